Source: an optimization exercise on an open RTL-to-GDS flow (aim: a short achievable clock period). Production flows keep margins and buffers that such runs may drop.
RTL that was checked went through simulation tests only; none was proved equivalent to the original.
Runs are listed by start time; runs that overlapped did not see each other's results, and the first one shown may already differ from the original design.
Not every run is shown, and edits may drop behaviour that the tests do not exercise.
For runs 4, 8, 10 and 11, only the layout was checked, not whether the RTL still works.
Power is estimated from default activity; no workload was simulated.

<file path="flow/run.sh">
#!/bin/bash
# synth_recipe.tcl (not shown) runs the flow's synth.tcl, then flattens the netlist and writes it again
# the make line also repeats each setting of config.mk as NAME=value (left out here)
make -C /OpenROAD-flow-scripts/flow DESIGN_CONFIG=/design/flow/config.mk WORK_HOME=/design/flow/orfs CLKGATE_MAP_FILE= SYNTH_SCRIPT=/design/flow/synth_recipe.tcl finish
</file>
<file path="flow/config.mk">
export PLATFORM = sky130hd
export DESIGN_NAME = clock_core
export DESIGN_NICKNAME = clock_core
export VERILOG_FILES = /design/flow/design.v
export SDC_FILE = /design/flow/constraint.sdc
export NUM_CORES = 4
export LEC_CHECK = 0
export CAP_MARGIN = 20
export CORE_MARGIN = 2
export CORE_UTILIZATION = 40
export SLEW_MARGIN = 20
</file>
<file path="flow/constraint.sdc">
create_clock -name core_clock -period 14.0 [get_ports {clk}]
set_input_delay 2.8000 -clock core_clock [delete_from_list [all_inputs] [get_ports {clk}]]
set_output_delay 2.8000 -clock core_clock [all_outputs]
set_load 0.01 [all_outputs]
</file>
<file path="flow/design.v">
module bcd_decode (
    input  wire [15:0] p,
    output wire        ok,
    output wire [6:0]  m,
    output wire [6:0]  s
);
    assign ok = (p[15:12] <= 4'd9) && (p[11:8] <= 4'd9) &&
                (p[7:4]   <= 4'd9) && (p[3:0]  <= 4'd9);
    assign m  = {3'd0, p[15:12]} * 7'd10 + {3'd0, p[11:8]};
    assign s  = {3'd0, p[7:4]}   * 7'd10 + {3'd0, p[3:0]};
endmodule
module bcd_time_increment (
    input  wire [15:0] p,
    output wire [15:0] q,
    output wire        sec_wrap,
    output wire        hour_ovf
);
    wire [3:0] so = p[3:0];
    wire [3:0] st = p[7:4];
    wire [3:0] mo = p[11:8];
    wire [3:0] mt = p[15:12];
    wire c0 = 1'b1;
    wire c1 = c0 & (so == 4'd9);
    wire c2 = c1 & (st == 4'd5);
    wire c3 = c2 & (mo == 4'd9);
    wire [3:0] so_n = !c0 ? so : (so == 4'd9) ? 4'd0 : so + 4'd1;
    wire [3:0] st_n = !c1 ? st : (st == 4'd5) ? 4'd0 : st + 4'd1;
    wire [3:0] mo_n = !c2 ? mo : (mo == 4'd9) ? 4'd0 : mo + 4'd1;
    wire [3:0] mt_n = !c3 ? mt : (mt == 4'd5) ? 4'd0 : mt + 4'd1;
    assign q        = {mt_n, mo_n, st_n, so_n};
    assign sec_wrap = c2;
    assign hour_ovf = (q == 16'h0000);
endmodule
module debounce_edge_detector (
    input  wire       clk,
    input  wire       rst,
    input  wire       edge_mode,      
    input  wire       active,         
    input  wire       btn_raw,
    input  wire [9:0] sw_raw,
    input  wire       tmr_timeout,
    input  wire       host_ack_btn,
    input  wire       host_ack_tick,
    input  wire       ack_tick,       
    output reg        btn_lvl,
    output reg  [9:0] sw_lvl,
    output reg        btn_cap,
    output reg        tick_pending,
    output reg  [2:0] ev_kind,
    output wire [5:0] ev_val
);
    localparam EV_NOOP = 3'd0, EV_SET_SEC = 3'd1, EV_SET_MIN = 3'd2,
               EV_SET_HRS = 3'd3, EV_BUMP = 3'd4, EV_EXIT = 3'd5;
    wire trans = (btn_lvl != btn_raw);
    reg ack_btn;
    always @(*) begin
        ev_kind = EV_NOOP;
        ack_btn = 1'b0;
        if (active) begin
            if (edge_mode) begin
                if (btn_cap) begin
                    ack_btn = 1'b1;
                    if (btn_lvl) ev_kind = EV_BUMP;
                end
            end else begin
                if (sw_lvl[7])               ev_kind = EV_EXIT;
                else if (sw_lvl[9:8] == 2'd1) ev_kind = EV_SET_SEC;
                else if (sw_lvl[9:8] == 2'd2) ev_kind = EV_SET_MIN;
                else if (sw_lvl[9:8] == 2'd3) ev_kind = EV_SET_HRS;
                else if (btn_lvl)            ev_kind = EV_BUMP;
            end
        end
    end
    assign ev_val = sw_lvl[5:0];
    always @(posedge clk) begin
        if (rst) begin
            btn_lvl      <= 1'b0;
            sw_lvl       <= 10'd0;
            btn_cap      <= 1'b0;
            tick_pending <= 1'b0;
        end else begin
            btn_lvl      <= btn_raw;
            sw_lvl       <= sw_raw;
            btn_cap      <= trans | (btn_cap & ~(ack_btn | host_ack_btn));
            tick_pending <= tmr_timeout | (tick_pending & ~(ack_tick | host_ack_tick));
        end
    end
endmodule
module clock_state_mux #(
    parameter [15:0] SEED_PACKED = 16'h0000,
    parameter [6:0]  SEED_HOURS  = 7'd0,
    parameter [4:0]  N_TICKS     = 5'd10,
    parameter [5:0]  BUMP_AMOUNT = 6'd2
) (
    input  wire        clk,
    input  wire        rst,
    input  wire        irq_mode,       
    input  wire        active,
    input  wire [2:0]  ev_kind,
    input  wire [5:0]  ev_val,
    input  wire        tick_pending,
    input  wire        btn_cap,
    output reg  [15:0] packed_time,
    output reg  [6:0]  hours,
    output reg  [3:0]  sub_tick_count,
    output reg         halted,
    output wire        ack_tick,
    output wire        refresh
);
    localparam EV_NOOP = 3'd0, EV_SET_SEC = 3'd1, EV_SET_MIN = 3'd2,
               EV_SET_HRS = 3'd3, EV_BUMP = 3'd4, EV_EXIT = 3'd5;
    wire       cur_ok;
    wire [6:0] cur_m, cur_s;
    bcd_decode u_dec_cur (.p(packed_time), .ok(cur_ok), .m(cur_m), .s(cur_s));
    wire [5:0]  set_v    = ev_val % 6'd60;
    wire [5:0]  set_tens = set_v / 6'd10;
    wire [5:0]  set_ones = set_v % 6'd10;
    wire [7:0]  set_bcd  = {set_tens[3:0], set_ones[3:0]};
    wire [11:0] bump_tot   = cur_m * 12'd60 + {5'd0, cur_s} + {6'd0, BUMP_AMOUNT};
    wire [11:0] bump_rem   = bump_tot % 12'd3600;
    wire [11:0] bump_min   = bump_rem / 12'd60;
    wire [11:0] bump_sec   = bump_rem % 12'd60;
    wire [11:0] bump_mt    = bump_min / 12'd10;
    wire [11:0] bump_mo    = bump_min % 12'd10;
    wire [11:0] bump_st    = bump_sec / 12'd10;
    wire [11:0] bump_so    = bump_sec % 12'd10;
    wire [15:0] bump_pt    = {bump_mt[3:0], bump_mo[3:0], bump_st[3:0], bump_so[3:0]};
    wire [11:0] bump_carry = bump_tot / 12'd3600;
    wire [7:0]  bump_hsum  = {1'b0, hours} + bump_carry[7:0];
    wire [7:0]  bump_hr    = bump_hsum % 8'd100;
    reg [15:0] pt1;
    reg [6:0]  hr1;
    reg        hl1;
    always @(*) begin
        pt1 = packed_time;
        hr1 = hours;
        hl1 = halted;
        case (ev_kind)
            EV_SET_SEC: pt1 = {packed_time[15:8], set_bcd};
            EV_SET_MIN: pt1 = {set_bcd, packed_time[7:0]};
            EV_SET_HRS: hr1 = {1'b0, ev_val} % 7'd100;
            EV_BUMP: if (cur_ok) begin
                pt1 = bump_pt;
                hr1 = bump_hr[6:0];
            end
            EV_EXIT:    hl1 = 1'b1;
            default: ;
        endcase
    end
    wire serve_tick = active && tick_pending && !hl1 && (!irq_mode || !btn_cap);
    wire [15:0] inc_q;
    wire        inc_sec_wrap, inc_hour_ovf;
    bcd_time_increment u_inc (.p(pt1), .q(inc_q), .sec_wrap(inc_sec_wrap),
                              .hour_ovf(inc_hour_ovf));
    wire [4:0] sub_next = {1'b0, sub_tick_count} + 5'd1;
    wire       advance  = serve_tick && (sub_next >= N_TICKS[4:0]);
    wire [7:0] hr_inc   = ({1'b0, hr1} + 8'd1) % 8'd100;
    assign ack_tick = serve_tick;
    assign refresh  = advance;
    always @(posedge clk) begin
        if (rst) begin
            packed_time    <= SEED_PACKED;
            hours          <= SEED_HOURS;
            sub_tick_count <= 4'd0;
            halted         <= 1'b0;
        end else begin
            halted <= hl1;
            if (advance) begin
                packed_time    <= inc_q;
                hours          <= inc_hour_ovf ? hr_inc[6:0] : hr1;
                sub_tick_count <= 4'd0;
            end else begin
                packed_time    <= pt1;
                hours          <= hr1;
                if (serve_tick) sub_tick_count <= sub_next[3:0];
            end
        end
    end
endmodule
module clock_core (
    input  wire        clk,
    input  wire        rst,
    input  wire        cfg_irq,        
    input  wire        cfg_edge,       
    input  wire        btn_raw,
    input  wire [9:0]  sw_raw,
    input  wire        tmr_timeout,
    input  wire        dispatch_en,
    input  wire        host_ack_btn,
    input  wire        host_ack_tick,
    output wire [15:0] packed_time,
    output wire [6:0]  hours,
    output wire [3:0]  sub_tick_count,
    output wire        halted,
    output wire        tick_pending,
    output wire        btn_cap,
    output wire        btn_lvl,
    output wire [9:0]  sw_lvl,
    output wire [6:0]  dec_min,
    output wire [6:0]  dec_sec,
    output wire        bcd_err,
    output wire        refresh,
    output wire        irq
);
    wire edge_mode = cfg_edge | cfg_irq;
    wire active    = dispatch_en & ~halted;
    wire [2:0] ev_kind;
    wire [5:0] ev_val;
    wire       ack_tick;
    debounce_edge_detector u_ed (
        .clk(clk), .rst(rst), .edge_mode(edge_mode), .active(active),
        .btn_raw(btn_raw), .sw_raw(sw_raw), .tmr_timeout(tmr_timeout),
        .host_ack_btn(host_ack_btn), .host_ack_tick(host_ack_tick),
        .ack_tick(ack_tick),
        .btn_lvl(btn_lvl), .sw_lvl(sw_lvl), .btn_cap(btn_cap),
        .tick_pending(tick_pending), .ev_kind(ev_kind), .ev_val(ev_val)
    );
    clock_state_mux u_csm (
        .clk(clk), .rst(rst), .irq_mode(cfg_irq), .active(active),
        .ev_kind(ev_kind), .ev_val(ev_val),
        .tick_pending(tick_pending), .btn_cap(btn_cap),
        .packed_time(packed_time), .hours(hours),
        .sub_tick_count(sub_tick_count), .halted(halted),
        .ack_tick(ack_tick), .refresh(refresh)
    );
    wire dec_ok;
    bcd_decode u_dec_out (.p(packed_time), .ok(dec_ok), .m(dec_min), .s(dec_sec));
    assign bcd_err = ~dec_ok;
    assign irq = cfg_irq & (btn_cap | tick_pending) & ~halted;
endmodule
</file>
==> summary.txt, run 1 <==
Worst-margin pin slew = 0.870 ns
Final hold vios = 0
Slew Viols, Final = 0
Max VDD drop = 0.0674 mV
Yosys Warn Count = 2
WS Path Type = reg2reg
Inserted Clock Buffers = 5
Final worst path period need = 13.12 ns
EDFF count, synth = 0
Total global routing overflow = 0
Initial core utilization = 40.9%
Final period utilization = 93.7%
Dpl hpwl = 18200 um
Initial antenna violation count = 0
Maxcap violations = 0
Nets = 1174
Fillers = 1911
Register area share after synthesis = 10.7%
Horiz. Die Dim = 142 um
Outcome = timing/DRC/antenna clean
TritonCTS clock tree = done
Io pins = 77
Mapped cell area = 7640 um2
Syn Inst Count = 1037
Synth area leaders = dfxtp_1 11%, ha_1 7.7%, xnor2_1 6.0%, nor2_1 5.1%, nand2_1 4.3%
Detailed Route WL = 22600 um
GP Congestion = 0.877
Number of global-route vias before repair = 7201
Antenna Nets Post-Route = 0
First-pass GRT wire length = 36800 um
Worst Skew = 0.00285 ns
R2R cell count = 47
Critical-path maximum fanout = 13
Synth unique cells = 116
Post-layout util = 47.1%
Top FF cell, synth = dfxtp_1
Largest net degree at the start of global routing = 31
Total number of vias = 8062
Row Count = 50
Drc violations = 0
Data arrival time of the worst path = 13.34 ns
Die area = 20200 um2
Most frequent cells in the layout = 104 x nor2_1, 88 x nand2_1, 76 x clkdlybuf4s50_1
Commonest non-fill, non-tap cell in the layout = nor2_1
Clock tree buffer depth = 2
Async SR Flop Fraction = 0%
Die Ht = 142 um
FMAX = 76.2 MHz
Wire per inst = 17.0 um
Power per cell area = 60.0 nW/um2
Critical path startpoint category = flip-flop
Clk slew on worst S/H paths = 0.06 ns
CP peak stage delay = 0.56 ns
Hold Path Depth = 2
GRT Resource Usage Total = 21.9%
CTS root buf = clkbuf_16
Mapped Avg Cell Area = 7.37 um2
Share of cells above drive strength 1 = 8.02%
CP required = 14.21 ns
Post-synth top area cell = dfxtp_1
Worst hold slack = 0.538 ns
Share of the synthesized area in the top cell type = 10.7%
Layout area overhead = 15.2%
Setup Total Neg Slack = 0 ns
CTS H-tree depth = 2
Max_slew headroom = 41.2%
Drt first-iter violations = 615
# diodes = 0
Drt via density = 6.06
First drt pass iteration count = 5
Synth Net Count = 1115
Most used cell, CP = ha_1
Synth Register Bits = 41
Core Box Area = 18700 um2
Slowest CP cell = or4_4
Clk sinks = 41
Final Setup Violations = 0
P_leak = 3.38 nW
Port Buf Inserts = 76
CP endpoint kind = flip-flop
Clk Latency, worst-skew pair = 0.29 ns
Min-delay worst type = reg2reg
## where the power goes
group	total, mW	leakage (nW)	internal, mW	switching [mW]
clock	0.137	0.0841	0.0892	0.0483
combinational	0.262	2.96	0.103	0.159
sequential	0.129	0.334	0.121	0.00815
total	0.529	3.38	0.313	0.215
## final cells by class
type,count,area (um2),share of cell area (%)
multi-input cells,898,6440,73.1
inverters,61,229,2.60
flip-flops and latches,41,821,9.32
clock buffers,7,143,1.62
repair buffers,89,856,9.72
well taps,234,293,3.32
clock inverters,1,30.0,0.341
## per-layer routing
layer  GRT usage (%)  up-vias  share of wire (%)
met1            30.3     3800                 47
li1                -     4001                  -
met3            1.78       26                4.2
met5               0        -                  0
met4            4.42        0                1.7
met2            37.5      235                 47
## state kept, by name, indices dropped and copies added, names as in the netlist
name,flops
u_csm.sub_tick_count,4
u_csm.hours,7
u_ed.btn_cap,1
u_ed.sw_lvl,10
u_ed.tick_pending,1
u_csm.packed_time,16
u_ed.btn_lvl,1
u_csm.halted,1
## synth_stat cells (all sizes together) (11+ instances only)
cell    instances
a211oi         13
a21o           16
a21oi          67
a22oi          14
a31oi          26
and2           13
and3           18
buf            12
clkbuf         25
dfxtp          41
fa             12
ha             47
inv            61
mux2i          18
nand2          88
nand2b         12
nand3          41
nand4          13
nor2          106
nor2b          21
nor3           34
o211ai         11
o21ai          59
or2            13
xnor2          53
xor2           24
## final timing paths
kind	startpoint	end	slack (ns)
min reg2reg	u_ed.btn_cap$_SDFF_PP0_	u_ed.btn_cap$_SDFF_PP0_	0.54
min	u_ed.btn_cap$_SDFF_PP0_	u_ed.btn_cap$_SDFF_PP0_	0.54
max	u_csm.packed_time[15]$_SDFF_PP0_	u_csm.packed_time[14]$_SDFF_PP0_	0.88
max reg2reg	u_csm.packed_time[15]$_SDFF_PP0_	u_csm.packed_time[14]$_SDFF_PP0_	0.88
## worst max-delay path: cells and delay by family (launching register included)
kind                       cells  cell delay, ns
xor gates and xnor gates       4            1.10
buffers and inverters          6            0.76
and+or+nand+nor               12            3.27
adders and majority gates      7            2.37
DFF                            1            0.42
AOI/OAI and AO/OA             17            4.60
muxes                          1            0.50
## cells by family after synthesis
| family | share of synthesized area, % |
|---|---|
| AND/OR/NAND/NOR | 28.7 |
| buffers and inverters | 5.22 |
| adder cells (fa/ha/maj) | 10.8 |
| XOR/XNOR | 8.92 |
| multiplexers | 2.96 |
| flip-flops | 10.7 |
| AO/OA/AOI/OAI | 32.6 |
## per-stage QoR
stage / instances / total power, mW / setup WS (ns) / instance area [um2]
floorplan: 1037 / 0.322 / 2.28 / 7640
global placement: 1318 / 0.388 / 0.711 / 8590
detailed placement: 1318 / 0.389 / 0.513 / 8590
CTS: 1326 / 0.528 / 0.445 / 8760
global route: 1331 / 0.560 / -0.0142 / 8810
finish: 1331 / 0.529 / 0.875 / 8810
## repair_timing
| item | in CTS | in global routing |
|---|---|---|
| endpoints found under the setup margin | 0 | 15 |
| hold buffers | 0 | 0 |
| setup buffers | 0 | 4 |
| gates resized for setup | 0 | 2 |
==> run 2, diff against run 1 <==
--- a/flow/design.v
+++ b/flow/design.v
@@ -202,29 +202,157 @@
     output wire        refresh,
     output wire        irq
 );
-    wire edge_mode = cfg_edge | cfg_irq;
-    wire active    = dispatch_en & ~halted;
-    wire [2:0] ev_kind;
-    wire [5:0] ev_val;
-    wire       ack_tick;
-    debounce_edge_detector u_ed (
-        .clk(clk), .rst(rst), .edge_mode(edge_mode), .active(active),
-        .btn_raw(btn_raw), .sw_raw(sw_raw), .tmr_timeout(tmr_timeout),
-        .host_ack_btn(host_ack_btn), .host_ack_tick(host_ack_tick),
-        .ack_tick(ack_tick),
-        .btn_lvl(btn_lvl), .sw_lvl(sw_lvl), .btn_cap(btn_cap),
-        .tick_pending(tick_pending), .ev_kind(ev_kind), .ev_val(ev_val)
-    );
-    clock_state_mux u_csm (
-        .clk(clk), .rst(rst), .irq_mode(cfg_irq), .active(active),
-        .ev_kind(ev_kind), .ev_val(ev_val),
-        .tick_pending(tick_pending), .btn_cap(btn_cap),
-        .packed_time(packed_time), .hours(hours),
-        .sub_tick_count(sub_tick_count), .halted(halted),
-        .ack_tick(ack_tick), .refresh(refresh)
-    );
-    wire dec_ok;
-    bcd_decode u_dec_out (.p(packed_time), .ok(dec_ok), .m(dec_min), .s(dec_sec));
-    assign bcd_err = ~dec_ok;
-    assign irq = cfg_irq & (btn_cap | tick_pending) & ~halted;
-endmodule
+    reg [15:0] pt;
+    reg [6:0]  hr;
+    reg [3:0]  sub;
+    reg        hlt, tp, bc, bl;
+    reg [9:0]  sw;
+    reg [6:0]  dm, ds;
+    reg        be;
+    reg        adv_rdy;    
+    reg        irq_rdy;    
+    assign packed_time    = pt;
+    assign hours          = hr;
+    assign sub_tick_count = sub;
+    assign halted         = hlt;
+    assign tick_pending   = tp;
+    assign btn_cap        = bc;
+    assign btn_lvl        = bl;
+    assign sw_lvl         = sw;
+    assign dec_min        = dm;
+    assign dec_sec        = ds;
+    assign bcd_err        = be;
+    function [15:0] inc1(input [15:0] p);
+        reg [3:0] so, st, mo, mt;
+        reg c1, c2, c3;
+        begin
+            so = p[3:0]; st = p[7:4]; mo = p[11:8]; mt = p[15:12];
+            c1 = (so == 4'd9);
+            c2 = c1 & (st == 4'd5);
+            c3 = c2 & (mo == 4'd9);
+            inc1 = {(!c3 ? mt : (mt == 4'd5) ? 4'd0 : mt + 4'd1),
+                    (!c2 ? mo : (mo == 4'd9) ? 4'd0 : mo + 4'd1),
+                    (!c1 ? st : (st == 4'd5) ? 4'd0 : st + 4'd1),
+                    ((so == 4'd9) ? 4'd0 : so + 4'd1)};
+        end
+    endfunction
+    function [16:0] add2(input [15:0] p);
+        reg [3:0] so, st, mo, mt;
+        reg c1, c2, c3, c4;
+        begin
+            so = p[3:0]; st = p[7:4]; mo = p[11:8]; mt = p[15:12];
+            c1 = (so >= 4'd8);
+            c2 = c1 & (st == 4'd5);
+            c3 = c2 & (mo == 4'd9);
+            c4 = c3 & (mt == 4'd5);
+            add2 = {c4,
+                    (!c3 ? mt : (mt == 4'd5) ? 4'd0 : mt + 4'd1),
+                    (!c2 ? mo : (mo == 4'd9) ? 4'd0 : mo + 4'd1),
+                    (!c1 ? st : (st == 4'd5) ? 4'd0 : st + 4'd1),
+                    (c1 ? so - 4'd8 : so + 4'd2)};
+        end
+    endfunction
+    function [6:0] hinc(input [6:0] h);
+        reg [7:0] t;
+        begin
+            t = ({1'b0, h} + 8'd1) % 8'd100;
+            hinc = t[6:0];
+        end
+    endfunction
+    function [7:0] set_bcd(input [5:0] v);
+        reg [5:0] m, t, o;
+        begin
+            m = v % 6'd60;
+            t = m / 6'd10;
+            o = m % 6'd10;
+            set_bcd = {t[3:0], o[3:0]};
+        end
+    endfunction
+    function [26:0] tick(input [15:0] p, input [6:0] h, input [3:0] s, input serve);
+        reg [15:0] q;
+        begin
+            q = inc1(p);
+            if (serve && s >= 4'd9)
+                tick = {q, ((q == 16'h0000) ? hinc(h) : h), 4'd0};
+            else if (serve)
+                tick = {p, h, s + 4'd1};
+            else
+                tick = {p, h, s};
+        end
+    endfunction
+    wire [16:0] b2     = add2(pt);
+    wire        do_bmp = bc & bl;
+    wire [15:0] pe1    = do_bmp ? b2[15:0] : pt;
+    wire [6:0]  he1    = (do_bmp && b2[16]) ? hinc(hr) : hr;
+    wire [5:0]  v     = sw[5:0];
+    wire [1:0]  sel   = sw[9:8];
+    wire        lexit = sw[7];
+    reg  [15:0] pl1;
+    reg  [6:0]  hl1;
+    always @(*) begin
+        pl1 = pt;
+        hl1 = hr;
+        if (!lexit) begin
+            case (sel)
+                2'd1: pl1 = {pt[15:8], set_bcd(v)};
+                2'd2: pl1 = {set_bcd(v), pt[7:0]};
+                2'd3: hl1 = {1'b0, v};
+                default: if (bl) begin
+                    pl1 = b2[15:0];
+                    hl1 = b2[16] ? hinc(hr) : hr;
+                end
+            endcase
+        end
+    end
+    wire [26:0] cur_t = {pt, hr, sub};
+    wire [26:0] edg_t = hlt ? cur_t : tick(pe1, he1, sub, tp);
+    wire [26:0] irq_t = hlt ? cur_t : tick(pe1, he1, sub, tp & ~bc);
+    wire [26:0] lvl_t = hlt ? cur_t : tick(pl1, hl1, sub, tp & ~lexit);
+    wire [26:0] nxt_t = !dispatch_en ? cur_t :
+                        cfg_irq      ? irq_t :
+                        cfg_edge     ? edg_t : lvl_t;
+    wire act     = dispatch_en & ~hlt;
+    wire serve   = act & tp & (cfg_irq ? ~bc : (cfg_edge | ~lexit));
+    wire ack_btn = act & (cfg_irq | cfg_edge) & bc;
+    wire hlt_n   = hlt | (dispatch_en & ~cfg_irq & ~cfg_edge & lexit);
+    wire tp_n    = tmr_timeout | (tp & ~(serve | host_ack_tick));
+    wire bc_n    = (bl ^ btn_raw) | (bc & ~(ack_btn | host_ack_btn));
+    wire [15:0] pt_n  = nxt_t[26:11];
+    wire [6:0]  hr_n  = nxt_t[10:4];
+    wire [3:0]  sub_n = nxt_t[3:0];
+    always @(posedge clk) begin
+        if (rst) begin
+            pt      <= 16'h0000;
+            hr      <= 7'd0;
+            sub     <= 4'd0;
+            hlt     <= 1'b0;
+            tp      <= 1'b0;
+            bc      <= 1'b0;
+            bl      <= 1'b0;
+            sw      <= 10'd0;
+            dm      <= 7'd0;
+            ds      <= 7'd0;
+            be      <= 1'b0;
+            adv_rdy <= 1'b0;
+            irq_rdy <= 1'b0;
+        end else begin
+            pt      <= pt_n;
+            hr      <= hr_n;
+            sub     <= sub_n;
+            hlt     <= hlt_n;
+            tp      <= tp_n;
+            bc      <= bc_n;
+            bl      <= btn_raw;
+            sw      <= sw_raw;
+            dm      <= {3'd0, pt_n[15:12]} * 7'd10 + {3'd0, pt_n[11:8]};
+            ds      <= {3'd0, pt_n[7:4]}   * 7'd10 + {3'd0, pt_n[3:0]};
+            be      <= (pt_n[15:12] > 4'd9) | (pt_n[11:8] > 4'd9) |
+                       (pt_n[7:4]   > 4'd9) | (pt_n[3:0]  > 4'd9);
+            adv_rdy <= ~hlt_n & tp_n & (sub_n >= 4'd9);
+            irq_rdy <= ~hlt_n & (bc_n | tp_n);
+        end
+    end
+    assign refresh = dispatch_en & adv_rdy & ~(cfg_irq & bc) &
+                     (cfg_irq | cfg_edge | ~lexit);
+    assign irq     = cfg_irq & irq_rdy;
+endmodule
==> run 2 against run 1 <==
  * Still clean
  * Synthesized cell count grew 17%
  * Via count grew 17%
  * Clock-buffer cell count shrank 2
  * Die area grew 12%
  * Final cell count grew 11%
  * Design area grew 5.7%
  * Clock power grew 3%
  * Critical path depth shrank 41
  * Clock skew grew 0.0097 ns
  * Global-route usage grew 4.2 points
  * Combinational power shrank 8.8%
  * Non-clock buffer count shrank 5
  * Largest power group unchanged
  * Highest routed layer unchanged
==> summary.txt, run 2 <==
FMAX = 128 MHz (+69%)
Data arrival time of the worst path = 4.99 ns (-8.35 ns)
Share of cells above drive strength 1 = 7.28% (-0.74 points)
Yosys Warn Count = 1 (-1)
Fillers = 2222 (+16%)
CTS H-tree depth = 2 (unchanged)
Final period utilization = 55.6% (-38 points)
Post-layout util = 44.3% (-2.8 points)
Io pins = 77 (unchanged)
Clock tree buffer depth = 2 (unchanged)
Total number of vias = 9450 (+17%)
GP Congestion = 0.954 (+8.8%)
Max_slew headroom = 37.8% (-3.4 points)
Die Ht = 150 um (+5.6%)
Sequential power share = 34.7% (+10 points)
P_int = 0.339 mW (+8.2%)
Inst Count DP = 1475 (+12%)
Register area share after synthesis = 13.1% (+2.4 points)
Total global routing overflow = 0 (unchanged)
Detailed Route WL = 29700 um (+31%)
Most frequent cells in the layout = 132 x nand2_1, 110 x nor2_1, 91 x o21ai_0
Top FF cell, synth = dfxtp_1
GRT Resource Usage Total = 26.2% (+4.2 points)
Drc violations = 0 (unchanged)
Horiz. Die Dim = 150 um (+5.6%)
Synth Register Bits = 56 (+37%)
Setup Total Neg Slack = 0 ns (unchanged)
Worst Skew = 0.0126 ns (+0.00972 ns)
Critical-path maximum fanout = 29 (+16)
Placed Area = 9160 um2 (+6.7%)
# resized after CTS = 0 (unchanged)
Post-CTS setup buffer count = 0 (unchanged)
Row Count = 53 (+6.0%)
Inserted Clock Buffers = 5 (unchanged)
Initial antenna violation count = 0 (unchanged)
Logic pwr share = 41.1% (-8.4 points)
Final Setup Violations = 0 (unchanged)
Mapped cell area = 8550 um2 (+12%)
Mapped Avg Cell Area = 7.07 um2 (-4.1%)
Number of global-route vias before repair = 8540 (+19%)
CTS root buf = clkbuf_16
Outcome = timing/DRC/antenna clean
WS Path Type = in2out
Syn Inst Count = 1210 (+17%)
Commonest non-fill, non-tap cell in the layout = nand2_1
# diodes = 0 (unchanged)
Dpl ws = 6.29 ns (+5.78 ns)
Final instance area = 9310 um2 (+5.7%)
Wire per inst = 20.1 um (+18%)
Reported net switching power = 0.244 mW (+13%)
Largest registers = pt: 14 flops, sw: 10 flops
List of most frequent post-synthesis cells = 132 x nand2_1, 111 x nor2_1, 91 x o21ai_0, 64 x a21oi_1, 56 x dfxtp_1
Drt first-iter violations = 1087 (+77%)
Most common cell in the netlist = nand2_1
Slew Viols, Final = 0 (unchanged)
Critical path startpoint category = input port
Sw Share = 41.8% (+1.1 points)
Largest net degree at the start of global routing = 56 (+81%)
Min-delay worst type = reg2reg
Clk sinks = 56 (+37%)
TritonCTS clock tree = done
Port Buf Inserts = 76 (unchanged)
CP endpoint kind = primary output
Core Box Area = 21000 um2 (+12%)
Final WS setup = 6.21 ns (+5.34 ns)
Drt via density = 6.37 (+5.2%)
Final worst path period need = 7.79 ns (-5.34 ns)
Hold_buf cts = 0 (unchanged)
Max reg flops = 14 (-2)
Synth unique cells = 114 (-1.7%)
Largest reg by FF count = pt
CP required = 11.20 ns (-3.01 ns)
Power per cell area = 62.6 nW/um2 (+4.2%)
EDFF count, synth = 0 (unchanged)
Maxcap violations = 0 (unchanged)
Worst hold slack = 0.525 ns (-0.0126 ns)
Synth area leaders = dfxtp_1 13%, nand2_1 5.8%, o21ai_0 5.3%, ha_1 5.3%, nor2_1 4.9%
Initial core utilization = 40.7% (-0.17 points)
Share of the synthesized area in the top cell type = 13.1% (+2.4 points)
Final hold vios = 0 (unchanged)
Clk Latency, worst-skew pair = 0.32 ns (+0.03 ns)
Post-synth top area cell = dfxtp_1
Async SR Flop Fraction = 0% (unchanged)
Dpl hpwl = 22100 um (+22%)
Clk slew on worst S/H paths = 0.08 ns (+0.02 ns)
First drt pass iteration count = 5 (unchanged)
Die area = 22600 um2 (+12%)
Nets = 1266 (+7.8%)
First-pass GRT wire length = 47100 um (+28%)
Worst-margin pin slew = 0.932 ns (+0.0620 ns)
RSZ-0062 raised after global routing = no
Total Power = 0.583 mW (+10%)
Max VDD drop = 0.0511 mV (-24%)
Clock power share = 24.2% (-1.8 points)
Layout area overhead = 8.88%
Antenna Nets Post-Route = 0 (unchanged)
P_leak = 3.31 nW (-2.1%)
Finished Layout Cells = 1483 (+11%)
Synth Net Count = 1269 (+14%)
run 2: cell types whose count changed after synthesis, moves of 11 or more:
cell	delta
o21ai_0	+42
nor2b_1	+14
ha_1	-11
xnor2_1	-34
buf_2	+24
nand2_1	+44
dfxtp_1	+15
xor2_1	-13
buf_4	+12
buf_6	+11
inv_1	-11
run 2: metal layers:
metal / GRT usage (%) / share of wire, %
met1: 38.0 / 48
met2: 40.0 / 43
met3: 3.27 / 6.1
met4: 8.30 / 3.0
met5: 0 / 0
run 2: final timing paths:
kind	start	to	slack (ns)	cells after the start
setup / recovery	cfg_edge	refresh	6.21	6
hold / removal	sub[1]$_SDFF_PP0_	sub[1]$_SDFF_PP0_	0.53	2
hold reg to reg	sub[1]$_SDFF_PP0_	sub[1]$_SDFF_PP0_	0.53	2
setup reg to reg	sw[3]$_SDFF_PP0_	dm[6]$_SDFF_PP0_	7.15	26
run 2: area by class of cell:
type	count	area [um2]	share of cell area (%)
inverter	49	184	1.98
tap	275	344	3.69
sequential	56	1120	12.0
timing repair buffer	84	816	8.76
clock buffer	5	125	1.34
clock inverter	3	25.0	0.269
multi-input combinational	1011	6700	71.9
run 2: cells by family after synthesis:
kind of cell	Yosys count	synth area share [%]
and+or+nand+nor	501	30.8
AOI/OAI and AO/OA	410	34.5
buffers and inverters	143	8.62
DFF	56	13.1
adders and majority gates	40	6.20
muxes	31	3.80
xor gates and xnor gates	29	2.97
run 2: power by group through the flow:
stage | sequential [mW] | clock (mW) | combinational (mW)
floorplan | 0.189 | 0 | 0.176
global placement | 0.205 | 0 | 0.234
detailed placement | 0.205 | 0 | 0.235
CTS | 0.201 | 0.146 | 0.236
global route | 0.205 | 0.151 | 0.262
finish | 0.202 | 0.141 | 0.239
run 2: critical path, stage by stage:
cell	delay, ns
clkdlybuf4s50_1	0.40
buf_4	0.24
nor2_1	0.58
a22oi_1	0.22
and3_1	0.26
clkdlybuf4s50_1	0.48
==> run 3, diff against run 2 <==
==> flow/flow/run.sh (new file) <==
#!/bin/bash
set -euo pipefail
bash standard.sh SETUP_SLACK_MARGIN=8.5 finish > standard.log 2>&1
==> flow/standard.sh (new file) <==
#!/bin/bash
# synth_recipe.tcl (not shown) runs the flow's synth.tcl, then flattens the netlist and writes it again
# the make line also repeats each setting of config.mk as NAME=value (left out here)
make -C /OpenROAD-flow-scripts/flow DESIGN_CONFIG=/design/flow/config.mk WORK_HOME=/design/flow/orfs CLKGATE_MAP_FILE= SYNTH_SCRIPT=/design/flow/synth_recipe.tcl "${@:-finish}"
removed: flow/run.sh
==> run 3 against run 2 <==
  * Still clean
  * Sequential share of layout area shrank 0.96 points
  * Final cell count grew 4.4%
  * Combinational power rose by about 20%
  * Non-clock buffer count is 65 higher
  * Flip-flop and latch count unchanged
  * First-iteration DRC count up 7.9%
  * Synthesized cell count stayed put
  * Area after synthesis unchanged
  * Wire length rose by 7.3%
  * Setup slack improved by 1.5 ns
  * Worst hold slack better by 0.037 ns
  * Critical path type unchanged
  * Highest routed layer unchanged
==> summary.txt, run 3 <==
Synth area leaders = dfxtp_1 13%, nand2_1 5.8%, o21ai_0 5.3%, ha_1 5.3%, nor2_1 4.9%
Clk slew on worst S/H paths = 0.09 ns (about the same)
Most frequent cells in the layout = 127 x nand2_1, 108 x nor2_1, 87 x o21ai_0
WS Path Type = in2out
Worst hold slack = 0.563 ns (+0.0371 ns)
Die Ht = 150 um (unchanged)
Clock tree buffer depth = 2 (unchanged)
Final period utilization = 45.0% (-11 points)
Delay-heaviest family, CP = buffers and inverters
Syn Inst Count = 1210 (unchanged)
Final worst path period need = 6.30 ns (-1.49 ns)
Most common cell in the netlist = nand2_1
Yosys Warn Count = 1 (unchanged)
Sw Share = 40.3% (-1.6 points)
Sequential power share = 31.0% (-3.7 points)
Worst hold start = sub[1]$_SDFF_PP0_
Inserted Clock Buffers = 5 (unchanged)
CP endpoint kind = primary output
List of most frequent post-synthesis cells = 132 x nand2_1, 111 x nor2_1, 91 x o21ai_0, 64 x a21oi_1, 56 x dfxtp_1
Drt via density = 6.41 (+0.52%)
Drt first-iter violations = 1173 (+7.9%)
Drc violations = 0 (unchanged)
# diodes = 0 (unchanged)
Initial core utilization = 40.7% (unchanged)
Outcome = timing/DRC/antenna clean
Hold EP = sub[1]$_SDFF_PP0_
Total global routing overflow = 0 (unchanged)
Total number of vias = 9915 (+4.9%)
Final instance area = 10300 um2 (+11%)
TritonCTS clock tree = done
Fillers = 2043 (-8.1%)
Max reg flops = 14 (unchanged)
Finished Layout Cells = 1548 (+4.4%)
Post-synth top area cell = dfxtp_1
Mapped cell area = 8550 um2 (unchanged)
Worst Skew = 0.0160 ns (+0.00346 ns)
Crit-path cells = buf_8, buf_12, a22oi_2, and3_4, buf_6
Min-delay worst type = reg2reg
Initial antenna violation count = 0 (unchanged)
P_int = 0.382 mW (+13%)
Multi-input gate area = 7000 um2 (+4.5%)
Synth Net Count = 1269 (unchanged)
Share of the synthesized area in the top cell type = 13.1% (unchanged)
EDFF count, synth = 0 (unchanged)
Register area share after synthesis = 13.1% (unchanged)
Antenna Nets Post-Route = 0 (unchanged)
Data arrival time of the worst path = 3.50 ns (-1.49 ns)
Critical-path maximum fanout = 3 (-90%)
Power per cell area = 61.8 nW/um2 (-1.1%)
Top FF cell, synth = dfxtp_1
Register area = 1150 um2 (+2.2%)
Slew Viols, Final = 0 (unchanged)
CP bufs+invs = 3 (unchanged)
Slowest CP cell = and3_4
First-pass GRT wire length = 49100 um (+4.3%)
Async SR Flop Fraction = 0% (unchanged)
Critical path startpoint category = input port
R2R cell count = 22 (-15%)
Total Power = 0.640 mW (+9.8%)
Nets = 1331 (+5.1%)
First drt pass iteration count = 6 (+1)
Io pins = 77 (unchanged)
Share of cells above drive strength 1 = 16.5% (+9.2 points)
Max_slew headroom = 37.6% (-0.14 points)
Critical R2R Capture = dm[6]$_SDFF_PP0_
Largest registers = pt: 14 flops, sw: 10 flops
Port Buf Inserts = 76 (unchanged)
Synth unique cells = 114 (unchanged)
Reported net switching power = 0.258 mW (+5.7%)
Worst-margin pin slew = 0.934 ns (+0.00216 ns)
Clock power share = 24.3% (about the same)
CP required = 11.20 ns (about the same)
CTS root buf = clkbuf_16
Synth Register Bits = 56 (unchanged)
P_leak = 3.79 nW (+14%)
Wire per inst = 20.6 um (+2.8%)
Clk sinks = 56 (unchanged)
Logic pwr share = 44.8% (+3.7 points)
Horiz. Die Dim = 150 um (unchanged)
Final hold vios = 0 (unchanged)
Worst reg2reg setup slack = 8.41 ns (+1.26 ns)
Core Box Area = 21000 um2 (unchanged)
CTS H-tree depth = 2 (unchanged)
Number of global-route vias before repair = 8807 (+3.1%)
RSZ-0062 raised after global routing = yes
Final Setup Violations = 0 (unchanged)
Placed Area = 9210 um2 (+0.46%)
Die area = 22600 um2 (unchanged)
Commonest non-fill, non-tap cell in the layout = nand2_1
Layout area overhead = 20.9%
Max VDD drop = 0.0630 mV (+23%)
R2R Path Start = pt[3]$_SDFF_PP0_
Largest net degree at the start of global routing = 56 (unchanged)
Clk Latency, worst-skew pair = 0.32 ns (about the same)
GP Congestion = 0.969 (+1.6%)
Inst Count DP = 1478 (+0.20%)
Largest reg by FF count = pt
Detailed Route WL = 31900 um (+7.3%)
FMAX = 159 MHz (+24%)
Mapped Avg Cell Area = 7.07 um2 (unchanged)
Hold_buf cts = 0 (unchanged)
Dpl hpwl = 22100 um (about the same)
GRT Resource Usage Total = 27.2% (+1.1 points)
Setup Total Neg Slack = 0 ns (unchanged)
Hold Path Depth = 2 (unchanged)
Row Count = 53 (unchanged)
CP peak stage delay = 0.21 ns (-0.37 ns)
Maxcap violations = 0 (unchanged)
run 3: kinds of logic after synthesis:
group	share of synthesized area, %
fa+ha+maj	6.20
simple gates	30.8
compound gates	34.5
mux	3.80
xor+xnor	2.97
buf+inv	8.62
flops	13.1
run 3: power by group through the flow:
stage	Clock (mW)	Sequential (mW)	Combinational [mW]
detailed placement	0	0.202	0.240
global route	0.163	0.200	0.309
finish	0.155	0.198	0.286
CTS	0.158	0.197	0.262
floorplan	0	0.189	0.178
global placement	0	0.201	0.240
run 3: worst reg2reg max path: stages (launching register included):
cell	delay (ns)
dfxtp_2	0.61
and4_4	0.43
nand2_1	0.10
xnor2_1	0.46
ha_1	0.33
nand2_1	0.12
o31ai_1	0.41
nand2_1	0.19
nor4_1	0.38
mux2_2	0.42
nand2_1	0.08
a31oi_1	0.08
o21ai_0	0.11
o221ai_2	0.20
inv_1	0.11
ha_1	0.23
ha_2	0.19
fa_1	0.51
nand2_1	0.07
nor2_2	0.09
xnor2_1	0.14
xnor2_1	0.14
nor2_1	0.05
run 3: metrics by stage:
stage | setup slack, ns | utilization [%]
after global routing | 7.69 | 49.2
after floorplan | 7.83 | -
after CTS | 7.71 | 47.1
after global placement | 6.53 | 43.8
after detailed placement | 6.53 | 43.8
final | 7.70 | 49.2
run 3: cell type report:
class | count | share of cell area [%]
Sequential cell | 56 | 11.1
Inverter | 49 | 1.85
Timing Repair Buffer | 149 | 14.4
Clock buffer | 5 | 1.21
Multi-Input combinational cell | 1011 | 67.7
Tap cell | 275 | 3.33
Clock inverter | 3 | 0.460
run 3: worst max path at each step:
stage               depth (start not counted)      end  slack, ns    start
floorplan                                   4      irq       7.83  cfg_irq
global placement                            6  refresh       6.53  cfg_irq
detailed placement                          6  refresh       6.53  cfg_irq
CTS                                         5  refresh       7.71  cfg_irq
global route                                6  refresh       7.69  cfg_irq
finish                                      5  refresh       7.70  cfg_irq
run 3: layer usage:
layer,GRT usage [%],routed length [um]
met1,38.5,14400
met2,42.2,14200
met3,4.97,2580
met4,7.41,776
met5,0,0
run 3: repair_timing:
item                                    in CTS  in global routing
pin swaps                                   10                 18
cloned                                       2                  0
endpoints found under the setup margin      15                 23
setup buffers                               42                 18
gates resized for setup                     66                 70
==> run 4, diff against run 3 <==
--- a/flow/design.v
+++ b/flow/design.v
@@ -352,7 +352,24 @@
             irq_rdy <= ~hlt_n & (bc_n | tp_n);
         end
     end
-    assign refresh = dispatch_en & adv_rdy & ~(cfg_irq & bc) &
-                     (cfg_irq | cfg_edge | ~lexit);
+    clock_core_outs u_outs (
+        .dispatch_en(dispatch_en), .cfg_irq(cfg_irq), .cfg_edge(cfg_edge),
+        .adv_rdy(adv_rdy), .irq_rdy(irq_rdy), .btn_cap(bc), .sw_exit(lexit),
+        .refresh(refresh), .irq(irq)
+    );
+endmodule
+module clock_core_outs (
+    input  wire dispatch_en,
+    input  wire cfg_irq,
+    input  wire cfg_edge,
+    input  wire adv_rdy,
+    input  wire irq_rdy,
+    input  wire btn_cap,
+    input  wire sw_exit,
+    output wire refresh,
+    output wire irq
+);
+    assign refresh = dispatch_en & adv_rdy & ~(cfg_irq & btn_cap) &
+                     (cfg_irq | cfg_edge | ~sw_exit);
     assign irq     = cfg_irq & irq_rdy;
 endmodule
--- a/flow/config.mk
+++ b/flow/config.mk
@@ -9,3 +9,5 @@
 export CORE_MARGIN = 2
 export CORE_UTILIZATION = 40
 export SLEW_MARGIN = 20
+export SYNTH_HIERARCHICAL = 1
+export SYNTH_MINIMUM_KEEP_SIZE = 0
==> run 4 against run 3 <==
  * Worst hold slack improved by 0.018 ns
  * Clock power is 6% lower
  * Utilization is 1.8 points lower
  * Still clean on timing, DRC and antenna
  * Fmax is 1.7% higher
  * First-iteration DRC count is 0.17% higher
==> summary.txt, run 4 <==
Final instance area = 9250 um2 (-11%)
First drt pass iteration count = 6 (unchanged)
Mapped cell area = 7970 um2 (-6.8%)
Final hold vios = 0 (unchanged)
Syn Inst Count = 1144 (-5.5%)
# diodes = 0 (unchanged)
Clock tree buffer depth = 2 (unchanged)
Antenna Nets Post-Route = 0 (unchanged)
Max reg flops = 14 (unchanged)
CTS root buf = clkbuf_16
P_leak = 3.33 nW (-12%)
Most frequent cells in the layout = 107 x nor2_1, 99 x nand2_1, 83 x a21oi_1
Final Setup Violations = 0 (unchanged)
Placed Area = 8760 um2 (-4.8%)
Core Box Area = 19500 um2 (-7.1%)
Power per cell area = 62.2 nW/um2 (+0.51%)
RSZ-0062 raised after global routing = yes
Max VDD drop = 0.0530 mV (-16%)
Hold_buf cts = 0 (unchanged)
Synth unique cells = 93 (-18%)
Maxcap violations = 0 (unchanged)
Yosys Warn Count = 7 (+6)
Final period utilization = 44.2% (-0.74 points)
GP Congestion = 0.965 (-0.43%)
Max_slew headroom = 32.3% (-5.4 points)
Horiz. Die Dim = 145 um (-3.4%)
Dpl ws = 6.72 ns (+0.199 ns)
Nets = 1224 (-8.0%)
Outcome = timing/DRC/antenna clean
Top FF cell, synth = dfxtp_1
CTS H-tree depth = 2 (unchanged)
Total global routing overflow = 0 (unchanged)
Row Count = 51 (-3.8%)
Total number of vias = 8993 (-9.3%)
Clk slew on worst S/H paths = 0.08 ns (about the same)
FMAX = 161 MHz (+1.7%)
Drt via density = 6.28 (-2.0%)
Worst-margin pin slew = 0.988 ns (+0.0537 ns)
List of most frequent post-synthesis cells = 110 x nor2_1, 101 x nand2_1, 85 x a21oi_1, 81 x o21ai_0, 56 x dfxtp_1
Clk sinks = 56 (unchanged)
Slowest CP cell = nor3b_4
Io pins = 77 (unchanged)
Final worst path period need = 6.19 ns (-0.103 ns)
Dpl hpwl = 20100 um (-9.4%)
Synth Register Bits = 56 (unchanged)
Share of cells above drive strength 1 = 8.91% (-7.6 points)
Drt first-iter violations = 1175 (+0.17%)
Synth area leaders = dfxtp_1 14%, ha_1 5.7%, a21oi_1 5.3%, nor2_1 5.2%, o21ai_0 5.1%
Critical-path maximum fanout = 2 (-1)
Crit-path cells = buf_8, buf_12, nor3b_4, a211oi_4, buf_2
Wire per inst = 19.5 um (-5.2%)
Final WS setup = 7.81 ns (+0.103 ns)
CP required = 11.20 ns (about the same)
Min-delay worst type = reg2reg
GRT Resource Usage Total = 25.2% (-2.0 points)
Largest registers = pt: 14 flops, sw: 10 flops
Die Ht = 145 um (-3.4%)
TritonCTS clock tree = done
Critical path startpoint category = input port
Clk Latency, worst-skew pair = 0.33 ns (about the same)
Mapped Avg Cell Area = 6.97 um2 (-1.5%)
Largest net degree at the start of global routing = 56 (unchanged)
Slew Viols, Final = 0 (unchanged)
Detailed Route WL = 28000 um (-12%)
Commonest non-fill, non-tap cell in the layout = nor2_1
Data arrival time of the worst path = 3.39 ns (-0.11 ns)
Register area share after synthesis = 14.1% (+0.96 points)
Share of the synthesized area in the top cell type = 14.1% (+0.96 points)
Initial core utilization = 40.8% (+0.12 points)
EDFF count, synth = 0 (unchanged)
Initial antenna violation count = 0 (unchanged)
Largest reg by FF count = pt
WS Path Type = in2out
Setup Total Neg Slack = 0 ns (unchanged)
Number of global-route vias before repair = 7761 (-12%)
Port Buf Inserts = 76 (unchanged)
First-pass GRT wire length = 43600 um (-11%)
Layout area overhead = 16.1%
Most common cell in the netlist = nor2_1
Worst Skew = 0.0169 ns (+0.000856 ns)
Inserted Clock Buffers = 5 (unchanged)
Drc violations = 0 (unchanged)
CP endpoint kind = primary output
Die area = 21100 um2 (-6.7%)
Synth Net Count = 1202 (-5.3%)
CP peak stage delay = 0.20 ns (about the same)
Post-synth top area cell = dfxtp_1
Async SR Flop Fraction = 0% (unchanged)
run 4: critical path: cells and delay by family:
| kind | cells | cell delay, ns |
|---|---|---|
| AO/OA/AOI/OAI | 1 | 0.04 |
| AND/OR/NAND/NOR | 1 | 0.20 |
| buffers and inverters | 3 | 0.35 |
run 4: cell families after synthesis:
kind of cell / share of synthesized area (%)
XOR/XNOR: 4.62
AO/OA/AOI/OAI: 31.0
multiplexers: 3.63
buffers and inverters: 7.18
flip-flops: 14.1
adder cells (fa/ha/maj): 6.41
AND/OR/NAND/NOR: 33.1
run 4: final cells by class:
type,count,area (um2)
fill,2010,10300
multi-input combinational,954,6410
sequential,56,1130
timing repair buffer,102,1040
tap,265,332
inverter,47,184
clock buffer,5,125
clock inverter,3,27.5
run 4: stage by stage:
stage / std cells / power, mW / hold WS, ns / utilization [%]
after floorplan: 1144 / 0.343 / 0.567 / -
after global placement: 1408 / 0.417 / 0.568 / 44.9
after detailed placement: 1408 / 0.417 / 0.558 / 44.9
after CTS: 1422 / 0.568 / 0.577 / 46.5
after global routing: 1432 / 0.608 / 0.642 / 47.4
final: 1432 / 0.575 / 0.580 / 47.4
run 4: timing repair:
action / in CTS / in global routing
endpoints found under the setup margin: 13 / 10
setup buffers: 4 / 10
gates resized for setup: 45 / 28
pin swaps: 2 / 5
gates cloned: 2 / 0
run 4: report_power, final:
| group | leakage [nW] | internal (mW) | total [mW] | switching, mW |
|---|---|---|---|---|
| sequential | 0.464 | 0.171 | 0.197 | 0.0266 |
| combinational | 2.80 | 0.101 | 0.233 | 0.132 |
| clock | 0.0719 | 0.0686 | 0.145 | 0.0762 |
run 4: per-module statistics from Yosys (local to each module, per instance):
| module | cell area, um2 | flops+latches | times used |
|---|---|---|---|
| clock_core_outs | 36.3 | 0 | 1 |
| clock_core | 7930 | 56 | 1 |
run 4: final timing paths:
path / start / end / slack (ns) / depth (start not counted)
worst min-delay path: sub[1]$_SDFF_PP0_ / sub[1]$_SDFF_PP0_ / 0.58 / 2
worst max-delay path: cfg_edge / refresh / 7.81 / 5
worst min register to register: sub[1]$_SDFF_PP0_ / sub[1]$_SDFF_PP0_ / 0.58 / 2
worst max register to register: sw[7]$_SDFF_PP0_ / dm[6]$_SDFF_PP0_ / 8.79 / 23
run 4: routing by layer:
layer  vias to the layer above  GRT usage (%)  part of all wire [%]
met5                         -              0                     0
met2                       444           37.2                    43
met3                        44           3.27                   7.6
li1                       4307              -                     -
met1                      4198           38.2                    48
met4                         0           6.37                   2.1
==> run 5, diff against run 4 <==
--- a/flow/design.v
+++ b/flow/design.v
@@ -308,13 +308,17 @@
     wire [26:0] edg_t = hlt ? cur_t : tick(pe1, he1, sub, tp);
     wire [26:0] irq_t = hlt ? cur_t : tick(pe1, he1, sub, tp & ~bc);
     wire [26:0] lvl_t = hlt ? cur_t : tick(pl1, hl1, sub, tp & ~lexit);
-    wire [26:0] nxt_t = !dispatch_en ? cur_t :
-                        cfg_irq      ? irq_t :
-                        cfg_edge     ? edg_t : lvl_t;
-    wire act     = dispatch_en & ~hlt;
-    wire serve   = act & tp & (cfg_irq ? ~bc : (cfg_edge | ~lexit));
-    wire ack_btn = act & (cfg_irq | cfg_edge) & bc;
-    wire hlt_n   = hlt | (dispatch_en & ~cfg_irq & ~cfg_edge & lexit);
+    wire m_irq, m_edge, m_lvl;
+    clock_core_mode u_mode (
+        .dispatch_en(dispatch_en), .cfg_irq(cfg_irq), .cfg_edge(cfg_edge),
+        .m_irq(m_irq), .m_edge(m_edge), .m_lvl(m_lvl)
+    );
+    wire [26:0] nxt_t = m_irq  ? irq_t :
+                        m_edge ? edg_t :
+                        m_lvl  ? lvl_t : cur_t;
+    wire serve   = ~hlt & tp & ((m_irq & ~bc) | m_edge | (m_lvl & ~lexit));
+    wire ack_btn = ~hlt & bc & (m_irq | m_edge);
+    wire hlt_n   = hlt | (m_lvl & lexit);
     wire tp_n    = tmr_timeout | (tp & ~(serve | host_ack_tick));
     wire bc_n    = (bl ^ btn_raw) | (bc & ~(ack_btn | host_ack_btn));
     wire [15:0] pt_n  = nxt_t[26:11];
@@ -373,3 +377,15 @@
                      (cfg_irq | cfg_edge | ~sw_exit);
     assign irq     = cfg_irq & irq_rdy;
 endmodule
+module clock_core_mode (
+    input  wire dispatch_en,
+    input  wire cfg_irq,
+    input  wire cfg_edge,
+    output wire m_irq,
+    output wire m_edge,
+    output wire m_lvl
+);
+    assign m_irq  = dispatch_en & cfg_irq;
+    assign m_edge = dispatch_en & ~cfg_irq & cfg_edge;
+    assign m_lvl  = dispatch_en & ~cfg_irq & ~cfg_edge;
+endmodule
==> run 5 against run 4 <==
  * Synthesized cell count increased by 2.9%
  * Die area increased by 2.2%
  * Global-route usage increased by 2.7 points
  * First-iteration DRC count increased by 4.0%
  * Clock power decreased by 3%
  * Combinational power increased by 17%
  * Largest power group unchanged
  * Still clean
  * Largest cell class unchanged
  * Clock-buffer cell count unchanged
  * Flip-flop and latch count unchanged
  * Sequential power decreased by 3%
==> summary.txt, run 5 <==
Share of the synthesized area in the top cell type = 13.8% (-0.31 points)
Most common cell in the netlist = nor2_1
Final worst path period need = 6.12 ns (-0.0752 ns)
CTS H-tree depth = 2 (unchanged)
Die area = 21500 um2 (+2.2%)
FMAX = 163 MHz (+1.2%)
Mapped Avg Cell Area = 6.92 um2 (-0.59%)
First-pass GRT wire length = 48500 um (+11%)
Setup Total Neg Slack = 0 ns (unchanged)
Synth Net Count = 1234 (+2.7%)
Dpl hpwl = 22300 um (+11%)
Drt first-iter violations = 1222 (+4.0%)
Outcome = timing/DRC/antenna clean
First drt pass iteration count = 6 (unchanged)
Max reg flops = 15 (+1)
Drc violations = 0 (unchanged)
P_leak = 3.78 nW (+13%)
Io pins = 77 (unchanged)
Nets = 1312 (+7.2%)
Share of cells above drive strength 1 = 17.4% (+8.5 points)
Hold Path Depth = 2 (unchanged)
Core Box Area = 20100 um2 (+3.0%)
Syn Inst Count = 1177 (+2.9%)
Largest net degree at the start of global routing = 56 (unchanged)
Detailed Route WL = 31600 um (+13%)
R2R cell count = 28 (+22%)
Worst Skew = 0.0124 ns (-0.00445 ns)
Final instance area = 10100 um2 (+9.6%)
EDFF count, synth = 0 (unchanged)
Synth unique cells = 104 (+12%)
Max VDD drop = 0.0542 mV (+2.3%)
List of most frequent post-synthesis cells = 121 x nor2_1, 97 x nand2_1, 84 x o21ai_0, 70 x a21oi_1, 56 x dfxtp_1
CTS root buf = clkbuf_16
Final period utilization = 43.7% (-0.54 points)
Slew Viols, Final = 0 (unchanged)
Drt via density = 6.40 (+1.9%)
Synth Register Bits = 56 (unchanged)
Clock tree buffer depth = 2 (unchanged)
GRT Resource Usage Total = 27.8% (+2.7 points)
Die Ht = 147 um (+1.1%)
Top sig layer = met4
Register area share after synthesis = 13.8% (-0.31 points)
Number of global-route vias before repair = 8748 (+13%)
Final hold vios = 0 (unchanged)
RSZ-0062 raised after global routing = yes
Row Count = 52 (+2.0%)
Horiz. Die Dim = 147 um (+1.1%)
Layout area overhead = 24.4%
Commonest non-fill, non-tap cell in the layout = nor2_1
Total Power = 0.603 mW (+4.9%)
Worst hold start = sub[3]$_SDFF_PP0_
Initial antenna violation count = 0 (unchanged)
Clk slew on worst S/H paths = 0.08 ns (about the same)
Data arrival time of the worst path = 3.32 ns (-0.07 ns)
Post-synth top area cell = dfxtp_1
Hold EP = sub[3]$_SDFF_PP0_
Async SR Flop Fraction = 0% (unchanged)
WS Path Type = in2out
Finished Layout Cells = 1526 (+6.6%)
Max_slew headroom = 41.9% (+9.6 points)
# diodes = 0 (unchanged)
CP required = 11.20 ns (about the same)
Top FF cell, synth = dfxtp_1
Port Buf Inserts = 76 (unchanged)
Antenna Nets Post-Route = 0 (unchanged)
Most frequent cells in the layout = 112 x nor2_1, 95 x nand2_1, 79 x o21ai_0
Min-delay worst type = reg2reg
Power per cell area = 59.5 nW/um2 (-4.3%)
Maxcap violations = 0 (unchanged)
Met3 WL = 2370 um (+11%)
Critical R2R Capture = dm[6]$_SDFF_PP0_
Largest registers = pt: 15 flops, sw: 10 flops
Critical-path maximum fanout = 4 (+2)
CP endpoint kind = primary output
Yosys Warn Count = 7 (unchanged)
Post-layout util = 50.4% (+3.0 points)
Mapped cell area = 8150 um2 (+2.3%)
Met2 wire len = 14400 um (+20%)
Critical path startpoint category = input port
Worst-margin pin slew = 0.871 ns (-0.117 ns)
TritonCTS clock tree = done
Inserted Clock Buffers = 5 (unchanged)
Total number of vias = 9764 (+8.6%)
Synth area leaders = dfxtp_1 14%, nor2_1 5.6%, ha_1 5.2%, o21ai_0 5.2%, nand2_1 4.5%
DRT met1 WL = 13500 um (+1.2%)
Clk Latency, worst-skew pair = 0.32 ns (about the same)
Worst reg2reg setup slack = 8.63 ns (-0.16 ns)
Clk sinks = 56 (unchanged)
Initial core utilization = 40.5% (-0.27 points)
Largest reg by FF count = pt
Total global routing overflow = 0 (unchanged)
Placed Area = 9000 um2 (+2.7%)
Wire per inst = 20.7 um (+6.0%)
R2R Path Start = sw[3]$_SDFF_PP0_
Inst Count DP = 1450 (+3.0%)
Final Setup Violations = 0 (unchanged)
GP Congestion = 0.958 (-0.69%)
-- run 5: layout make-up --
cell class                      instances  area (um2)
Timing Repair Buffer                  159        1450
Clock buffer                            5         125
Clock inverter                          3        27.5
Sequential cell                        56        1140
Fill cell                            2017        9960
Tap cell                              270         338
Multi-Input combinational cell        992        6900
Inverter                               41         160
-- run 5: repair_timing --
| action | CTS | global route |
|---|---|---|
| pin swaps | 16 | 34 |
| endpoints found under the setup margin | 26 | 16 |
| setup buffers | 23 | 44 |
| hold buffers | 0 | 0 |
| gates cloned | 1 | 0 |
| gates resized for setup | 74 | 63 |
-- run 5: Yosys stat by module (local to each module, per instance) --
module	copies in the design	cells	area, um2
clock_core_outs	1	4	36.3
clock_core	1	1170	8090
clock_core_mode	1	3	28.8
-- run 5: logic make-up (layout without fill, tap and decap cells) --
kind of cell / Yosys count / count (layout) / share of synthesized area (%)
and+or+nand+nor: 500 / 500 / 32.9
AOI/OAI and AO/OA: 391 / 391 / 33.2
buffers and inverters: 129 / 208 / 6.72
DFF: 56 / 56 / 13.8
xor gates and xnor gates: 41 / 41 / 4.41
adders and majority gates: 38 / 38 / 6.20
muxes: 22 / 22 / 2.79
-- run 5: how the worst max path moves through the flow --
stage | slack (ns) | to | from
after floorplan | 8.13 | refresh | dispatch_en
after global placement | 6.65 | dm[6]$_SDFF_PP0_ | cfg_irq
after detailed placement | 6.57 | dm[6]$_SDFF_PP0_ | cfg_irq
after CTS | 7.87 | refresh | cfg_irq
after global routing | 7.85 | refresh | cfg_edge
final | 7.88 | refresh | dispatch_en
-- run 5: routing by layer --
layer	vias to the layer above	track usage [%]
li1	4552	-
met2	516	44.3
met1	4601	38.0
met4	0	11.1
met5	-	0
met3	95	3.94
-- run 5: worst max-delay path: stages --
cell      delay (ns)
buf_4           0.11
nand2_4         0.05
a211oi_4        0.19
buf_2           0.16
-- run 5: stage by stage --
stage                     setup slack, ns  hold WS, ns
after floorplan                      8.13        0.566
after global placement               6.65        0.571
after detailed placement             6.57        0.581
after CTS                            7.87        0.594
after global routing                 7.85        0.627
final                                7.88        0.601
-- run 5: report_power, final --
part,switching (mW),internal (mW)
sequential,0.0194,0.171
combinational,0.154,0.119
clock,0.0718,0.0684
==> run 6, diff against run 5 <==
--- a/flow/design.v
+++ b/flow/design.v
@@ -210,6 +210,8 @@
     reg [6:0]  dm, ds;
     reg        be;
     reg        adv_rdy;    
+    reg        adv_irq;    
+    reg        adv_lvl;    
     reg        irq_rdy;    
     assign packed_time    = pt;
     assign hours          = hr;
@@ -338,6 +340,8 @@
             ds      <= 7'd0;
             be      <= 1'b0;
             adv_rdy <= 1'b0;
+            adv_irq <= 1'b0;
+            adv_lvl <= 1'b0;
             irq_rdy <= 1'b0;
         end else begin
             pt      <= pt_n;
@@ -353,12 +357,14 @@
             be      <= (pt_n[15:12] > 4'd9) | (pt_n[11:8] > 4'd9) |
                        (pt_n[7:4]   > 4'd9) | (pt_n[3:0]  > 4'd9);
             adv_rdy <= ~hlt_n & tp_n & (sub_n >= 4'd9);
+            adv_irq <= ~hlt_n & tp_n & (sub_n >= 4'd9) & ~bc_n;
+            adv_lvl <= ~hlt_n & tp_n & (sub_n >= 4'd9) & ~sw_raw[7];
             irq_rdy <= ~hlt_n & (bc_n | tp_n);
         end
     end
     clock_core_outs u_outs (
         .dispatch_en(dispatch_en), .cfg_irq(cfg_irq), .cfg_edge(cfg_edge),
-        .adv_rdy(adv_rdy), .irq_rdy(irq_rdy), .btn_cap(bc), .sw_exit(lexit),
+        .adv_rdy(adv_rdy), .adv_irq(adv_irq), .adv_lvl(adv_lvl), .irq_rdy(irq_rdy),
         .refresh(refresh), .irq(irq)
     );
 endmodule
@@ -367,15 +373,27 @@
     input  wire cfg_irq,
     input  wire cfg_edge,
     input  wire adv_rdy,
+    input  wire adv_irq,
+    input  wire adv_lvl,
     input  wire irq_rdy,
-    input  wire btn_cap,
-    input  wire sw_exit,
     output wire refresh,
     output wire irq
 );
-    assign refresh = dispatch_en & adv_rdy & ~(cfg_irq & btn_cap) &
-                     (cfg_irq | cfg_edge | ~sw_exit);
-    assign irq     = cfg_irq & irq_rdy;
+    wire n_irq, n_edge, n_lvl;
+    clock_core_nand3  u_t_irq  (.a(dispatch_en), .b(cfg_irq), .c(adv_irq), .y(n_irq));
+    clock_core_nand4b u_t_edge (.a_n(cfg_irq), .b(dispatch_en), .c(cfg_edge), .d(adv_rdy), .y(n_edge));
+    clock_core_nand3b u_t_lvl  (.a_n(cfg_irq), .b(dispatch_en), .c(adv_lvl), .y(n_lvl));
+    clock_core_nand3  u_sum    (.a(n_irq), .b(n_edge), .c(n_lvl), .y(refresh));
+    assign irq = cfg_irq & irq_rdy;
+endmodule
+module clock_core_nand3 (input wire a, input wire b, input wire c, output wire y);
+    assign y = ~(a & b & c);
+endmodule
+module clock_core_nand3b (input wire a_n, input wire b, input wire c, output wire y);
+    assign y = ~(~a_n & b & c);
+endmodule
+module clock_core_nand4b (input wire a_n, input wire b, input wire c, input wire d, output wire y);
+    assign y = ~(~a_n & b & c & d);
 endmodule
 module clock_core_mode (
     input  wire dispatch_en,
==> run 6 against run 5 <==
  * Sequential share of layout area up 0.18 points
  * Total power up 17%
  * Area after synthesis up 6.2%
  * Die area up 6.0%
  * Synthesized cell count up 5.9%
  * Largest power group unchanged
==> summary.txt, run 6 <==
Outcome = timing/DRC/antenna clean
List of most frequent post-synthesis cells = 117 x nand2_1, 114 x nor2_1, 95 x a21oi_1, 85 x o21ai_0, 58 x dfxtp_1
Max reg flops = 16 (+1)
Nets = 1363 (+3.9%)
Initial core utilization = 40.9% (+0.37 points)
Critical path startpoint category = input port
Die area = 22800 um2 (+6.0%)
Top FF cell, synth = dfxtp_1
Clk Latency, worst-skew pair = 0.35 ns (+0.03 ns)
CP bufs+invs = 2 (unchanged)
CTS root buf = clkbuf_16
Synth unique cells = 111 (+6.7%)
Total global routing overflow = 0 (unchanged)
Final period utilization = 43.3% (-0.45 points)
Clk slew on worst S/H paths = 0.05 ns (-0.03 ns)
Commonest non-fill, non-tap cell in the layout = nand2_1
Drt first-iter violations = 1380 (+13%)
Max_slew headroom = 17.0% (-25 points)
Max VDD drop = 0.0662 mV (+22%)
GP Congestion = 0.925 (-3.5%)
Final worst path period need = 6.06 ns (-0.0626 ns)
First-pass GRT wire length = 48800 um (+0.53%)
Slowest CP cell = nand4b_1
Drc violations = 0 (unchanged)
Initial antenna violation count = 0 (unchanged)
CP peak stage delay = 0.17 ns (-0.02 ns)
Syn Inst Count = 1247 (+5.9%)
Fillers = 2105 (+4.4%)
Row Count = 53 (+1.9%)
Slew Viols, Final = 0 (unchanged)
Inserted Clock Buffers = 9 (+4)
Synth area leaders = dfxtp_1 13%, ha_1 6.1%, a21oi_1 5.5%, nand2_1 5.1%, nor2_1 4.9%
Largest net degree at the start of global routing = 59 (+5.4%)
R2R cell count = 26 (-7.1%)
Detailed Route WL = 32500 um (+2.8%)
Hold Path Depth = 2 (unchanged)
Post-synth top area cell = dfxtp_1
# diodes = 0 (unchanged)
Data arrival time of the worst path = 3.26 ns (-0.06 ns)
Port Buf Inserts = 76 (unchanged)
Power per cell area = 68.0 nW/um2 (+14%)
Clk sinks = 58 (+3.6%)
Final hold vios = 0 (unchanged)
Final WS setup = 7.94 ns (+0.0626 ns)
Share of the synthesized area in the top cell type = 13.4% (-0.34 points)
Async SR Flop Fraction = 0% (unchanged)
Number of global-route vias before repair = 8582 (-1.9%)
Crit-path cells = buf_8, nand4b_1, nand3_2, buf_6
CTS H-tree depth = 3 (+1)
RSZ-0062 raised after global routing = yes
Wire per inst = 20.6 um (-0.67%)
CP endpoint kind = primary output
Mapped cell area = 8650 um2 (+6.2%)
WS Path Type = in2out
First drt pass iteration count = 8 (+2)
Delay-heaviest family, CP = simple AND/OR/NAND/NOR gates
Total number of vias = 10100 (+3.9%)
Min-delay worst type = reg2reg
Largest reg by FF count = pt
Dpl ws = 6.87 ns (+0.303 ns)
Setup Total Neg Slack = 0 ns (unchanged)
Share of cells above drive strength 1 = 15.0% (-2.5 points)
Horiz. Die Dim = 151 um (+3.0%)
Final Setup Violations = 0 (unchanged)
Worst-margin pin slew = 1.24 ns (+0.367 ns)
GRT Resource Usage Total = 27.2% (-0.66 points)
Most frequent cells in the layout = 115 x nand2_1, 111 x nor2_1, 91 x a21oi_1
Critical-path maximum fanout = 7 (+3)
Cell count along the critical path = 4 (unchanged)
Layout area overhead = 20.3%
FMAX = 165 MHz (+1.0%)
P_leak = 3.77 nW (-0.34%)
Io pins = 77 (unchanged)
Maxcap violations = 0 (unchanged)
EDFF count, synth = 0 (unchanged)
Drt via density = 6.42 (+0.39%)
Dpl hpwl = 23100 um (+3.8%)
CP required = 11.20 ns (about the same)
Clock tree buffer depth = 2 (unchanged)
Largest registers = pt: 16 flops, sw: 10 flops, hr: 7 flops
Yosys Warn Count = 7 (unchanged)
Register area share after synthesis = 13.4% (-0.34 points)
Synth Net Count = 1311 (+6.2%)
Post-layout util = 49.2% (-1.2 points)
Worst Skew = 0.0117 ns (-0.000788 ns)
TritonCTS clock tree = done
Core Box Area = 21200 um2 (+5.2%)
Antenna Nets Post-Route = 0 (unchanged)
Synth Register Bits = 58 (+3.6%)
Die Ht = 151 um (+3.0%)
Most common cell in the netlist = nand2_1
Mapped Avg Cell Area = 6.94 um2 (+0.23%)
## run 6: changes by cell type after synthesis, sizes merged, moves of 7 or more
cell	previous run	this run
a21oi	72	96
ha	34	42
inv	40	47
mux2	6	16
nand2	98	117
xnor2	31	20
## run 6: through the flow
stage | instances | cell area [um2] | total power, mW | hold slack (ns)
2_1_floorplan | 1247 | 8680 | 0.373 | 0.567
3_3_place_gp | 1521 | 9440 | 0.460 | 0.560
3_5_place_dp | 1521 | 9440 | 0.461 | 0.557
4_1_cts | 1541 | 9830 | 0.683 | 0.574
5_1_grt | 1579 | 10400 | 0.743 | 0.600
6_report | 1579 | 10400 | 0.708 | 0.573
## run 6: worst paths after layout
kind / to / from / slack [ns]
setup / recovery: refresh / cfg_irq / 7.94
hold reg to reg: hlt$_SDFF_PP0_ / hlt$_SDFF_PP0_ / 0.57
hold / removal: hlt$_SDFF_PP0_ / hlt$_SDFF_PP0_ / 0.57
setup reg to reg: ds[6]$_SDFF_PP0_ / sw[2]$_SDFF_PP0_ / 8.46
## run 6: worst register-to-register path, cell delays in order, from the launching register on
cell and delay, ns:
dfxtp_4 0.38, and2_4 0.18, nand2_1 0.06, nand2_1 0.09, ha_4 0.32, nand3b_1 0.11
a221o_1 0.22, o311ai_4 0.15, a211o_1 0.32, a31oi_4 0.27, ha_4 0.18, inv_1 0.06
o31ai_4 0.29, and2_4 0.23, nand2_1 0.15, nor3b_2 0.24, mux2i_1 0.26, a221oi_2 0.10
a21oi_2 0.26, ha_1 0.28, ha_1 0.21, fa_1 0.53, nand2_1 0.06, nor2_1 0.11
xor2_1 0.18, xnor2_1 0.13, nor2_1 0.06
## run 6: cells by family after synthesis
| family | count (synthesis) | share of synthesized area [%] |
|---|---|---|
| buf+inv | 139 | 7.08 |
| xor+xnor | 30 | 3.04 |
| flops | 58 | 13.4 |
| compound gates | 426 | 33.6 |
| mux | 34 | 4.21 |
| simple gates | 514 | 31.8 |
| fa+ha+maj | 46 | 6.88 |
## run 6: layout make-up
| class | instances | area, um2 | share of cell area, % |
|---|---|---|---|
| Sequential cell | 58 | 1190 | 11.4 |
| Multi-Input combinational cell | 1050 | 7220 | 69.3 |
| Clock inverter | 5 | 30.0 | 0.288 |
| Inverter | 50 | 194 | 1.86 |
| Clock buffer | 11 | 243 | 2.33 |
| Tap cell | 275 | 344 | 3.30 |
| Timing Repair Buffer | 130 | 1200 | 11.5 |
## run 6: per-layer routing
layer  global-route usage (%)  share of wire (%)
met1                     39.5                 45
met2                     41.4                 44
met3                     3.28                8.2
met4                     9.07                2.9
met5                        0                  0
## run 6: Yosys stat by module (local to each module, per instance)
| module | copies in the design | cell area [um2] |
|---|---|---|
| clock_core | 1 | 8590 |
| clock_core_mode | 1 | 28.8 |
| clock_core_nand3 | 2 | 5.00 |
| clock_core_nand3b | 1 | 7.51 |
| clock_core_nand4b | 1 | 8.76 |
| clock_core_outs | 1 | 6.26 |
## run 6: where the power goes
group	internal (mW)	switching (mW)
Sequential	0.179	0.0283
Combinational	0.124	0.161
Clock	0.124	0.0917
## run 6: timing repair
item / CTS / global route
setup buffers: 4 / 37
hold buffers: 0 / 0
gates cloned: 0 / 1
setup endpoints to repair: 20 / 19
gates resized for setup: 53 / 77
pin swaps: 5 / 15
endpoints found under the hold margin: 0 / 0
==> run 7, diff against run 6 <==
--- a/flow/design.v
+++ b/flow/design.v
@@ -379,21 +379,22 @@
     output wire refresh,
     output wire irq
 );
-    wire n_irq, n_edge, n_lvl;
+    wire n_irq, n_edge, n_lvl, not_irq;
+    clock_core_inv    u_not_irq (.a(cfg_irq), .y(not_irq));
     clock_core_nand3  u_t_irq  (.a(dispatch_en), .b(cfg_irq), .c(adv_irq), .y(n_irq));
-    clock_core_nand4b u_t_edge (.a_n(cfg_irq), .b(dispatch_en), .c(cfg_edge), .d(adv_rdy), .y(n_edge));
-    clock_core_nand3b u_t_lvl  (.a_n(cfg_irq), .b(dispatch_en), .c(adv_lvl), .y(n_lvl));
+    clock_core_nand4  u_t_edge (.a(not_irq), .b(dispatch_en), .c(cfg_edge), .d(adv_rdy), .y(n_edge));
+    clock_core_nand3  u_t_lvl  (.a(not_irq), .b(dispatch_en), .c(adv_lvl), .y(n_lvl));
     clock_core_nand3  u_sum    (.a(n_irq), .b(n_edge), .c(n_lvl), .y(refresh));
     assign irq = cfg_irq & irq_rdy;
 endmodule
 module clock_core_nand3 (input wire a, input wire b, input wire c, output wire y);
     assign y = ~(a & b & c);
 endmodule
-module clock_core_nand3b (input wire a_n, input wire b, input wire c, output wire y);
-    assign y = ~(~a_n & b & c);
+module clock_core_inv (input wire a, output wire y);
+    assign y = ~a;
 endmodule
-module clock_core_nand4b (input wire a_n, input wire b, input wire c, input wire d, output wire y);
-    assign y = ~(~a_n & b & c & d);
+module clock_core_nand4 (input wire a, input wire b, input wire c, input wire d, output wire y);
+    assign y = ~(a & b & c & d);
 endmodule
 module clock_core_mode (
     input  wire dispatch_en,
==> run 7 against run 6 <==
  * Still clean on timing, DRC and antenna
  * Non-clock buffer count shrank 15
  * Clock power grew 7%
  * Clock-buffer cell count is the same
  * Die area is essentially flat
==> summary.txt, run 7 <==
First drt pass iteration count = 6 (-2)
Drc violations = 0 (unchanged)
Final period utilization = 43.0% (-0.30 points)
Initial core utilization = 40.9% (about the same)
Die area = 22800 um2 (about the same)
GRT Resource Usage Total = 27.4% (+0.22 points)
R2R Path Start = sw[9]$_SDFF_PP0_
P_int = 0.446 mW (+4.2%)
Nets = 1349 (-1.0%)
WS Path Type = in2out
Post-synth top area cell = dfxtp_1
List of most frequent post-synthesis cells = 117 x nand2_1, 114 x nor2_1, 95 x a21oi_1, 85 x o21ai_0, 58 x dfxtp_1
Mapped Avg Cell Area = 6.93 um2 (about the same)
Synth Net Count = 1312 (+0.076%)
Horiz. Die Dim = 151 um (about the same)
Sequential power share = 29.0% (-0.3 points)
Multi-input gate area = 7210 um2 (about the same)
Port Buf Inserts = 76 (unchanged)
Synth Register Bits = 58 (unchanged)
First-pass GRT wire length = 48900 um (+0.28%)
Max reg flops = 16 (unchanged)
Outcome = timing/DRC/antenna clean
Synth area leaders = dfxtp_1 13%, ha_1 6.1%, a21oi_1 5.5%, nand2_1 5.1%, nor2_1 4.9%
Worst Skew = 0.0110 ns (-0.000659 ns)
Final instance area = 10300 um2 (-0.85%)
Dpl hpwl = 23300 um (+0.65%)
Worst-margin pin slew = 1.09 ns (-0.148 ns)
Critical path startpoint category = input port
Total global routing overflow = 0 (unchanged)
Data arrival time of the worst path = 3.21 ns (-0.05 ns)
Power per cell area = 69.6 nW/um2 (+2.4%)
Fillers = 2170 (+3.1%)
Clk slew on worst S/H paths = 0.05 ns (about the same)
Register area share after synthesis = 13.4% (about the same)
FMAX = 166 MHz (+0.70%)
Slew Viols, Final = 0 (unchanged)
RSZ-0062 raised after global routing = yes
Die Ht = 151 um (about the same)
Final Setup Violations = 0 (unchanged)
Critical R2R Capture = dm[6]$_SDFF_PP0_
Commonest non-fill, non-tap cell in the layout = nand2_1
Placed Area = 9440 um2 (about the same)
Most common cell in the netlist = nand2_1
CTS root buf = clkbuf_16
Largest reg by FF count = pt
Wire per inst = 20.4 um (-0.66%)
R2R cell count = 21 (-19%)
Core Box Area = 21200 um2 (unchanged)
Yosys Warn Count = 7 (unchanged)
Register area = 1190 um2 (+0.32%)
Drt first-iter violations = 1122 (-19%)
Share of cells above drive strength 1 = 13.8% (-1.1 points)
Number of global-route vias before repair = 8876 (+3.4%)
P_leak = 3.73 nW (-1.1%)
Most frequent cells in the layout = 113 x nand2_1, 111 x nor2_1, 92 x a21oi_1
CTS H-tree depth = 3 (unchanged)
Inserted Clock Buffers = 9 (unchanged)
Largest net degree at the start of global routing = 59 (unchanged)
Clk Latency, worst-skew pair = 0.35 ns (about the same)
Min-delay worst type = reg2reg
Clock power share = 32.2% (+1.8 points)
Final hold vios = 0 (unchanged)
CP endpoint kind = primary output
Total number of vias = 9958 (-1.8%)
Hold EP = sub[3]$_SDFF_PP0_
Logic pwr share = 38.8% (-1.4 points)
Synth unique cells = 111 (unchanged)
TritonCTS clock tree = done
Reported net switching power = 0.273 mW (-2.6%)
Worst reg2reg setup slack = 8.46 ns (about the same)
# diodes = 0 (unchanged)
Layout area overhead = 19.3%
Max_slew headroom = 26.6% (+9.6 points)
Max VDD drop = 0.0557 mV (-16%)
Largest registers = pt: 16 flops, sw: 10 flops, hr: 7 flops
Final worst path period need = 6.01 ns (-0.0422 ns)
Clk sinks = 58 (unchanged)
GP Congestion = 0.981 (+6.1%)
Worst hold start = sub[3]$_SDFF_PP0_
Share of the synthesized area in the top cell type = 13.4% (about the same)
Async SR Flop Fraction = 0% (unchanged)
Setup Total Neg Slack = 0 ns (unchanged)
Initial antenna violation count = 0 (unchanged)
Syn Inst Count = 1248 (+0.080%)
Sw Share = 38.0% (-1.6 points)
Row Count = 53 (unchanged)
Antenna Nets Post-Route = 0 (unchanged)
Detailed Route WL = 31900 um (-1.7%)
Critical-path maximum fanout = 6 (-1)
CP required = 11.20 ns (about the same)
Mapped cell area = 8650 um2 (about the same)
Hold Path Depth = 2 (unchanged)
Maxcap violations = 0 (unchanged)
Io pins = 77 (unchanged)
EDFF count, synth = 0 (unchanged)
Drt via density = 6.37 (-0.82%)
Top FF cell, synth = dfxtp_1
Clock tree buffer depth = 2 (unchanged)
-- run 7: cell count changes after synthesis, sizes merged --
cell    change
nand3       +1
nand4       +1
nand4b      -1
inv         +1
nand3b      -1
-- run 7: area by class of cell --
cell class	instances	area share, %
Inverter	51	2.05
Multi-Input combinational cell	1050	69.9
Timing Repair Buffer	115	10.4
Sequential cell	58	11.5
Clock inverter	3	0.388
Tap cell	275	3.33
Clock buffer	11	2.45
-- run 7: metal layers --
metal | track usage (%) | share of wire (%) | vias up
met3 | 4.64 | 7.4 | 79
li1 | - | - | 4737
met1 | 38.6 | 45 | 4691
met5 | 0 | 0 | -
met2 | 41.3 | 44 | 451
met4 | 11.2 | 3.5 | 0
-- run 7: per-module statistics from Yosys (local to each module, per instance) --
module            flip-flops and latches  cell area [um2]  times used  cells
clock_core                            58             8590           1   1239
clock_core_inv                         0             3.75           1      1
clock_core_mode                        0             28.8           1      3
clock_core_nand3                       0             5.00           3      1
clock_core_nand4                       0             6.26           1      1
clock_core_outs                        0             6.26           1      1
-- run 7: logic make-up after synthesis --
group | Yosys count | share of synthesized area (%)
adders and majority gates | 46 | 6.88
and+or+nand+nor | 514 | 31.8
muxes | 34 | 4.21
xor gates and xnor gates | 30 | 3.04
AOI/OAI and AO/OA | 426 | 33.6
DFF | 58 | 13.4
buffers and inverters | 140 | 7.13
-- run 7: worst max-delay path, stage by stage --
cell,delay (ns)
buf_12,0.12
clkinv_8,0.04
nand4_1,0.08
nand3_2,0.08
buf_6,0.10
-- run 7: how the worst max path moves through the flow --
stage                        from          endpoint  slack [ns]  cells after the start
after floorplan           cfg_irq           refresh        8.20                      3
after global placement    cfg_irq           refresh        6.96                      4
after detailed placement  cfg_irq  ds[6]$_SDFF_PP0_        6.87                     16
after CTS                 cfg_irq           refresh        7.96                      5
after global routing      cfg_irq           refresh        7.96                      5
final                     cfg_irq           refresh        7.99                      5
-- run 7: repair_timing --
item / 4_1_cts / 5_1_grt
pin swaps: 5 / 11
gates resized for setup: 61 / 63
setup buffers: 3 / 25
hold buffers: 0 / 0
endpoints found under the setup margin: 22 / 18
-- run 7: metrics by stage --
| stage | hold WS, ns | setup WS, ns | utilization, % | instances | total power [mW] |
|---|---|---|---|---|---|
| 2_1_floorplan | 0.567 | 8.20 | - | 1248 | 0.373 |
| 4_1_cts | 0.587 | 7.96 | 46.7 | 1538 | 0.702 |
| 5_1_grt | 0.637 | 7.96 | 48.8 | 1563 | 0.757 |
| 6_report | 0.586 | 7.99 | 48.8 | 1563 | 0.719 |
| 3_5_place_dp | 0.568 | 6.87 | 44.6 | 1521 | 0.460 |
| 3_3_place_gp | 0.572 | 6.96 | 44.6 | 1521 | 0.460 |
-- run 7: power by group through the flow --
stage / Clock, mW / Sequential [mW] / Combinational, mW
final: 0.231 / 0.209 / 0.279
after global routing: 0.244 / 0.211 / 0.302
after CTS: 0.237 / 0.209 / 0.257
after detailed placement: 0 / 0.211 / 0.248
after global placement: 0 / 0.212 / 0.248
after floorplan: 0 / 0.199 / 0.174
==> run 8, diff against run 7 <==
--- a/flow/design.v
+++ b/flow/design.v
@@ -404,7 +404,14 @@
     output wire m_edge,
     output wire m_lvl
 );
-    assign m_irq  = dispatch_en & cfg_irq;
-    assign m_edge = dispatch_en & ~cfg_irq & cfg_edge;
-    assign m_lvl  = dispatch_en & ~cfg_irq & ~cfg_edge;
+    clock_core_mode_irq u_irq (.dispatch_en(dispatch_en), .cfg_irq(cfg_irq), .m_irq(m_irq));
+    assign m_edge = dispatch_en & ~m_irq & cfg_edge;
+    assign m_lvl  = dispatch_en & ~m_irq & ~cfg_edge;
+endmodule
+module clock_core_mode_irq (
+    input  wire dispatch_en,
+    input  wire cfg_irq,
+    output wire m_irq
+);
+    assign m_irq = dispatch_en & cfg_irq;
 endmodule
==> run 8 against run 7 <==
  * Worst hold slack improved by 0.011 ns
  * Critical path depth fell by 1
  * Die area rose by 0.68%
  * Design area rose by 3.3%
  * Clock-buffer cell count fell by 1
  * Clock skew rose by 0.0021 ns
  * Critical endpoint unchanged
  * Largest cell class unchanged
==> summary.txt, run 8 <==
Worst-margin pin slew = 0.906 ns (-0.183 ns)
GRT Resource Usage Total = 28.4% (+0.98 points)
Placed Area = 9600 um2 (+1.6%)
List of most frequent post-synthesis cells = 108 x nand2_1, 108 x nor2_1, 84 x o21ai_0, 82 x a21oi_1, 58 x dfxtp_1
Slew Viols, Final = 0 (unchanged)
Nets = 1356 (+0.52%)
Initial antenna violation count = 0 (unchanged)
Final hold vios = 0 (unchanged)
Drc violations = 0 (unchanged)
Synth unique cells = 112 (+0.90%)
Setup Total Neg Slack = 0 ns (unchanged)
CTS root buf = clkbuf_16
Fillers = 2120 (-2.3%)
Drt first-iter violations = 1109 (-1.2%)
Max VDD drop = 0.0611 mV (+9.8%)
Critical path startpoint category = input port
Largest reg by FF count = pt
Row Count = 53 (unchanged)
Crit-path cells = buf_4, nand3_1, nand3_2, buf_6
Layout area overhead = 22.4%
Hold Path Depth = 2 (unchanged)
Synth area leaders = dfxtp_1 13%, ha_1 5.6%, o21ai_0 4.8%, a21oi_1 4.7%, nand2_1 4.7%
Worst reg2reg setup slack = 8.51 ns (+0.05 ns)
Hold_buf cts = 0 (unchanged)
Max reg flops = 16 (unchanged)
Maxcap violations = 0 (unchanged)
Syn Inst Count = 1232 (-1.3%)
Horiz. Die Dim = 152 um (+0.34%)
EDFF count, synth = 0 (unchanged)
Total number of vias = 10300 (+3.1%)
Detailed Route WL = 33800 um (+5.7%)
Power per cell area = 74.0 nW/um2 (+6.3%)
P_leak = 3.88 nW (+4.1%)
Synth Net Count = 1292 (-1.5%)
WS Path Type = in2out
Mapped cell area = 8710 um2 (+0.69%)
CP bufs+invs = 2 (-1)
Total Power = 0.789 mW (+9.8%)
Share of the synthesized area in the top cell type = 13.3% (-0.092 points)
Min-delay worst type = reg2reg
Async SR Flop Fraction = 0% (unchanged)
GP Congestion = 0.915 (-6.7%)
Clk sinks = 58 (unchanged)
RSZ-0062 raised after global routing = yes
Data arrival time of the worst path = 3.23 ns (+0.02 ns)
Wire per inst = 21.4 um (+4.8%)
Post-layout util = 50.3% (+1.5 points)
Share of cells above drive strength 1 = 15.8% (+1.9 points)
Total global routing overflow = 0 (unchanged)
Io pins = 77 (unchanged)
Mapped Avg Cell Area = 7.07 um2 (+2.0%)
Clk Latency, worst-skew pair = 0.36 ns (about the same)
Die Ht = 152 um (+0.34%)
Dpl hpwl = 23800 um (+2.1%)
Cell count along the critical path = 4 (-1)
Worst hold start = sub[3]$_SDFF_PP0_
Number of global-route vias before repair = 9101 (+2.5%)
TritonCTS clock tree = done
FMAX = 166 MHz (-0.31%)
R2R Path Start = sw[3]$_SDFF_PP0_
Core Box Area = 21200 um2 (+0.31%)
Hold EP = sub[3]$_SDFF_PP0_
Top FF cell, synth = dfxtp_1
Max_slew headroom = 38.0% (+11 points)
CP endpoint kind = primary output
Final period utilization = 43.1% (+0.14 points)
Outcome = timing/DRC/antenna clean
Critical R2R Capture = ds[6]$_SDFF_PP0_
Commonest non-fill, non-tap cell in the layout = nand2_1
Most frequent cells in the layout = 106 x nand2_1, 102 x nor2_1, 79 x o21ai_0
Die area = 23000 um2 (+0.68%)
Register area share after synthesis = 13.3% (-0.092 points)
Final instance area = 10700 um2 (+3.3%)
First-pass GRT wire length = 50700 um (+3.7%)
Final worst path period need = 6.03 ns (+0.0190 ns)
Delay-heaviest family, CP = buffers and inverters
Largest net degree at the start of global routing = 58 (-1.7%)
Yosys Warn Count = 7 (unchanged)
Clk slew on worst S/H paths = 0.06 ns (about the same)
Port Buf Inserts = 76 (unchanged)
Antenna Nets Post-Route = 0 (unchanged)
Critical-path maximum fanout = 7 (+1)
Slowest CP cell = buf_4
Initial core utilization = 41.1% (+0.16 points)
Post-synth top area cell = dfxtp_1
Largest registers = pt: 16 flops, sw: 10 flops, hr: 7 flops
# diodes = 0 (unchanged)
R2R cell count = 24 (+14%)
CTS H-tree depth = 3 (unchanged)
Worst Skew = 0.0131 ns (+0.00206 ns)
CP required = 11.20 ns (about the same)
Inserted Clock Buffers = 9 (unchanged)
Synth Register Bits = 58 (unchanged)
Clock tree buffer depth = 2 (unchanged)
CP peak stage delay = 0.14 ns (+0.02 ns)
Final Setup Violations = 0 (unchanged)
First drt pass iteration count = 7 (+1)
Drt via density = 6.51 (+2.2%)
[run 8: changes by cell type after synthesis, moves of 7 or more]
cell	previous run	this run
a21oi_1	95	82
a31oi_1	28	15
o211ai_1	12	24
o21a_1	15	3
mux2_2	15	5
nand2_1	117	108
o2bb2ai_1	2	9
or3_1	9	16
[run 8: Yosys stat by module (local to each module, per instance)]
module	cell area [um2]	times used	flip-flops and latches
clock_core_inv	3.75	1	0
clock_core_nand4	6.26	1	0
clock_core_outs	6.26	1	0
clock_core_mode	21.3	1	0
clock_core_nand3	5.00	3	0
clock_core_mode_irq	6.26	1	0
clock_core	8650	1	58
[run 8: what timing repair did]
item                                    4_1_cts  5_1_grt
pin swaps                                    10       28
endpoints found under the setup margin       28       15
setup buffers                                 9       34
gates resized for setup                      63       56
gates cloned                                  2        1
[run 8: cell families after synthesis]
logic type	count (synthesis)	synth area share, %
AND/OR/NAND/NOR	500	31.5
AO/OA/AOI/OAI	425	34.4
buffers and inverters	138	6.85
flip-flops	58	13.3
adder cells (fa/ha/maj)	42	6.19
XOR/XNOR	39	4.08
multiplexers	30	3.65
[run 8: per-layer routing]
layer	vias to the layer above	global-route usage, %	part of all wire [%]
met5	-	0	0
met4	0	13.9	4.6
met3	112	5.12	8.8
met2	551	45.2	45
met1	4814	36.9	42
li1	4785	-	-
[run 8: how the worst max path moves through the flow]
| stage | from | to | slack, ns |
|---|---|---|---|
| 6_report | dispatch_en | refresh | 7.97 |
| 4_1_cts | cfg_irq | refresh | 7.97 |
| 5_1_grt | cfg_irq | refresh | 7.94 |
| 2_1_floorplan | cfg_irq | refresh | 8.20 |
| 3_3_place_gp | cfg_irq | dm[6]$_SDFF_PP0_ | 6.73 |
| 3_5_place_dp | cfg_irq | dm[6]$_SDFF_PP0_ | 6.59 |
[run 8: layout make-up]
class	instances	area [um2]	share of cell area (%)
Timing Repair Buffer	137	1290	12.1
Multi-Input combinational cell	1038	7340	68.8
Inverter	52	210	1.97
Clock buffer	10	239	2.24
Tap cell	275	344	3.23
Clock inverter	6	65.1	0.610
Sequential cell	58	1180	11.0
[run 8: worst register-to-register path, cell delays in order (launching register included)]
cell and delay (ns):
dfxtp_4 0.48, inv_1 0.07, a31oi_1 0.14, ha_1 0.30
nor2b_1 0.18, o21ai_2 0.26, a32oi_1 0.18, o311ai_2 0.29
nand2_1 0.14, inv_1 0.07, ha_1 0.17, a21bo_2 0.31
or3_1 0.46, nor2_1 0.16, mux2i_1 0.25, o21ai_1 0.10
a31oi_2 0.25, ha_1 0.27, ha_2 0.18, fa_1 0.52
nand2_1 0.07, nor2_2 0.09, xor2_1 0.19, xnor2_1 0.14
nor2_1 0.05
[run 8: metrics by stage]
stage               cells  hold WS [ns]  setup slack (ns)
floorplan            1232         0.574              8.20
global placement     1514         0.580              6.73
detailed placement   1514         0.593              6.59
CTS                  1541         0.606              7.97
global route         1576         0.656              7.94
finish               1576         0.597              7.97
[run 8: where the power goes]
part	switching (mW)	total [mW]	internal, mW
Sequential	0.0273	0.208	0.181
Combinational	0.195	0.344	0.148
Clock	0.0944	0.237	0.143
Total	0.317	0.789	0.472
==> run 9, diff against run 8 <==
--- a/flow/design.v
+++ b/flow/design.v
@@ -404,14 +404,7 @@
     output wire m_edge,
     output wire m_lvl
 );
-    clock_core_mode_irq u_irq (.dispatch_en(dispatch_en), .cfg_irq(cfg_irq), .m_irq(m_irq));
-    assign m_edge = dispatch_en & ~m_irq & cfg_edge;
-    assign m_lvl  = dispatch_en & ~m_irq & ~cfg_edge;
-endmodule
-module clock_core_mode_irq (
-    input  wire dispatch_en,
-    input  wire cfg_irq,
-    output wire m_irq
-);
-    assign m_irq = dispatch_en & cfg_irq;
+    assign m_irq  = dispatch_en & cfg_irq;
+    assign m_edge = dispatch_en & ~cfg_irq & cfg_edge;
+    assign m_lvl  = dispatch_en & ~cfg_irq & ~cfg_edge;
 endmodule
==> flow/flow/run.sh (replaced) <==
#!/bin/bash
set -euo pipefail
bash standard.sh SETUP_SLACK_MARGIN=9.5 finish > standard.log 2>&1
==> run 9 against run 8 <==
  * Fmax fell by 0.17%
  * Via count increased by 1.7%
  * Global-route usage down 0.23 points
  * Critical endpoint unchanged
  * Still clean on timing, DRC and antenna
==> summary.txt, run 9 <==
Outcome = timing/DRC/antenna clean
GP Congestion = 0.949 (+3.6%)
List of most frequent post-synthesis cells = 117 x nand2_1, 114 x nor2_1, 95 x a21oi_1, 85 x o21ai_0, 58 x dfxtp_1
Number of global-route vias before repair = 8943 (-1.7%)
Die area = 22800 um2 (-0.67%)
Clock tree buffer depth = 2 (unchanged)
Inserted Clock Buffers = 9 (unchanged)
Final hold vios = 0 (unchanged)
Async SR Flop Fraction = 0% (unchanged)
Mapped cell area = 8650 um2 (-0.69%)
Drt via density = 6.40 (-1.8%)
Register area share after synthesis = 13.4% (+0.092 points)
Fillers = 2002 (-5.6%)
RSZ-0062 raised after global routing = yes
Port Buf Inserts = 76 (unchanged)
Worst reg2reg setup slack = 8.43 ns (-0.08 ns)
First-pass GRT wire length = 50300 um (-0.75%)
Critical path startpoint category = input port
Share of the synthesized area in the top cell type = 13.4% (+0.092 points)
Synth unique cells = 111 (-0.89%)
First drt pass iteration count = 6 (-1)
Synth Net Count = 1312 (+1.5%)
Share of cells above drive strength 1 = 24.2% (+8.4 points)
Drc violations = 0 (unchanged)
Die Ht = 151 um (-0.34%)
Final period utilization = 43.2% (+0.074 points)
Setup Total Neg Slack = 0 ns (unchanged)
Yosys Warn Count = 7 (unchanged)
Final worst path period need = 6.04 ns (+0.0104 ns)
Total global routing overflow = 0 (unchanged)
Detailed Route WL = 34300 um (+1.4%)
Drt first-iter violations = 1291 (+16%)
Largest reg by FF count = pt
CP endpoint kind = primary output
GRT Resource Usage Total = 28.1% (-0.23 points)
Mapped Avg Cell Area = 6.93 um2 (-2.0%)
Power per cell area = 66.9 nW/um2 (-9.6%)
Clk Latency, worst-skew pair = 0.35 ns (about the same)
Max reg flops = 16 (unchanged)
EDFF count, synth = 0 (unchanged)
Post-synth top area cell = dfxtp_1
Io pins = 77 (unchanged)
Most common cell in the netlist = nand2_1
Worst Skew = 0.00842 ns (-0.00463 ns)
Placed Area = 9660 um2 (+0.63%)
TritonCTS clock tree = done
Slew Viols, Final = 0 (unchanged)
Final Setup Violations = 0 (unchanged)
Initial core utilization = 40.9% (-0.16 points)
Register area = 1210 um2 (+2.9%)
WS Path Type = in2out
Min-delay worst type = reg2reg
Initial antenna violation count = 0 (unchanged)
Clk slew on worst S/H paths = 0.05 ns (about the same)
CTS H-tree depth = 3 (unchanged)
Total Power = 0.765 mW (-3.1%)
CTS root buf = clkbuf_16
FMAX = 165 MHz (-0.17%)
Nets = 1416 (+4.4%)
Max VDD drop = 0.0585 mV (-4.3%)
Dpl hpwl = 23200 um (-2.3%)
Total number of vias = 10400 (+1.7%)
Layout area overhead = 32.1%
Most frequent cells in the layout = 111 x nand2_1, 105 x nor2_1, 90 x buf_4
Worst-margin pin slew = 0.996 ns (+0.0902 ns)
Antenna Nets Post-Route = 0 (unchanged)
Worst hold slack = 0.574 ns (-0.0224 ns)
Row Count = 53 (unchanged)
Finished Layout Cells = 1632 (+3.6%)
Horiz. Die Dim = 151 um (-0.34%)
Commonest non-fill, non-tap cell in the layout = nand2_1
Synth area leaders = dfxtp_1 13%, ha_1 6.1%, a21oi_1 5.5%, nand2_1 5.1%, nor2_1 4.9%
Multi-input gate area = 7740 um2 (+5.4%)
Final instance area = 11400 um2 (+7.2%)
Data arrival time of the worst path = 3.24 ns (about the same)
CP required = 11.20 ns (about the same)
Inst Count DP = 1522 (+0.53%)
Core Box Area = 21200 um2 (-0.31%)
Clk sinks = 58 (unchanged)
Wire per inst = 21.0 um (-2.0%)
Syn Inst Count = 1248 (+1.3%)
P_leak = 4.14 nW (+6.6%)
Maxcap violations = 0 (unchanged)
# diodes = 0 (unchanged)
Largest registers = pt: 16 flops, sw: 10 flops, hr: 7 flops
Top FF cell, synth = dfxtp_1
Critical-path maximum fanout = 5 (-2)
Max_slew headroom = 33.1% (-4.9 points)
Largest net degree at the start of global routing = 59 (+1.7%)
Synth Register Bits = 58 (unchanged)
Hold_buf cts = 0 (unchanged)
[run 9: critical path, cell delays in order]
cell	delay, ns
buf_12	0.11
clkinv_8	0.04
nand4_1	0.09
nand3_2	0.10
buf_6	0.10
[run 9: repair_timing]
action                                  4_1_cts  5_1_grt
pin swaps                                     7       27
endpoints found under the setup margin       59       47
resized for setup                            85      141
cloned                                        0        3
setup buffers                                15       76
[run 9: where the power goes]
group          switching [mW]  internal [mW]  leakage, nW  total, mW
logic                   0.181          0.149         3.51      0.330
clock network          0.0910          0.137        0.136      0.228
registers              0.0264          0.180        0.489      0.206
[run 9: logic make-up after synthesis]
kind of cell / after synthesis / share of synthesized area [%]
AOI/OAI and AO/OA: 426 / 33.6
adders and majority gates: 46 / 6.88
DFF: 58 / 13.4
xor gates and xnor gates: 30 / 3.04
buffers and inverters: 140 / 7.13
muxes: 34 / 4.21
and+or+nand+nor: 514 / 31.8
[run 9: final cells by class]
class / instances / share of cell area (%)
inverter: 51 / 1.82
sequential: 58 / 10.6
timing repair buffer: 181 / 14.3
clock buffer: 11 / 2.04
tap: 275 / 3.01
multi-input combinational: 1051 / 67.7
clock inverter: 5 / 0.482
[run 9: worst paths after layout]
check	end	cells past startpoint	from
max	refresh	5	cfg_irq
min	sub[1]$_SDFF_PP0_	2	sub[1]$_SDFF_PP0_
max reg2reg	ds[6]$_SDFF_PP0_	26	sw[2]$_SDFF_PP0_
min reg2reg	sub[1]$_SDFF_PP0_	2	sub[1]$_SDFF_PP0_
[run 9: Yosys stat by module, one instance, submodules excluded]
module | cell area [um2] | flops+latches | cells inside | copies in the design
clock_core_inv | 3.75 | 0 | 1 | 1
clock_core_mode | 28.8 | 0 | 3 | 1
clock_core | 8590 | 58 | 1239 | 1
clock_core_nand4 | 6.26 | 0 | 1 | 1
clock_core_nand3 | 5.00 | 0 | 1 | 3
clock_core_outs | 6.26 | 0 | 1 | 1
[run 9: through the flow]
stage / utilization [%] / worst slack [ns]
2_1_floorplan: - / 8.20
3_3_place_gp: 45.6 / 6.93
4_1_cts: 48.4 / 7.97
3_5_place_dp: 45.6 / 6.89
6_report: 54.0 / 7.96
5_1_grt: 54.0 / 7.92
[run 9: routing by layer]
metal	GRT usage, %	vias up	routed length (um)
met1	41.0	4971	15300
li1	-	4875	-
met3	3.49	70	2560
met2	42.7	522	15500
met5	0	-	0
met4	9.58	0	895
==> run 10, diff against run 9 <==
--- a/flow/design.v
+++ b/flow/design.v
@@ -379,22 +379,22 @@
     output wire refresh,
     output wire irq
 );
-    wire n_irq, n_edge, n_lvl, not_irq;
-    clock_core_inv    u_not_irq (.a(cfg_irq), .y(not_irq));
-    clock_core_nand3  u_t_irq  (.a(dispatch_en), .b(cfg_irq), .c(adv_irq), .y(n_irq));
-    clock_core_nand4  u_t_edge (.a(not_irq), .b(dispatch_en), .c(cfg_edge), .d(adv_rdy), .y(n_edge));
-    clock_core_nand3  u_t_lvl  (.a(not_irq), .b(dispatch_en), .c(adv_lvl), .y(n_lvl));
-    clock_core_nand3  u_sum    (.a(n_irq), .b(n_edge), .c(n_lvl), .y(refresh));
+    wire n_irq, n_other;
+    clock_core_nand2 u_t_irq (.a(dispatch_en), .b(adv_irq), .y(n_irq));
+    clock_core_a32oi u_t_oth (.a1(dispatch_en), .a2(cfg_edge), .a3(adv_rdy),
+                              .b1(dispatch_en), .b2(adv_lvl), .y(n_other));
+    clock_core_mux2i u_sel   (.s(cfg_irq), .a1(n_irq), .a0(n_other), .y(refresh));
     assign irq = cfg_irq & irq_rdy;
 endmodule
-module clock_core_nand3 (input wire a, input wire b, input wire c, output wire y);
-    assign y = ~(a & b & c);
+module clock_core_nand2 (input wire a, input wire b, output wire y);
+    assign y = ~(a & b);
 endmodule
-module clock_core_inv (input wire a, output wire y);
-    assign y = ~a;
+module clock_core_a32oi (input wire a1, input wire a2, input wire a3,
+                         input wire b1, input wire b2, output wire y);
+    assign y = ~((a1 & a2 & a3) | (b1 & b2));
 endmodule
-module clock_core_nand4 (input wire a, input wire b, input wire c, input wire d, output wire y);
-    assign y = ~(a & b & c & d);
+module clock_core_mux2i (input wire s, input wire a1, input wire a0, output wire y);
+    assign y = ~(s ? a1 : a0);
 endmodule
 module clock_core_mode (
     input  wire dispatch_en,
==> flow/flow/run.sh (replaced) <==
#!/bin/bash
set -euo pipefail
bash standard.sh SETUP_SLACK_MARGIN=8.5 finish > standard.log 2>&1
==> run 10 against run 9 <==
  * Largest power group unchanged
  * Die area about the same
  * Clock skew grew 0.0046 ns
  * Setup slack lost 0.086 ns
  * Area after synthesis is essentially flat
==> summary.txt, run 10 <==
Syn Inst Count = 1246 (-0.16%)
P_int = 0.459 mW (-1.5%)
Placed Area = 9460 um2 (-2.1%)
Max reg flops = 16 (unchanged)
Sw Share = 37.8% (-1.2 points)
Die area = 22800 um2 (about the same)
Critical R2R Capture = ds[6]$_SDFF_PP0_
CP required = 11.20 ns (about the same)
Initial antenna violation count = 0 (unchanged)
Synth unique cells = 111 (unchanged)
Detailed Route WL = 32500 um (-5.0%)
Total number of vias = 10000 (-4.1%)
Worst-margin pin slew = 0.946 ns (-0.0506 ns)
Critical Path Sink = refresh
Top FF cell, synth = dfxtp_1
First-pass GRT wire length = 49500 um (-1.8%)
Most common cell in the netlist = nand2_1
Logic pwr share = 39.2% (-4.0 points)
Antenna Nets Post-Route = 0 (unchanged)
Critical path startpoint category = input port
Register area share after synthesis = 13.4% (about the same)
Drt first-iter violations = 1358 (+5.2%)
Row Count = 53 (unchanged)
Worst reg2reg setup slack = 8.47 ns (+0.04 ns)
Worst Skew = 0.0131 ns (+0.00463 ns)
Synth Net Count = 1310 (-0.15%)
Yosys Warn Count = 7 (unchanged)
Power per cell area = 69.7 nW/um2 (+4.2%)
Share of cells above drive strength 1 = 16.4% (-7.8 points)
Post-layout util = 50.0% (-4.0 points)
Share of the synthesized area in the top cell type = 13.4% (about the same)
FMAX = 163 MHz (-1.4%)
Setup crit start = cfg_edge
Clock tree buffer depth = 2 (unchanged)
Max_slew headroom = 35.3% (+2.2 points)
Total global routing overflow = 0 (unchanged)
Clk slew on worst S/H paths = 0.05 ns (about the same)
R2R Path Start = sw[5]$_SDFF_PP0_
Outcome = timing/DRC/antenna clean
Commonest non-fill, non-tap cell in the layout = nand2_1
Hold_buf cts = 0 (unchanged)
Sequential power share = 28.2% (+1.2 points)
Critical-path maximum fanout = 2 (-3)
EDFF count, synth = 0 (unchanged)
Core Box Area = 21200 um2 (unchanged)
Clock power share = 32.6% (+2.7 points)
Io pins = 77 (unchanged)
Nets = 1367 (-3.5%)
Slew Viols, Final = 0 (unchanged)
Final period utilization = 43.8% (+0.62 points)
Max VDD drop = 0.0540 mV (-7.7%)
Synth Register Bits = 58 (unchanged)
Clk sinks = 58 (unchanged)
Drc violations = 0 (unchanged)
Inserted Clock Buffers = 9 (unchanged)
GP Congestion = 0.936 (-1.3%)
Fillers = 2138 (+6.8%)
P_leak = 3.85 nW (-7.0%)
Synth area leaders = dfxtp_1 13%, ha_1 6.1%, a21oi_1 5.5%, nand2_1 5.1%, nor2_1 4.9%
RSZ-0062 raised after global routing = yes
Final worst path period need = 6.13 ns (+0.0863 ns)
Largest registers = pt: 16 flops, sw: 10 flops, hr: 7 flops
CTS root buf = clkbuf_16
Mapped cell area = 8650 um2 (about the same)
CP endpoint kind = primary output
Initial core utilization = 40.9% (about the same)
GRT Resource Usage Total = 27.7% (-0.45 points)
Final hold vios = 0 (unchanged)
Most frequent cells in the layout = 114 x nand2_1, 109 x nor2_1, 90 x a21oi_1
Post-synth top area cell = dfxtp_1
Worst hold start = sub[1]$_SDFF_PP0_
List of most frequent post-synthesis cells = 118 x nand2_1, 114 x nor2_1, 95 x a21oi_1, 85 x o21ai_0, 58 x dfxtp_1
Maxcap violations = 0 (unchanged)
Dpl ws = 6.97 ns (+0.0786 ns)
Final Setup Violations = 0 (unchanged)
Dpl hpwl = 23400 um (+0.45%)
Largest net degree at the start of global routing = 59 (unchanged)
Final WS setup = 7.87 ns (-0.0863 ns)
Wire per inst = 20.6 um (-2.0%)
Clk Latency, worst-skew pair = 0.35 ns (about the same)
Die Ht = 151 um (about the same)
R2R cell count = 22 (-15%)
TritonCTS clock tree = done
Horiz. Die Dim = 151 um (about the same)
Final instance area = 10600 um2 (-7.4%)
Async SR Flop Fraction = 0% (unchanged)
# diodes = 0 (unchanged)
WS Path Type = in2out
Largest reg by FF count = pt
Min-delay worst type = reg2reg
Mapped Avg Cell Area = 6.94 um2 (+0.13%)
CTS H-tree depth = 3 (unchanged)
First drt pass iteration count = 6 (unchanged)
Data arrival time of the worst path = 3.33 ns (+0.09 ns)
Reported net switching power = 0.279 mW (-6.5%)
Drt via density = 6.33 (-1.1%)
Layout area overhead = 22.3%
Port Buf Inserts = 76 (unchanged)
Number of global-route vias before repair = 8829 (-1.3%)
Setup Total Neg Slack = 0 ns (unchanged)
## run 10: power by group through the flow
stage / Sequential, mW / Clock [mW] / Combinational, mW
floorplan: 0.199 / 0 / 0.176
global placement: 0.212 / 0 / 0.250
detailed placement: 0.211 / 0 / 0.250
CTS: 0.207 / 0.243 / 0.260
global route: 0.210 / 0.249 / 0.314
finish: 0.208 / 0.241 / 0.289
## run 10: cell families after synthesis
family	count (synthesis)	share of synthesized area (%)
adder cells (fa/ha/maj)	46	6.88
buffers and inverters	139	7.09
multiplexers	35	4.32
AND/OR/NAND/NOR	511	31.6
AO/OA/AOI/OAI	427	33.7
XOR/XNOR	30	3.04
flip-flops	58	13.4
## run 10: final cells by class
class,instances,area [um2],share of cell area [%]
repair buffers,135,1260,11.9
well taps,275,344,3.25
flip-flops and latches,58,1190,11.2
clock buffers,13,270,2.55
multi-input cells,1049,7290,68.9
clock inverters,2,35.0,0.331
inverters,50,195,1.84
## run 10: per-module statistics from Yosys (local to each module, per instance)
module | flip-flops and latches | times used
clock_core_a32oi | 0 | 1
clock_core | 58 | 1
clock_core_outs | 0 | 1
clock_core_mux2i | 0 | 1
clock_core_mode | 0 | 1
clock_core_nand2 | 0 | 1
## run 10: critical path, stage by stage
cell	delay [ns]
buf_8	0.09
a32oi_1	0.19
mux2i_1	0.10
buf_2	0.15
## run 10: worst min-delay path by stage
stage,endpoint,cells after the start
final,sub[1]$_SDFF_PP0_,2
after global routing,sub[3]$_SDFF_PP0_,2
after detailed placement,sub[1]$_SDFF_PP0_,2
after floorplan,sub[1]$_SDFF_PP0_,2
after CTS,sub[1]$_SDFF_PP0_,2
after global placement,sub[1]$_SDFF_PP0_,2
## run 10: metal layers
layer	vias to the layer above	GRT usage (%)	part of all wire [%]
li1	4761	-	-
met1	4690	39.9	46
met2	489	42.4	44
met3	71	4.16	7.9
met4	0	8.64	2.7
met5	-	0	0
## run 10: repair_timing
item	CTS	global route
resized for setup	63	88
pin swaps	6	28
setup buffers	6	42
endpoints found under the setup margin	20	18
cloned	0	1
## run 10: metrics by stage
| step | total power [mW] | instances | hold slack [ns] |
|---|---|---|---|
| finish | 0.738 | 1582 | 0.564 |
| global route | 0.773 | 1582 | 0.633 |
| CTS | 0.710 | 1539 | 0.573 |
| detailed placement | 0.461 | 1518 | 0.563 |
| global placement | 0.461 | 1518 | 0.558 |
| floorplan | 0.375 | 1246 | 0.567 |
==> run 11, diff against run 10 <==
--- a/flow/design.v
+++ b/flow/design.v
@@ -379,22 +379,22 @@
     output wire refresh,
     output wire irq
 );
-    wire n_irq, n_other;
-    clock_core_nand2 u_t_irq (.a(dispatch_en), .b(adv_irq), .y(n_irq));
-    clock_core_a32oi u_t_oth (.a1(dispatch_en), .a2(cfg_edge), .a3(adv_rdy),
-                              .b1(dispatch_en), .b2(adv_lvl), .y(n_other));
-    clock_core_mux2i u_sel   (.s(cfg_irq), .a1(n_irq), .a0(n_other), .y(refresh));
+    wire n_irq, n_edge, n_lvl, not_irq;
+    clock_core_inv    u_not_irq (.a(cfg_irq), .y(not_irq));
+    clock_core_nand3  u_t_irq  (.a(dispatch_en), .b(cfg_irq), .c(adv_irq), .y(n_irq));
+    clock_core_nand4  u_t_edge (.a(not_irq), .b(dispatch_en), .c(cfg_edge), .d(adv_rdy), .y(n_edge));
+    clock_core_nand3  u_t_lvl  (.a(not_irq), .b(dispatch_en), .c(adv_lvl), .y(n_lvl));
+    clock_core_nand3  u_sum    (.a(n_irq), .b(n_edge), .c(n_lvl), .y(refresh));
     assign irq = cfg_irq & irq_rdy;
 endmodule
-module clock_core_nand2 (input wire a, input wire b, output wire y);
-    assign y = ~(a & b);
+module clock_core_nand3 (input wire a, input wire b, input wire c, output wire y);
+    assign y = ~(a & b & c);
 endmodule
-module clock_core_a32oi (input wire a1, input wire a2, input wire a3,
-                         input wire b1, input wire b2, output wire y);
-    assign y = ~((a1 & a2 & a3) | (b1 & b2));
+module clock_core_inv (input wire a, output wire y);
+    assign y = ~a;
 endmodule
-module clock_core_mux2i (input wire s, input wire a1, input wire a0, output wire y);
-    assign y = ~(s ? a1 : a0);
+module clock_core_nand4 (input wire a, input wire b, input wire c, input wire d, output wire y);
+    assign y = ~(a & b & c & d);
 endmodule
 module clock_core_mode (
     input  wire dispatch_en,
@@ -404,7 +404,16 @@
     output wire m_edge,
     output wire m_lvl
 );
-    assign m_irq  = dispatch_en & cfg_irq;
-    assign m_edge = dispatch_en & ~cfg_irq & cfg_edge;
-    assign m_lvl  = dispatch_en & ~cfg_irq & ~cfg_edge;
+    wire n_irq_en, m_noirq;
+    clock_core_nand2 u_irq  (.a(dispatch_en), .b(cfg_irq), .y(n_irq_en));
+    clock_core_and2  u_noir (.a(dispatch_en), .b(n_irq_en), .y(m_noirq));
+    assign m_irq  = ~n_irq_en;
+    assign m_edge = m_noirq & cfg_edge;
+    assign m_lvl  = m_noirq & ~cfg_edge;
+endmodule
+module clock_core_nand2 (input wire a, input wire b, output wire y);
+    assign y = ~(a & b);
+endmodule
+module clock_core_and2 (input wire a, input wire b, output wire y);
+    assign y = a & b;
 endmodule
==> run 11 against run 10 <==
  * Critical path depth is 1 higher
  * Highest routed layer unchanged
  * Fmax rose by 1.9%
  * Flip-flop and latch count stayed put
  * Worst hold slack improved by 0.098 ns
  * Still clean on timing, DRC and antenna
  * Utilization is 1.2 points lower
  * Clock skew fell by 0.0059 ns
  * Total power grew 4.6%
==> summary.txt, run 11 <==
Share of cells above drive strength 1 = 13.2% (-3.2 points)
Core Box Area = 21100 um2 (-0.31%)
Fillers = 2110 (-1.3%)
Crit-path cells = buf_12, clkinv_8, nand4_1, nand3_2, buf_6
Die Ht = 151 um (-0.12%)
Register area = 1180 um2 (-0.42%)
# diodes = 0 (unchanged)
EDFF count, synth = 0 (unchanged)
Share of the synthesized area in the top cell type = 13.5% (+0.033 points)
Largest reg by FF count = pt
Die area = 22800 um2 (-0.24%)
Final worst path period need = 6.02 ns (-0.112 ns)
P_leak = 3.71 nW (-3.4%)
List of most frequent post-synthesis cells = 137 x nor2_1, 124 x nand2_1, 90 x o21ai_0, 72 x a21oi_1, 58 x dfxtp_1
Clock power share = 28.4% (-4.2 points)
Sw Share = 41.4% (+3.7 points)
Multi-input gate area = 7120 um2 (-2.3%)
Max reg flops = 16 (unchanged)
Clk Latency, worst-skew pair = 0.34 ns (about the same)
Row Count = 53 (unchanged)
Nets = 1372 (+0.37%)
Slowest CP cell = buf_12
CTS root buf = clkbuf_16
Min-delay worst type = reg2reg
Synth Register Bits = 58 (unchanged)
Logic pwr share = 43.8% (+4.6 points)
Power per cell area = 75.0 nW/um2 (+7.5%)
Horiz. Die Dim = 151 um (-0.12%)
Inserted Clock Buffers = 9 (unchanged)
Port Buf Inserts = 76 (unchanged)
Final hold vios = 0 (unchanged)
Largest net degree at the start of global routing = 57 (-3.4%)
Drt first-iter violations = 959 (-29%)
Initial antenna violation count = 0 (unchanged)
FMAX = 166 MHz (+1.9%)
Initial core utilization = 40.9% (about the same)
P_int = 0.452 mW (-1.5%)
Delay-heaviest family, CP = buffers and inverters
Max VDD drop = 0.0492 mV (-8.9%)
Layout area overhead = 19.3%
Slew Viols, Final = 0 (unchanged)
Antenna Nets Post-Route = 0 (unchanged)
Total number of vias = 10100 (+0.82%)
Drt via density = 6.34 (+0.19%)
Number of global-route vias before repair = 9069 (+2.7%)
Yosys Warn Count = 7 (unchanged)
Synth area leaders = dfxtp_1 13%, nor2_1 6.0%, ha_1 5.7%, nand2_1 5.4%, o21ai_0 5.2%
Placed Area = 9520 um2 (+0.71%)
WS Path Type = in2out
CP bufs+invs = 3 (+1)
Final Setup Violations = 0 (unchanged)
Synth unique cells = 101 (-9.0%)
Register area share after synthesis = 13.5% (+0.033 points)
Most common cell in the netlist = nor2_1
Critical-path maximum fanout = 4 (+2)
CP endpoint kind = primary output
Clk slew on worst S/H paths = 0.06 ns (about the same)
Commonest non-fill, non-tap cell in the layout = nor2_1
CP peak stage delay = 0.11 ns (-0.08 ns)
GRT Resource Usage Total = 27.7% (about the same)
Data arrival time of the worst path = 3.22 ns (-0.11 ns)
Post-synth top area cell = dfxtp_1
Reported net switching power = 0.320 mW (+15%)
CTS H-tree depth = 3 (unchanged)
Mapped Avg Cell Area = 6.84 um2 (-1.5%)
Mapped cell area = 8630 um2 (-0.25%)
Final period utilization = 43.0% (-0.80 points)
Total global routing overflow = 0 (unchanged)
RSZ-0062 raised after global routing = yes
Io pins = 77 (unchanged)
First-pass GRT wire length = 50100 um (+1.3%)
Worst Skew = 0.00713 ns (-0.00592 ns)
Most frequent cells in the layout = 130 x nor2_1, 120 x nand2_1, 85 x o21ai_0
Critical path startpoint category = input port
Max_slew headroom = 42.9% (+7.6 points)
CP required = 11.20 ns (about the same)
GP Congestion = 0.942 (+0.61%)
Clock tree buffer depth = 2 (unchanged)
Largest registers = pt: 16 flops, sw: 10 flops, hr: 7 flops
Maxcap violations = 0 (unchanged)
Top FF cell, synth = dfxtp_1
Setup Total Neg Slack = 0 ns (unchanged)
TritonCTS clock tree = done
Async SR Flop Fraction = 0% (unchanged)
Clk sinks = 58 (unchanged)
Drc violations = 0 (unchanged)
Syn Inst Count = 1262 (+1.3%)
Detailed Route WL = 31800 um (-2.1%)
Wire per inst = 20.0 um (-2.7%)
Worst-margin pin slew = 0.849 ns (-0.0966 ns)
First drt pass iteration count = 6 (unchanged)
Outcome = timing/DRC/antenna clean
Sequential power share = 27.8% (-0.4 points)
Final instance area = 10300 um2 (-2.7%)
Synth Net Count = 1322 (+0.92%)
Dpl hpwl = 22800 um (-2.1%)
[run 11: final timing paths]
check / cells after the start / start / slack, ns / to
setup / recovery: 5 / cfg_irq / 7.98 / refresh
hold / removal: 2 / sub[3]$_SDFF_PP0_ / 0.66 / sub[3]$_SDFF_PP0_
setup reg to reg: 23 / sw[5]$_SDFF_PP0_ / 8.38 / dm[6]$_SDFF_PP0_
hold reg to reg: 2 / sub[3]$_SDFF_PP0_ / 0.66 / sub[3]$_SDFF_PP0_
[run 11: power groups by stage]
stage / Sequential (mW) / Combinational, mW / Clock [mW]
2_1_floorplan: 0.204 / 0.228 / 0
3_3_place_gp: 0.218 / 0.319 / 0
3_5_place_dp: 0.218 / 0.320 / 0
4_1_cts: 0.215 / 0.328 / 0.222
5_1_grt: 0.218 / 0.370 / 0.228
6_report: 0.215 / 0.338 / 0.219
[run 11: repair_timing]
| action | 4_1_cts | 5_1_grt |
|---|---|---|
| hold buffers | 0 | 0 |
| setup buffers | 12 | 20 |
| gates resized for setup | 62 | 29 |
| hold endpoints to repair | 0 | 0 |
| pin swaps | 6 | 10 |
| setup endpoints to repair | 16 | 16 |
[run 11: worst min-delay path: stages (launching register included)]
cell	delay (ns)
dfxtp_1	0.36
a41oi_1	0.17
a211oi_1	0.08
[run 11: kinds of logic after synthesis]
logic type      after synthesis  synth area share, %
fa+ha+maj                    42                 6.23
flops                        58                 13.5
compound gates              408                 32.6
mux                          29                 3.54
buf+inv                     137                 6.93
xor+xnor                     46                 4.83
simple gates                542                 32.4
[run 11: cell type report]
class,instances,share of cell area [%]
Sequential cell,58,11.5
Clock inverter,6,0.413
Timing Repair Buffer,127,11.3
Tap cell,275,3.34
Clock buffer,10,2.32
Inverter,49,1.99
Multi-Input combinational cell,1067,69.1
[run 11: per-layer routing]
metal	share of wire, %	GRT usage (%)	up-vias
met5	0	0	-
met4	3.1	9.25	0
met3	6.5	3.70	68
met2	46	44.3	445
met1	44	38.3	4779
li1	-	-	4801
[run 11: through the flow]
stage | setup WS [ns] | hold slack [ns] | util, % | power [mW] | std cells
after global placement | 7.02 | 0.654 | 45.2 | 0.537 | 1544
final | 7.98 | 0.662 | 48.8 | 0.772 | 1592
after floorplan | 8.20 | 0.632 | - | 0.432 | 1262
after global routing | 7.94 | 0.708 | 48.8 | 0.816 | 1592
after CTS | 7.97 | 0.667 | 47.6 | 0.765 | 1572
after detailed placement | 7.02 | 0.656 | 45.2 | 0.538 | 1544
[run 11: Yosys stat by module (local to each module, per instance)]
| module | flops+latches | copies in the design | cells |
|---|---|---|---|
| clock_core | 58 | 1 | 1251 |
| clock_core_nand3 | 0 | 3 | 1 |
| clock_core_outs | 0 | 1 | 1 |
| clock_core_nand4 | 0 | 1 | 1 |
| clock_core_mode | 0 | 1 | 3 |
| clock_core_inv | 0 | 1 | 1 |
| clock_core_and2 | 0 | 1 | 1 |
| clock_core_nand2 | 0 | 1 | 1 |
==> run 12, diff against run 11 <==
--- a/flow/design.v
+++ b/flow/design.v
@@ -404,16 +404,7 @@
     output wire m_edge,
     output wire m_lvl
 );
-    wire n_irq_en, m_noirq;
-    clock_core_nand2 u_irq  (.a(dispatch_en), .b(cfg_irq), .y(n_irq_en));
-    clock_core_and2  u_noir (.a(dispatch_en), .b(n_irq_en), .y(m_noirq));
-    assign m_irq  = ~n_irq_en;
-    assign m_edge = m_noirq & cfg_edge;
-    assign m_lvl  = m_noirq & ~cfg_edge;
-endmodule
-module clock_core_nand2 (input wire a, input wire b, output wire y);
-    assign y = ~(a & b);
-endmodule
-module clock_core_and2 (input wire a, input wire b, output wire y);
-    assign y = a & b;
+    assign m_irq  = dispatch_en & cfg_irq;
+    assign m_edge = dispatch_en & ~cfg_irq & cfg_edge;
+    assign m_lvl  = dispatch_en & ~cfg_irq & ~cfg_edge;
 endmodule
--- a/flow/config.mk
+++ b/flow/config.mk
@@ -7,7 +7,7 @@
 export LEC_CHECK = 0
 export CAP_MARGIN = 20
 export CORE_MARGIN = 2
-export CORE_UTILIZATION = 40
+export CORE_UTILIZATION = 60
 export SLEW_MARGIN = 20
 export SYNTH_HIERARCHICAL = 1
 export SYNTH_MINIMUM_KEEP_SIZE = 0
==> run 12 against run 11 <==
  * Via count is 3.2% higher
  * Non-clock buffer count is 8 higher
  * Clock skew hardly changed
  * Largest power group unchanged
==> summary.txt, run 12 <==
Outcome = timing/DRC/antenna clean
Syn Inst Count = 1248 (-1.1%)
Final WS setup = 7.97 ns (-0.00831 ns)
Number of global-route vias before repair = 8907 (-1.8%)
EDFF count, synth = 0 (unchanged)
Synth Net Count = 1312 (-0.76%)
Io pins = 77 (unchanged)
Slew Viols, Final = 0 (unchanged)
GRT Resource Usage Total = 38.6% (+11 points)
Max reg flops = 16 (unchanged)
Horiz. Die Dim = 124 um (-18%)
TritonCTS clock tree = done
Slowest CP cell = buf_6
Die area = 15400 um2 (-32%)
GP Congestion = 1.03 (+9.2%)
WS Path Type = in2out
Setup Total Neg Slack = 0 ns (unchanged)
Clock tree buffer depth = 2 (unchanged)
Async SR Flop Fraction = 0% (unchanged)
Synth area leaders = dfxtp_1 13%, ha_1 6.1%, a21oi_1 5.5%, nand2_1 5.1%, nor2_1 4.9%
Critical-path maximum fanout = 6 (+2)
Layout area overhead = 20.5%
Worst-margin pin slew = 0.985 ns (+0.136 ns)
Crit-path cells = buf_12, clkinv_8, nand3_1, nand3_2, buf_6
Die Ht = 124 um (-18%)
Core Box Area = 14000 um2 (-34%)
Register area share after synthesis = 13.4% (-0.037 points)
Most frequent cells in the layout = 112 x nand2_1, 110 x nor2_1, 91 x a21oi_1
Initial core utilization = 61.9% (+21 points)
# diodes = 0 (unchanged)
Wire per inst = 20.9 um (+4.5%)
Drt first-iter violations = 1497 (+56%)
Top FF cell, synth = dfxtp_1
Final worst path period need = 6.03 ns (+0.00831 ns)
Largest reg by FF count = pt
Inserted Clock Buffers = 9 (unchanged)
CP endpoint kind = primary output
Synth Register Bits = 58 (unchanged)
Clk slew on worst S/H paths = 0.05 ns (about the same)
Finished Layout Cells = 1490 (-6.4%)
Critical path startpoint category = input port
Power per cell area = 71.1 nW/um2 (-5.2%)
Drt via density = 6.99 (+10%)
CP required = 11.20 ns (about the same)
Synth unique cells = 111 (+9.9%)
CP peak stage delay = 0.12 ns (about the same)
First-pass GRT wire length = 46500 um (-7.2%)
Total number of vias = 10400 (+3.2%)
Largest registers = pt: 16 flops, sw: 10 flops, hr: 7 flops
Worst Skew = 0.00704 ns (-0.0000897 ns)
Post-synth top area cell = dfxtp_1
Antenna Nets Post-Route = 0 (unchanged)
CTS H-tree depth = 3 (unchanged)
Data arrival time of the worst path = 3.23 ns (about the same)
Final period utilization = 43.0% (+0.059 points)
Most common cell in the netlist = nand2_1
Total global routing overflow = 0 (unchanged)
Clk sinks = 58 (unchanged)
Yosys Warn Count = 7 (unchanged)
FMAX = 166 MHz (-0.14%)
Port Buf Inserts = 76 (unchanged)
Share of the synthesized area in the top cell type = 13.4% (-0.037 points)
Row Count = 43 (-19%)
List of most frequent post-synthesis cells = 117 x nand2_1, 114 x nor2_1, 95 x a21oi_1, 85 x o21ai_0, 58 x dfxtp_1
First drt pass iteration count = 9 (+3)
Mapped Avg Cell Area = 6.93 um2 (+1.4%)
Mapped cell area = 8650 um2 (+0.28%)
Commonest non-fill, non-tap cell in the layout = nand2_1
Min-delay worst type = reg2reg
Dpl hpwl = 21900 um (-4.2%)
Dpl ws = 6.84 ns (-0.178 ns)
P_leak = 3.83 nW (+3.1%)
Final Setup Violations = 0 (unchanged)
Maxcap violations = 0 (unchanged)
Inst Count DP = 1427 (-7.6%)
CTS root buf = clkbuf_16
Max VDD drop = 0.0816 mV (+66%)
Clk Latency, worst-skew pair = 0.35 ns (about the same)
Initial antenna violation count = 0 (unchanged)
Worst hold slack = 0.587 ns (-0.0751 ns)
RSZ-0062 raised after global routing = yes
Detailed Route WL = 31100 um (-2.2%)
Drc violations = 0 (unchanged)
Share of cells above drive strength 1 = 16.0% (+2.7 points)
Max_slew headroom = 33.6% (-9.2 points)
Final hold vios = 0 (unchanged)
Nets = 1369 (-0.22%)
Largest net degree at the start of global routing = 59 (+3.5%)
==> run 12: changes by cell type in the layout (fill, tap and decap cells not counted), moves of 7 or more <==
cell     delta
a21oi_1    +21
nor2_1     -20
nor3_1     -10
nand2_1     -8
o31ai_1     -7
xnor2_1     -7
xor2_1      -7
==> run 12: final timing paths <==
path                     startpoint                end  slack (ns)  cells after the start
setup / recovery            cfg_irq            refresh        7.97                      5
hold / removal    sub[1]$_SDFF_PP0_  sub[1]$_SDFF_PP0_        0.59                      2
setup reg to reg   sw[2]$_SDFF_PP0_   ds[6]$_SDFF_PP0_        8.45                     26
hold reg to reg   sub[1]$_SDFF_PP0_  sub[1]$_SDFF_PP0_        0.59                      2
==> run 12: Yosys stat by module (local to each module, per instance) <==
module            flip-flops and latches  cells  area, um2  copies in the design
clock_core_nand3                       0      1       5.00                     3
clock_core_inv                         0      1       3.75                     1
clock_core_nand4                       0      1       6.26                     1
clock_core_mode                        0      3       28.8                     1
clock_core                            58   1239       8590                     1
clock_core_outs                        0      1       6.26                     1
==> run 12: where the power goes <==
part           internal [mW]  switching [mW]  leakage [nW]
combinational          0.126           0.161          3.20
clock                  0.161          0.0862         0.149
sequential             0.179          0.0283         0.482
==> run 12: what timing repair did <==
item,4_1_cts,5_1_grt
resized for setup,60,77
endpoints found under the hold margin,0,0
setup endpoints to repair,22,17
hold buffers,0,0
setup buffers,3,43
pin swaps,7,32
cloned,0,1
==> run 12: worst max-delay path: cells and delay by family <==
family / cells / cell delay, ns
and+or+nand+nor: 2 / 0.16
buffers and inverters: 3 / 0.26
==> run 12: through the flow <==
step	cell area, um2	total power, mW	util (%)
floorplan	8680	0.373	-
global placement	9330	0.455	66.7
detailed placement	9330	0.458	66.7
CTS	9800	0.709	70.0
global route	10400	0.771	74.6
finish	10400	0.741	74.6
==> run 12: logic make-up after synthesis <==
family | Yosys count | synth area share, %
AOI/OAI and AO/OA | 426 | 33.6
xor gates and xnor gates | 30 | 3.04
adders and majority gates | 46 | 6.88
buffers and inverters | 140 | 7.13
DFF | 58 | 13.4
muxes | 34 | 4.21
and+or+nand+nor | 514 | 31.8
==> run 12: layout make-up <==
type                    instances  area [um2]
clock buffers                  12         246
flip-flops and latches         58        1190
fillers                      1163        3560
repair buffers                135        1250
inverters                      51         208
well taps                     180         225
clock inverters                 4        75.1
multi-input cells            1050        7240
==> run 12: per-layer routing <==
metal | global-route usage, % | share of wire [%]
met2 | 57.3 | 43
met4 | 17.2 | 4.3
met1 | 53.2 | 41
met3 | 8.61 | 12
met5 | 0 | 0

[re-timing with driven ports]
No port has a modelled driver above. Below, the same layouts with a new extraction and two added sets of constraints. Step 1 (the two cells are an assumption about what drives the block):
set clk [get_ports {clk}]
set_driving_cell -lib_cell sky130_fd_sc_hd__clkbuf_16 $clk
set_driving_cell -lib_cell sky130_fd_sc_hd__buf_2 [delete_from_list [all_inputs] $clk]
Step 2 also shifts input and output timing later by t, the mid clock arrival at the registers, as if the neighbouring blocks saw the same clock. Three values: no drivers, after step 1, after step 2; two values: the first two.
run	t, ns	setup slack, ns	clock arrival spread, ns	worst register clock-pin slew, ns	worst slew at a driven data input, ns
run 1	0.319	0.875 / 0.875 / 0.875	0.002 / 0.003	0.06 / 0.06	0.04
run 2	0.366	6.211 / 6.185 / 6.185	0.012 / 0.012	0.09 / 0.09	0.04
run 3	0.357	7.703 / 7.666 / 7.666	0.016 / 0.016	0.09 / 0.09	0.05
run 4	0.361	7.806 / 7.768 / 7.768	0.017 / 0.017	0.10 / 0.10	0.06
run 5	0.362	7.882 / 7.846 / 7.846	0.013 / 0.013	0.09 / 0.09	0.06
run 6	0.395	7.944 / 7.906 / 7.906	0.011 / 0.011	0.06 / 0.06	0.05
run 7	0.392	7.986 / 7.927 / 7.891	0.011 / 0.011	0.06 / 0.06	0.06
run 8	0.400	7.967 / 7.922 / 7.812	0.013 / 0.013	0.07 / 0.07	0.06
run 9	0.397	7.957 / 7.905 / 7.771	0.008 / 0.008	0.06 / 0.06	0.06
run 10	0.394	7.871 / 7.832 / 7.832	0.013 / 0.013	0.07 / 0.07	0.05
run 11	0.380	7.983 / 7.930 / 7.912	0.007 / 0.007	0.06 / 0.06	0.06
run 12	0.389	7.975 / 7.912 / 7.851	0.007 / 0.007	0.06 / 0.06	0.06
After both steps setup and hold are still met in every run listed. For run 9, which loses most, drivers alone change the setup slack by -0.052 ns; drivers and shift together by -0.186 ns.
